Source: an optimization exercise on an open RTL-to-GDS flow (aim: small area, a short achievable clock period and few clock cycles per item). Production flows keep margins and buffers that such runs may drop.
Function was checked by simulation only, so behaviour that the tests miss may differ from the original.
Runs are listed by start time; runs that overlapped did not see each other's results, and the first one shown may already differ from the original design.
The series may have gaps, and a smaller design here may also do less where the tests do not look.

--- design/flow/run.sh ---
#!/bin/bash
# synth_recipe.tcl (not shown) runs the flow's synth.tcl, then flattens the netlist and writes it again
# the make line also repeats each setting of config.mk as NAME=value (left out here)
make -C /OpenROAD-flow-scripts/flow DESIGN_CONFIG=/design/flow/config.mk WORK_HOME=/design/flow/orfs CLKGATE_MAP_FILE= SYNTH_SCRIPT=/design/flow/synth_recipe.tcl finish
--- design/flow/config.mk ---
export PLATFORM = sky130hd
export DESIGN_NAME = ccm_engine
export DESIGN_NICKNAME = ccm_engine
export VERILOG_FILES = /design/flow/design.v
export SDC_FILE = /design/flow/constraint.sdc
export NUM_CORES = 4
export LEC_CHECK = 0
export CAP_MARGIN = 25
export CORE_MARGIN = 2
export CORE_UTILIZATION = 25
export PLACE_DENSITY = 0.35
export SLEW_MARGIN = 35
--- design/flow/constraint.sdc ---
create_clock -name core_clock -period 14.0 [get_ports {clk}]
set_input_delay 2.8000 -clock core_clock [delete_from_list [all_inputs] [get_ports {clk}]]
set_output_delay 2.8000 -clock core_clock [all_outputs]
set_load 0.01 [all_outputs]
--- design/flow/design.v ---
module ccm_engine (
    input  wire         clk,
    input  wire         rst,           
    input  wire         host_we,
    input  wire [5:0]   host_addr,     
    input  wire [31:0]  host_wdata,
    output reg  [31:0]  host_rdata,
    output wire         irq,
    output reg          mem_req,
    output reg          mem_we,
    output reg  [63:0]  mem_addr,
    output reg  [7:0]   mem_wdata,
    input  wire         mem_ready,
    input  wire [7:0]   mem_rdata,
    input  wire         mem_err,
    output reg          enc_req,
    output reg  [127:0] enc_in,
    input  wire         enc_ack,
    input  wire [127:0] enc_out,
    input  wire         cipher_ok
);
    localparam [3:0] PH_IDLE     = 4'h0,
                     PH_CHECK    = 4'h1,
                     PH_MAC_B0   = 4'h2,
                     PH_MAC_AD   = 4'h3,
                     PH_CTR_S0   = 4'h4,
                     PH_TEXT_CTR = 4'h5,
                     PH_TEXT_MAC = 4'h6,
                     PH_TAG      = 4'h7,
                     PH_SCRUB    = 4'h8,
                     PH_FINISH   = 4'h9;
    localparam [7:0] E_OK        = 8'h00,
                     E_NONCE_LEN = 8'h01,
                     E_TAG_LEN   = 8'h02,
                     E_CIPHER    = 8'h03,
                     E_TOO_LONG  = 8'h04,
                     E_TOO_SHORT = 8'h05,
                     E_AUTH      = 8'h06,
                     E_NOT_CFG   = 8'h07,
                     E_BAD_CMD   = 8'h08,
                     E_BUS       = 8'h09;
    localparam [5:0] A_CTRL   = 6'h00, A_CMD    = 6'h01, A_STATUS = 6'h02,
                     A_CFG    = 6'h03, A_ACTIVE = 6'h04,
                     A_NONCE0 = 6'h08, A_NONCE1 = 6'h09, A_NONCE2 = 6'h0A, A_NONCE3 = 6'h0B,
                     A_ADA_LO = 6'h0C, A_ADA_HI = 6'h0D, A_ADL_LO = 6'h0E, A_ADL_HI = 6'h0F,
                     A_INA_LO = 6'h10, A_INA_HI = 6'h11, A_INL_LO = 6'h12, A_INL_HI = 6'h13,
                     A_OUA_LO = 6'h14, A_OUA_HI = 6'h15, A_OUL_LO = 6'h16, A_OUL_HI = 6'h17;
    reg         ctrl_ie;
    reg         st_busy, st_done, st_ovr;
    reg  [7:0]  st_err;
    reg  [3:0]  cfg_nlen;
    reg  [4:0]  cfg_tlen;
    reg         cfg_valid;
    reg  [3:0]  active_n;
    reg  [4:0]  active_t;
    reg  [127:0] nonce_r;
    reg  [63:0] ad_addr, ad_len, in_addr, in_len, out_addr, out_len;
    reg  [3:0]   phase;
    reg  [31:0]  cmd_word;
    reg  [3:0]   l_nlen;
    reg  [4:0]   l_tlen;
    reg  [127:0] l_nonce;
    reg  [63:0]  l_ad_addr, l_ad_len, l_in_addr, l_in_len, l_out_addr;
    reg  [127:0] Y, A, S0, P, KS;       
    reg  [60:0]  j, n_ad;               
    reg  [60:0]  i, n_txt;              
    reg  [63:0]  M;
    reg  [64:0]  written, scrub_pos;
    reg  [7:0]   diff;
    reg  [7:0]   pend_err;
    reg  [1:0]   stage;                 
    reg  [4:0]   k;                     
    wire       cmd_res_ok = (cmd_word[31:12] == 20'd0) && (cmd_word[7:4] == 4'd0);
    wire [3:0] cmd_op     = cmd_word[3:0];
    wire [3:0] cmd_nlen   = cmd_word[11:8];
    wire       is_config  = cmd_res_ok && (cmd_op == 4'h1) && (cmd_nlen == 4'd0);
    wire       is_seal    = cmd_res_ok && (cmd_op == 4'h2);
    wire       is_open    = cmd_res_ok && (cmd_op == 4'h3);
    wire [3:0] cfg_L  = 4'd15 - active_n;      
    wire [4:0] tag_t  = active_t;
    wire       cfgchk_n_ok = (l_nlen >= 4'd7) && (l_nlen <= 4'd13);
    wire       cfgchk_t_ok = (l_tlen == 5'd4)  || (l_tlen == 5'd6)  || (l_tlen == 5'd8) ||
                             (l_tlen == 5'd10) || (l_tlen == 5'd12) || (l_tlen == 5'd14) ||
                             (l_tlen == 5'd16);
    wire [63:0] m_calc   = is_open ? (l_in_len - {59'd0, tag_t}) : l_in_len;
    reg         m_too_long;
    always @(*) begin
        case (cfg_L)
            4'd2:    m_too_long = (m_calc[63:16] != 48'd0);
            4'd3:    m_too_long = (m_calc[63:24] != 40'd0);
            4'd4:    m_too_long = (m_calc[63:32] != 32'd0);
            4'd5:    m_too_long = (m_calc[63:40] != 24'd0);
            4'd6:    m_too_long = (m_calc[63:48] != 16'd0);
            4'd7:    m_too_long = (m_calc[63:56] != 8'd0);
            default: m_too_long = 1'b0;
        endcase
    end
    wire [64:0] m_calc_p15 = {1'b0, m_calc} + 65'd15;
    wire        has_ad    = (l_ad_len != 64'd0);
    wire [4:0]  tag_m1    = tag_t - 5'd2;           
    wire [3:0]  len_m1    = cfg_L - 4'd1;           
    wire [7:0]  flags_b0  = {1'b0, has_ad, tag_m1[3:1], len_m1[2:0]};
    wire [7:0]  flags_a   = {5'd0, len_m1[2:0]};
    wire [127:0] m_ext = {64'd0, M};
    reg [127:0] b0_blk, a0_blk;
    integer     bb;
    always @(*) begin
        for (bb = 0; bb < 16; bb = bb + 1) begin
            if (bb == 0) begin
                b0_blk[127-8*bb -: 8] = flags_b0;
                a0_blk[127-8*bb -: 8] = flags_a;
            end else if (bb <= active_n) begin
                b0_blk[127-8*bb -: 8] = l_nonce[127-8*(bb-1) -: 8];
                a0_blk[127-8*bb -: 8] = l_nonce[127-8*(bb-1) -: 8];
            end else begin
                b0_blk[127-8*bb -: 8] = m_ext[8*(15-bb) +: 8];
                a0_blk[127-8*bb -: 8] = 8'd0;
            end
        end
    end
    function [127:0] ctr_inc(input [127:0] blk, input [3:0] len_l);
        reg [63:0] mask, low, nxt;
        begin
            mask = (len_l >= 4'd8) ? 64'hFFFF_FFFF_FFFF_FFFF : ((64'd1 << (8 * len_l)) - 64'd1);
            low  = blk[63:0];
            nxt  = (low & ~mask) | ((low + 64'd1) & mask);
            ctr_inc = {blk[127:64], nxt};
        end
    endfunction
    wire        ad_short  = (l_ad_len < 64'd65280);
    wire        ad_medium = !ad_short && (l_ad_len[63:32] == 32'd0);
    wire [3:0]  ad_pl     = ad_short ? 4'd2 : (ad_medium ? 4'd6 : 4'd10);
    wire [79:0] ad_prefix = ad_short  ? {l_ad_len[15:0], 64'd0} :
                            ad_medium ? {16'hFFFE, l_ad_len[31:0], 32'd0} :
                                        {16'hFFFF, l_ad_len};
    wire [64:0] ad_end    = {1'b0, l_ad_len} + {61'd0, ad_pl};      
    wire [65:0] ad_nblk   = {1'b0, ad_end} + 66'd15;
    wire [64:0] ad_pos    = {j, 4'd0} + {60'd0, k};                 
    wire        ad_in_pre = (ad_pos < {61'd0, ad_pl});
    wire        ad_in_dat = !ad_in_pre && (ad_pos < ad_end);
    wire [63:0] ad_mem_a  = l_ad_addr + (ad_pos[63:0] - {60'd0, ad_pl});
    wire [7:0]  ad_pre_b  = ad_prefix[79 - 8*ad_pos[3:0] -: 8];
    wire [60:0] i_m1      = i - 61'd1;
    wire [63:0] txt_base  = {i_m1[59:0], 4'd0};
    wire [63:0] txt_rem   = M - txt_base;
    wire [4:0]  txt_n     = (txt_rem >= 64'd16) ? 5'd16 : txt_rem[4:0];
    function [7:0] blk_byte(input [127:0] blk, input [4:0] idx);
        blk_byte = blk[127 - 8*idx[3:0] -: 8];
    endfunction
    wire [7:0] ks_k  = blk_byte(KS, k);
    wire [7:0] p_k   = blk_byte(P, k);
    wire [7:0] y_k   = blk_byte(Y, k);
    wire [7:0] s0_k  = blk_byte(S0, k);
    wire [64:0] out_len_seal = {1'b0, M} + {60'd0, tag_t};
    always @(*) begin
        mem_req   = 1'b0;
        mem_we    = 1'b0;
        mem_addr  = 64'd0;
        mem_wdata = 8'd0;
        case (phase)
            PH_MAC_AD: if (stage == 2'd0 && k < 5'd16 && ad_in_dat) begin
                mem_req  = 1'b1;
                mem_addr = ad_mem_a;
            end
            PH_TEXT_CTR: begin
                if (stage == 2'd1 && k < txt_n) begin
                    mem_req  = 1'b1;
                    mem_addr = l_in_addr + txt_base + {59'd0, k};
                end else if (stage == 2'd2 && k < txt_n) begin
                    mem_req   = 1'b1;
                    mem_we    = 1'b1;
                    mem_addr  = l_out_addr + txt_base + {59'd0, k};
                    mem_wdata = p_k ^ ks_k;
                end
            end
            PH_TAG: if (stage == 2'd0 && k < tag_t) begin
                mem_req = 1'b1;
                if (is_seal) begin
                    mem_we    = 1'b1;
                    mem_addr  = l_out_addr + M + {59'd0, k};
                    mem_wdata = y_k ^ s0_k;
                end else begin
                    mem_addr  = l_in_addr + M + {59'd0, k};
                end
            end
            PH_SCRUB: begin
                mem_req  = 1'b1;
                mem_we   = 1'b1;
                mem_addr = l_out_addr + scrub_pos[63:0];
            end
            default: ;
        endcase
    end
    always @(*) begin
        enc_req = 1'b0;
        enc_in  = 128'd0;
        case (phase)
            PH_MAC_B0:   begin enc_req = 1'b1;               enc_in = b0_blk; end
            PH_MAC_AD:   begin enc_req = (stage == 2'd1);    enc_in = Y;      end
            PH_CTR_S0:   begin enc_req = 1'b1;               enc_in = a0_blk; end
            PH_TEXT_CTR: begin enc_req = (stage == 2'd0);    enc_in = A;      end
            PH_TEXT_MAC: begin enc_req = 1'b1;               enc_in = Y ^ P;  end
            default: ;
        endcase
    end
    wire mem_done = mem_req && mem_ready && !mem_err;    
    wire mem_fail = mem_req && mem_ready &&  mem_err;    
    wire enc_done = enc_req && enc_ack;
    wire [31:0] status_word = {16'd0, st_err, phase, cfg_valid, st_ovr, st_done, st_busy};
    always @(*) begin
        case (host_addr)
            A_CTRL:   host_rdata = {31'd0, ctrl_ie};
            A_STATUS: host_rdata = status_word;
            A_CFG:    host_rdata = {19'd0, cfg_tlen, 4'd0, cfg_nlen};
            A_ACTIVE: host_rdata = cfg_valid ? {12'd0, cfg_L, 3'd0, active_t, 4'd0, active_n} : 32'd0;
            A_NONCE0: host_rdata = nonce_r[127:96];
            A_NONCE1: host_rdata = nonce_r[95:64];
            A_NONCE2: host_rdata = nonce_r[63:32];
            A_NONCE3: host_rdata = nonce_r[31:0];
            A_ADA_LO: host_rdata = ad_addr[31:0];
            A_ADA_HI: host_rdata = ad_addr[63:32];
            A_ADL_LO: host_rdata = ad_len[31:0];
            A_ADL_HI: host_rdata = ad_len[63:32];
            A_INA_LO: host_rdata = in_addr[31:0];
            A_INA_HI: host_rdata = in_addr[63:32];
            A_INL_LO: host_rdata = in_len[31:0];
            A_INL_HI: host_rdata = in_len[63:32];
            A_OUA_LO: host_rdata = out_addr[31:0];
            A_OUA_HI: host_rdata = out_addr[63:32];
            A_OUL_LO: host_rdata = out_len[31:0];
            A_OUL_HI: host_rdata = out_len[63:32];
            default:  host_rdata = 32'd0;
        endcase
    end
    assign irq = ctrl_ie & st_done;
    wire cmd_write = host_we && (host_addr == A_CMD);
    wire accept    = cmd_write && !st_busy;
    always @(posedge clk) begin
        if (rst) begin
            ctrl_ie  <= 1'b0;
            cfg_nlen <= 4'd0;
            cfg_tlen <= 5'd0;
            nonce_r  <= 128'd0;
            ad_addr  <= 64'd0;  ad_len <= 64'd0;
            in_addr  <= 64'd0;  in_len <= 64'd0;
            out_addr <= 64'd0;
        end else if (host_we) begin
            case (host_addr)
                A_CTRL:   ctrl_ie           <= host_wdata[0];
                A_CFG:    begin cfg_nlen <= host_wdata[3:0]; cfg_tlen <= host_wdata[12:8]; end
                A_NONCE0: nonce_r[127:96]   <= host_wdata;
                A_NONCE1: nonce_r[95:64]    <= host_wdata;
                A_NONCE2: nonce_r[63:32]    <= host_wdata;
                A_NONCE3: nonce_r[31:0]     <= host_wdata;
                A_ADA_LO: ad_addr[31:0]     <= host_wdata;
                A_ADA_HI: ad_addr[63:32]    <= host_wdata;
                A_ADL_LO: ad_len[31:0]      <= host_wdata;
                A_ADL_HI: ad_len[63:32]     <= host_wdata;
                A_INA_LO: in_addr[31:0]     <= host_wdata;
                A_INA_HI: in_addr[63:32]    <= host_wdata;
                A_INL_LO: in_len[31:0]      <= host_wdata;
                A_INL_HI: in_len[63:32]     <= host_wdata;
                A_OUA_LO: out_addr[31:0]    <= host_wdata;
                A_OUA_HI: out_addr[63:32]   <= host_wdata;
                default: ;
            endcase
        end
    end
    task automatic clear_command_state;
        begin
            cmd_word  <= 32'd0;
            l_nlen    <= 4'd0;     l_tlen   <= 5'd0;
            l_nonce   <= 128'd0;
            l_ad_addr <= 64'd0;    l_ad_len <= 64'd0;
            l_in_addr <= 64'd0;    l_in_len <= 64'd0;
            l_out_addr<= 64'd0;
            Y  <= 128'd0;  A <= 128'd0;  S0 <= 128'd0;  P <= 128'd0;  KS <= 128'd0;
            j  <= 61'd0;   n_ad  <= 61'd0;
            i  <= 61'd0;   n_txt <= 61'd0;
            M  <= 64'd0;
            written   <= 65'd0;
            scrub_pos <= 65'd0;
            diff      <= 8'd0;
            pend_err  <= 8'd0;
            stage     <= 2'd0;
            k         <= 5'd0;
        end
    endtask
    task automatic bus_error;
        begin
            pend_err  <= E_BUS;
            scrub_pos <= 65'd0;
            stage     <= 2'd0;
            k         <= 5'd0;
            phase     <= (written != 65'd0) ? PH_SCRUB : PH_FINISH;
        end
    endtask
    always @(posedge clk) begin
        if (rst) begin
            st_busy   <= 1'b0;
            st_done   <= 1'b0;
            st_ovr    <= 1'b0;
            st_err    <= 8'd0;
            cfg_valid <= 1'b0;
            active_n  <= 4'd0;
            active_t  <= 5'd0;
            out_len   <= 64'd0;
            phase     <= PH_IDLE;
            clear_command_state();
        end else begin
            if (host_we && host_addr == A_STATUS) begin
                if (host_wdata[1]) st_done <= 1'b0;
                if (host_wdata[2]) st_ovr  <= 1'b0;
            end
            if (cmd_write && st_busy)
                st_ovr <= 1'b1;
            case (phase)
                PH_IDLE: if (accept) begin
                    cmd_word   <= host_wdata;
                    l_nlen     <= cfg_nlen;
                    l_tlen     <= cfg_tlen;
                    l_nonce    <= nonce_r;
                    l_ad_addr  <= ad_addr;
                    l_ad_len   <= ad_len;
                    l_in_addr  <= in_addr;
                    l_in_len   <= in_len;
                    l_out_addr <= out_addr;
                    st_busy    <= 1'b1;
                    st_done    <= 1'b0;
                    st_err     <= E_OK;
                    phase      <= PH_CHECK;
                end
                PH_CHECK: begin
                    if (is_config) begin
                        if (!cfgchk_n_ok)       pend_err <= E_NONCE_LEN;
                        else if (!cfgchk_t_ok)  pend_err <= E_TAG_LEN;
                        else if (!cipher_ok)    pend_err <= E_CIPHER;
                        else                    pend_err <= E_OK;
                        if (cfgchk_n_ok && cfgchk_t_ok && cipher_ok) begin
                            cfg_valid <= 1'b1;
                            active_n  <= l_nlen;
                            active_t  <= l_tlen;
                        end else begin
                            cfg_valid <= 1'b0;
                            active_n  <= 4'd0;
                            active_t  <= 5'd0;
                        end
                        phase <= PH_FINISH;
                    end else if (is_seal || is_open) begin
                        if (!cfg_valid) begin
                            pend_err <= E_NOT_CFG;
                            phase    <= PH_FINISH;
                        end else if (cmd_nlen != active_n) begin
                            pend_err <= E_NONCE_LEN;
                            phase    <= PH_FINISH;
                        end else if (is_open && (l_in_len < {59'd0, tag_t})) begin
                            pend_err <= E_TOO_SHORT;
                            phase    <= PH_FINISH;
                        end else if (m_too_long) begin
                            pend_err <= E_TOO_LONG;
                            phase    <= PH_FINISH;
                        end else begin
                            M       <= m_calc;
                            n_txt   <= m_calc_p15[64:4];
                            written <= 65'd0;
                            phase   <= PH_MAC_B0;
                        end
                    end else begin
                        pend_err <= E_BAD_CMD;
                        phase    <= PH_FINISH;
                    end
                end
                PH_MAC_B0: if (enc_done) begin
                    Y <= enc_out;
                    j <= 61'd0;
                    if (has_ad) begin
                        n_ad  <= ad_nblk[64:4];
                        phase <= PH_MAC_AD;
                    end else begin
                        n_ad  <= 61'd0;
                        phase <= PH_CTR_S0;
                    end
                    stage <= 2'd0;
                    k     <= 5'd0;
                end
                PH_MAC_AD: begin
                    if (stage == 2'd0) begin
                        if (k == 5'd16) begin
                            stage <= 2'd1;
                        end else if (ad_in_pre) begin
                            Y[127 - 8*k[3:0] -: 8] <= y_k ^ ad_pre_b;
                            k <= k + 5'd1;
                        end else if (ad_in_dat) begin
                            if (mem_fail) begin
                                bus_error();
                            end else if (mem_done) begin
                                Y[127 - 8*k[3:0] -: 8] <= y_k ^ mem_rdata;
                                k <= k + 5'd1;
                            end
                        end else begin
                            k <= k + 5'd1;           
                        end
                    end else if (enc_done) begin
                        Y     <= enc_out;
                        j     <= j + 61'd1;
                        stage <= 2'd0;
                        k     <= 5'd0;
                        if (j + 61'd1 == n_ad)
                            phase <= PH_CTR_S0;
                    end
                end
                PH_CTR_S0: if (enc_done) begin
                    S0 <= enc_out;
                    A  <= ctr_inc(a0_blk, cfg_L);
                    stage <= 2'd0;
                    k     <= 5'd0;
                    if (n_txt != 61'd0) begin
                        i     <= 61'd1;
                        phase <= PH_TEXT_CTR;
                    end else begin
                        phase <= PH_TAG;
                    end
                end
                PH_TEXT_CTR: begin
                    case (stage)
                        2'd0: if (enc_done) begin        
                            KS    <= enc_out;
                            stage <= 2'd1;
                            k     <= 5'd0;
                        end
                        2'd1: begin                      
                            if (k == txt_n) begin
                                stage <= 2'd2;
                                k     <= 5'd0;
                            end else if (mem_fail) begin
                                bus_error();
                            end else if (mem_done) begin
                                P[127 - 8*k[3:0] -: 8] <= mem_rdata;
                                k <= k + 5'd1;
                            end
                        end
                        default: begin                   
                            if (k == txt_n) begin
                                A     <= ctr_inc(A, cfg_L);
                                KS    <= 128'd0;
                                stage <= 2'd0;
                                k     <= 5'd0;
                                phase <= PH_TEXT_MAC;
                            end else if (mem_fail) begin
                                bus_error();
                            end else if (mem_done) begin
                                if (is_open)
                                    P[127 - 8*k[3:0] -: 8] <= p_k ^ ks_k;    
                                written <= {1'b0, txt_base} + {60'd0, k} + 65'd1;
                                k <= k + 5'd1;
                            end
                        end
                    endcase
                end
                PH_TEXT_MAC: if (enc_done) begin
                    Y <= enc_out;
                    P <= 128'd0;
                    if (i == n_txt) begin
                        phase <= PH_TAG;
                    end else begin
                        i     <= i + 61'd1;
                        phase <= PH_TEXT_CTR;
                    end
                    stage <= 2'd0;
                    k     <= 5'd0;
                end
                PH_TAG: begin
                    if (stage == 2'd0) begin
                        if (k == tag_t) begin
                            if (is_seal) begin
                                pend_err <= E_OK;
                                phase    <= PH_FINISH;
                            end else begin
                                stage <= 2'd1;
                            end
                        end else if (mem_fail) begin
                            bus_error();
                        end else if (mem_done) begin
                            if (is_seal)
                                written <= {1'b0, M} + {60'd0, k} + 65'd1;
                            else
                                diff <= diff | (y_k ^ s0_k ^ mem_rdata);
                            k <= k + 5'd1;
                        end
                    end else begin
                        if (diff == 8'd0) begin
                            pend_err <= E_OK;
                            phase    <= PH_FINISH;
                        end else begin
                            pend_err  <= E_AUTH;
                            scrub_pos <= 65'd0;
                            phase     <= (written != 65'd0) ? PH_SCRUB : PH_FINISH;
                        end
                        stage <= 2'd0;
                    end
                end
                PH_SCRUB: if (mem_ready) begin
                    scrub_pos <= scrub_pos + 65'd1;
                    if (scrub_pos + 65'd1 == written)
                        phase <= PH_FINISH;
                end
                PH_FINISH: begin
                    st_err <= pend_err;
                    if (pend_err == E_OK)
                        out_len <= is_seal ? out_len_seal[63:0] : (is_open ? M : 64'd0);
                    else
                        out_len <= 64'd0;
                    st_busy <= 1'b0;
                    st_done <= 1'b1;
                    phase   <= PH_IDLE;
                    clear_command_state();
                end
                default: phase <= PH_IDLE;
            endcase
        end
    end
endmodule
==> results_dict.tcl, run 1 <==
set metrics [dict create \
    grt_pass1_wl_um 1377000 \
    ys_top_cells_by_count "nand2_1, a21oi_1, dfxtp_1" \
    worst_setup_path_end_kind "output port" \
    required_ns 11.20 \
    synth.area.top_cells "dfxtp_1, a21oi_1, nand2_1, ha_1, xnor2_1" \
    timing_worst_slew_pin_value_ns 1.097 \
    relSlewSlack 0.2581 \
    ios 417 \
    start_kind "flip-flop" \
    gp_congestion 1.019 \
    max_cap_violations 0 \
    fmax_mhz 73.25 \
    first_pass_iters 8 \
    dpl.hpwl_um 815700 \
    holdCritPathClass "flip-flop to flip-flop" \
    synth-seq-cells 2124 \
    synth.avg_cell_area_sq_um 7.439 \
    route.detailed.wl_per_inst_um 37.65 \
    cts_buffer_depth 4 \
    critical-path-slowest-cell "or4_1" \
    hp-start "KS[21]" \
    finalHoldViolations 0 \
    synth.most_common_cell "nand2_1" \
    drc 0 \
    port_buffers 416 \
    max_stage_delay_ns 0.58 \
    drtIter0Drc 23168 \
    cts_sinks 2124 \
    cts_buffers 290 \
    cp.buffers_inverters 7 \
    ant_nets 0 \
    clk_latency_ns 1.08 \
    slew_violations 0 \
    drive_gt1_frac 0.07814 \
    timing.final.crit_share 0.9752 \
    cts-root-buf "clkbuf_16" \
    finish.net_count 20716 \
    grt_overflow 0 \
    r2r_slack_ns 2.13 \
    clk_pin_slew_ns 0.06 \
    status "timing/DRC/antenna clean" \
    hold_path_end "KS[21]" \
    yosysTopAreaCell "dfxtp_1" \
    final_util 0.2928 \
    grt_max_degree 192 \
    track_usage 0.3344 \
    crit_top_cell "buf_4" \
    vias 163333 \
    synthFlopType "dfxtp_1" \
    holdPathStages 2 \
    die_w_um 771.3 \
    whs_ns 0.4492 \
    r2r-start "i[0]" \
    num_rows 281 \
    cp_top_family "compound AO/OA/AOI/OAI gates" \
    min_period_ns 13.65 \
    rr_endpoint "Y[100]" \
    setup_ws_ns 0.3473 \
    drt_wl_total_um 1044000 \
    start_util 0.2512 \
    die_area_sq_um 595000 \
    synthArstFlopShare 0 \
    syn_area_sq_um 147200 \
    yosysWarnings 1 \
    worstPathArrival_ns 10.85 \
    synth_cell_types 98 \
    path_class "flip-flop to output port" \
    critPathMaxFanout 8 \
    rsz0062_at_grt "no" \
    area_growth_pct 16.58 \
    vias_per_cell 5.892 \
    finalSetupViolations 0 \
    r2r_cells 40 \
    fp.coreArea_sq_um 586100 \
    dp_slack_ns -0.4010 \
    grt_pass1_vias 148613 \
    skew_ns 0.09811 \
    synth_top_area_frac 0.2889 \
    ys_seq_area_frac 0.2889 \
    die_y_um 771.3 \
    synth_edf_count 0 \
    syn-instance-count 19789 \
    synthesis.nets 20850 \
    antenna_found_initial 143 \
    tritoncts "done" \
    htreeDepth 5 \
]
==> sequential cells by signal, indices dropped and copies added, names as in the netlist, 120 cells and up <==
signal	flops
A	123
KS	128
P	128
S0	128
Y	128
l_nonce	120
nonce_r	128
==> area by class of cell <==
cell class                      instances  area, sq um
Antenna cell                           78        195.2
Clock buffer                          410         8252
Clock inverter                         89         1212
Fill cell                           64101       414500
Inverter                              577         2168
Multi-Input combinational cell      15615        98240
Sequential cell                      2124        42530
Tap cell                             7782         9737
Timing Repair Buffer                 1047         9273
==> cells by family after synthesis <==
logic type,after synthesis,synth area share
AO/OA/AOI/OAI,5621,0.2401
XOR/XNOR,1240,0.07434
adder cells (fa/ha/maj),885,0.07636
buffers and inverters,2050,0.05235
flip-flops,2124,0.2889
multiplexers,313,0.02988
AND/OR/NAND/NOR,7556,0.2381
==> through the flow <==
step           setup TNS (ns)  instances  area (sq um)
6_report                    0      27722        171600
4_1_cts                     0      27630        171000
5_1_grt                     0      27679        171500
3_3_place_gp           -6.591      27110        160900
2_1_floorplan               0      19789        147200
3_5_place_dp           -1.197      27128        161400
==> worst max path at each step <==
stage,start,slack (ns),to,cells after the start
final,i[0],0.35,mem_addr[62],38
after global placement,i[0],-1.11,mem_addr[4],39
after global routing,i[10],0.01,mem_addr[62],37
after detailed placement,i[0],-0.40,mem_addr[22],38
after CTS,i[10],0.03,mem_addr[62],39
after floorplan,i[0],2.69,mem_addr[63],37
==> tightest hold or removal path: stages (launching register included) <==
cell and delay (ns):
dfxtp_1 0.31, nand2_1 0.05, a21oi_1 0.05
==> placed cells by master (no fill, tap or decap), types with 357 or more instances in the layout <==
cell	instances
nand2_1	2966
a21oi_1	2287
dfxtp_1	2116
nor2_1	1293
nand3_1	1236
o21ai_0	941
ha_1	852
xnor2_1	764
buf_4	591
inv_1	571
xor2_1	450
nor3_1	416
clkdlybuf4s50_1	390
a21o_1	357
==> per-layer routing <==
layer  track usage  vias up  share of wire
met2        0.4900     8460           0.42
met1        0.4575    82043           0.43
li1              -    71182              -
met3       0.06752     1602          0.089
met4        0.1820       46          0.066
met5             0        -        0.00030
==> timing repair <==
item / CTS / global route
setup endpoints to repair: 74 / 48
pin swaps: 4 / 5
hold buffers: 0 / 0
cloned: 0 / 0
setup buffers: 3 / 5
gates resized for setup: 24 / 23
Testbench counts, summed over its fixed seeds: cycles 84,161, cmds 136.
Power of run 1 is not shown: the default activity estimate is doubtful for this run.
==> run 2, diff against run 1 <==
==> design/flow/design.v (replaced) <==
module ccm_engine (
    input  wire         clk,
    input  wire         rst,           
    input  wire         host_we,
    input  wire [5:0]   host_addr,     
    input  wire [31:0]  host_wdata,
    output reg  [31:0]  host_rdata,
    output wire         irq,
    output reg          mem_req,
    output reg          mem_we,
    output reg  [63:0]  mem_addr,
    output reg  [7:0]   mem_wdata,
    input  wire         mem_ready,
    input  wire [7:0]   mem_rdata,
    input  wire         mem_err,
    output wire         enc_req,
    output wire [127:0] enc_in,
    input  wire         enc_ack,
    input  wire [127:0] enc_out,
    input  wire         cipher_ok
);
    localparam [3:0] E_OK        = 4'h0,
                     E_NONCE_LEN = 4'h1,
                     E_TAG_LEN   = 4'h2,
                     E_CIPHER    = 4'h3,
                     E_TOO_LONG  = 4'h4,
                     E_TOO_SHORT = 4'h5,
                     E_AUTH      = 4'h6,
                     E_NOT_CFG   = 4'h7,
                     E_BAD_CMD   = 4'h8,
                     E_BUS       = 4'h9;
    localparam [5:0] A_CTRL   = 6'h00, A_CMD    = 6'h01, A_STATUS = 6'h02,
                     A_CFG    = 6'h03, A_ACTIVE = 6'h04,
                     A_NONCE0 = 6'h08, A_NONCE1 = 6'h09, A_NONCE2 = 6'h0A, A_NONCE3 = 6'h0B,
                     A_ADA_LO = 6'h0C, A_ADA_HI = 6'h0D, A_ADL_LO = 6'h0E, A_ADL_HI = 6'h0F,
                     A_INA_LO = 6'h10, A_INA_HI = 6'h11, A_INL_LO = 6'h12, A_INL_HI = 6'h13,
                     A_OUA_LO = 6'h14, A_OUA_HI = 6'h15, A_OUL_LO = 6'h16, A_OUL_HI = 6'h17;
    localparam [2:0] S_IDLE = 3'd0,
                     S_AD   = 3'd1,    
                     S_XFER = 3'd2,    
                     S_TRD  = 3'd3,    
                     S_TWR  = 3'd4,    
                     S_TAG  = 3'd5,    
                     S_FIN  = 3'd6;    
    localparam [1:0] J_B0 = 2'd0, J_MAC = 2'd1, J_CTR = 2'd2, J_S0 = 2'd3;
    reg         ctrl_ie;
    reg         st_busy, st_done, st_ovr;
    reg  [3:0]  st_err;
    reg  [3:0]  cfg_nlen;
    reg  [4:0]  cfg_tlen;
    reg         cfg_valid;
    reg  [3:0]  active_n;
    reg  [4:0]  active_t;
    reg  [127:0] nonce_r;
    reg  [63:0] ad_addr, ad_len, in_addr, in_len, out_addr, out_len;
    reg  [2:0]   st;
    reg          is_open, has_ad, m_zero, dcmd, scrub;
    reg  [3:0]   pend_err;
    reg  [4:0]   k;           
    reg  [3:0]   kw;          
    reg  [7:0]   diff;
    reg  [127:0] Y, D, A;
    reg  [63:0]  ad_ptr, in_ptr, out_ptr, R;
    reg          c_busy;      
    reg  [1:0]   c_job;
    reg          b0_done, ctr_init, need_ctr, s_ok, last_blk, lastctr, s0_iss, s0_done;
    reg          ypend, ptxt, dfold;
    wire [3:0] cfg_L  = 4'd15 - active_n;
    wire [4:0] tag_t  = active_t;
    wire [4:0] tag_m2 = tag_t - 5'd2;
    wire [3:0] len_m1 = cfg_L - 4'd1;
    wire [7:0] flags_b0 = {1'b0, has_ad, tag_m2[3:1], len_m1[2:0]};
    wire [7:0] flags_a  = {5'd0, len_m1[2:0]};
    reg  [63:0] lmask;
    integer     li;
    always @(*) begin
        for (li = 0; li < 8; li = li + 1)
            lmask[8*li +: 8] = (li < cfg_L) ? 8'hFF : 8'h00;
    end
    wire [31:0] cw        = host_wdata;
    wire        cmd_write = host_we && (host_addr == A_CMD);
    wire        accept    = cmd_write && !st_busy;
    wire        cmd_res_ok = (cw[31:12] == 20'd0) && (cw[7:4] == 4'd0);
    wire        c_config  = cmd_res_ok && (cw[3:0] == 4'h1) && (cw[11:8] == 4'd0);
    wire        c_seal    = cmd_res_ok && (cw[3:0] == 4'h2);
    wire        c_open    = cmd_res_ok && (cw[3:0] == 4'h3);
    wire cfgchk_n_ok = (cfg_nlen >= 4'd7) && (cfg_nlen <= 4'd13);
    wire cfgchk_t_ok = (cfg_tlen == 5'd4)  || (cfg_tlen == 5'd6)  || (cfg_tlen == 5'd8) ||
                       (cfg_tlen == 5'd10) || (cfg_tlen == 5'd12) || (cfg_tlen == 5'd14) ||
                       (cfg_tlen == 5'd16);
    wire [63:0] m_calc    = in_len - (c_open ? {59'd0, tag_t} : 64'd0);
    wire        too_short = c_open && (in_len < {59'd0, tag_t});
    reg         m_too_long;
    always @(*) begin
        case (cfg_L)
            4'd2:    m_too_long = (m_calc[63:16] != 48'd0);
            4'd3:    m_too_long = (m_calc[63:24] != 40'd0);
            4'd4:    m_too_long = (m_calc[63:32] != 32'd0);
            4'd5:    m_too_long = (m_calc[63:40] != 24'd0);
            4'd6:    m_too_long = (m_calc[63:48] != 16'd0);
            4'd7:    m_too_long = (m_calc[63:56] != 8'd0);
            default: m_too_long = 1'b0;
        endcase
    end
    reg  [3:0] chk_err;
    always @(*) begin
        if (c_config)
            chk_err = !cfgchk_n_ok ? E_NONCE_LEN : !cfgchk_t_ok ? E_TAG_LEN :
                      !cipher_ok ? E_CIPHER : E_OK;
        else if (c_seal || c_open)
            chk_err = !cfg_valid ? E_NOT_CFG : (cw[11:8] != active_n) ? E_NONCE_LEN :
                      too_short ? E_TOO_SHORT : m_too_long ? E_TOO_LONG : E_OK;
        else
            chk_err = E_BAD_CMD;
    end
    wire start = accept && (c_seal || c_open) && (chk_err == E_OK);
    wire cfg_ok = c_config && (chk_err == E_OK);
    wire        ad_nz     = (ad_len != 64'd0);
    wire        ad_short  = (ad_len < 64'd65280);
    wire        ad_medium = !ad_short && (ad_len[63:32] == 32'd0);
    wire [3:0]  ad_pl     = ad_short ? 4'd2 : (ad_medium ? 4'd6 : 4'd10);
    wire [79:0] ad_prefix = ad_short  ? {ad_len[15:0], 64'd0} :
                            ad_medium ? {16'hFFFE, ad_len[31:0], 32'd0} :
                                        {16'hFFFF, ad_len};
    wire [119:0] a_init = {nonce_r[127:72], (nonce_r[71:8] & ~lmask) | m_calc};
    wire tag_rdy = s0_done && !c_busy && !ypend;
    wire eq_ao   = (ad_ptr == out_ptr);
    wire [7:0] d_byte [0:15];
    wire [7:0] y_byte [0:15];
    wire [7:0] a_byte [0:15];
    genvar gb;
    generate
        for (gb = 0; gb < 16; gb = gb + 1) begin : g_bytes
            assign d_byte[gb] = D[127-8*gb -: 8];
            assign y_byte[gb] = Y[127-8*gb -: 8];
            assign a_byte[gb] = A[127-8*gb -: 8];
        end
    endgenerate
    wire [7:0] dk = d_byte[kw];
    wire [7:0] tk = y_byte[kw] ^ a_byte[kw];
    always @(*) begin
        mem_req   = 1'b0;
        mem_we    = 1'b0;
        mem_addr  = out_ptr;
        mem_wdata = 8'd0;
        case (st)
            S_AD:  begin mem_req = !ypend; mem_addr = ad_ptr; end
            S_TRD: begin mem_req = !ypend; mem_addr = in_ptr; end
            S_TWR: begin mem_req = s_ok; mem_we = 1'b1; mem_wdata = dk; end
            S_TAG: begin
                mem_req = tag_rdy;
                mem_we  = !is_open;
                if (is_open) mem_addr = in_ptr;
                mem_wdata = tk;
            end
            S_FIN: begin mem_req = scrub && !eq_ao; mem_we = 1'b1; mem_addr = ad_ptr; end
            default: ;
        endcase
    end
    wire [63:0] inc_addr = mem_addr + 64'd1;
    wire acc     = mem_req && mem_ready;
    wire ev_ok   = acc && !mem_err;
    wire ev_fail = acc && mem_err && (st != S_FIN);
    assign enc_req = c_busy;
    assign enc_in  = (c_job == J_MAC) ? Y : {(c_job == J_B0) ? flags_b0 : flags_a, A[119:0]};
    wire ack     = c_busy && enc_ack;
    wire ack_y   = ack && !c_job[1];             
    wire ack_ctr = ack && (c_job == J_CTR);
    wire ack_s0  = ack && (c_job == J_S0);
    wire yfly    = c_busy && !c_job[1] && !enc_ack;
    wire r_hi0  = (R[63:5] == 59'd0);
    wire r_is1  = r_hi0 && (R[4:0] == 5'd1);
    wire r_is0  = r_hi0 && (R[4:0] == 5'd0);
    wire r_le16 = r_hi0 && (!R[4] || (R[3:0] == 4'd0));
    wire rd_ad  = (st == S_AD)  && ev_ok;
    wire rd_tx  = (st == S_TRD) && ev_ok;
    wire rd_dp  = (rd_ad || rd_tx) && yfly;      
    wire rd_y   = (rd_ad || rd_tx) && !yfly;     
    wire rd_d   = rd_tx || rd_dp;                
    wire wr_tx  = (st == S_TWR) && ev_ok;
    wire blk_end_ad = rd_ad && ((k[3:0] == 4'd15) || r_is1);
    wire blk_end_tx = rd_tx && ((k[3:0] == 4'd15) || r_is1);
    wire last_wr = wr_tx && ({1'b0, kw} + 5'd1 == k);
    wire d_holds_out = (st == S_TWR) || ((st == S_TRD) && (k != 5'd0));
    wire d_keep  = !(last_wr || (ack_y && !d_holds_out));
    wire [4:0] k_eff = k + {4'd0, rd_tx};
    reg [2:0] st_n;
    reg [4:0] k_n;
    reg [3:0] kw_n;
    reg       ypend_n, ptxt_n, dfold_n, need_ctr_n, s_ok_n, last_blk_n, lastctr_n;
    reg       s0_iss_n, c_busy_n, ctr_init_ev, b0_done_n, ctr_init_n;
    reg [1:0] c_job_n;
    reg [3:0] pend_err_n;
    reg       scrub_n, complete, xfer_ev;
    reg [7:0] diff_n;
    wire [7:0] diff_rd = diff | (mem_rdata ^ tk);
    always @(*) begin
        st_n       = st;
        k_n        = k;
        kw_n       = kw;
        ypend_n    = ypend;
        ptxt_n     = ptxt;
        dfold_n    = dfold;
        need_ctr_n = need_ctr;
        s_ok_n     = s_ok;
        last_blk_n = last_blk;
        lastctr_n  = lastctr;
        s0_iss_n   = s0_iss;
        pend_err_n = pend_err;
        scrub_n    = scrub;
        diff_n     = diff;
        complete   = 1'b0;
        xfer_ev    = 1'b0;
        if (rd_dp) dfold_n = 1'b1;
        else if (ack_y) dfold_n = 1'b0;
        if (ack_ctr) begin
            s_ok_n = 1'b1;
            if (last_blk) lastctr_n = 1'b1;
        end
        case (st)
            S_AD: begin
                if (ev_ok) begin
                    k_n = blk_end_ad ? 5'd0 : k + 5'd1;
                    if (blk_end_ad) begin ypend_n = 1'b1; ptxt_n = 1'b0; end
                    if (r_is1) st_n = S_XFER;
                end else if (ev_fail) begin
                    pend_err_n = E_BUS;
                    st_n       = S_FIN;
                end
            end
            S_XFER: begin
                xfer_ev = 1'b1;
                k_n     = 5'd0;
                kw_n    = 4'd0;
                if (m_zero) st_n = S_TAG;
                else begin
                    st_n = S_TRD;
                    need_ctr_n = 1'b1;
                    s_ok_n     = 1'b0;
                end
            end
            S_TRD: begin
                if (k == 5'd0) last_blk_n = r_le16;
                if (ev_ok) begin
                    k_n = k + 5'd1;
                    if (blk_end_tx) begin
                        ypend_n = 1'b1; ptxt_n = 1'b1;
                        st_n    = S_TWR;
                    end
                end else if (ev_fail) begin
                    pend_err_n = E_BUS;
                    scrub_n    = 1'b1;
                    st_n       = S_FIN;
                end
            end
            S_TWR: begin
                if (ev_ok) begin
                    kw_n = kw + 4'd1;
                    if (last_wr) begin
                        kw_n = 4'd0;
                        k_n  = 5'd0;
                        if (r_is0) st_n = S_TAG;
                        else begin
                            st_n = S_TRD;
                            need_ctr_n = 1'b1;
                            s_ok_n     = 1'b0;
                        end
                    end
                end else if (ev_fail) begin
                    pend_err_n = E_BUS;
                    scrub_n    = 1'b1;
                    st_n       = S_FIN;
                end
            end
            S_TAG: begin
                if (ev_ok) begin
                    kw_n = kw + 4'd1;
                    if (is_open) diff_n = diff_rd;
                    if ({1'b0, kw} + 5'd1 == tag_t) begin
                        if (!is_open) st_n = S_FIN;
                        else if (diff_rd == 8'd0) complete = 1'b1;
                        else begin
                            pend_err_n = E_AUTH;
                            scrub_n    = 1'b1;
                            st_n       = S_FIN;
                        end
                    end
                end else if (ev_fail) begin
                    pend_err_n = E_BUS;
                    scrub_n    = 1'b1;
                    st_n       = S_FIN;
                end
            end
            S_FIN: begin
                if ((!scrub || eq_ao) && !c_busy) complete = 1'b1;
            end
            default: ;
        endcase
        if (complete) st_n = S_IDLE;
        b0_done_n   = b0_done || (ack && c_job == J_B0);
        ctr_init_ev = !ctr_init && !m_zero && b0_done_n &&
                      (st == S_XFER || st == S_TRD || st == S_TWR || st == S_TAG);
        ctr_init_n  = ctr_init || ctr_init_ev;
        c_busy_n    = c_busy && !enc_ack;
        c_job_n     = c_job;
        if ((!c_busy || enc_ack) &&
            (st_n == S_AD || st_n == S_XFER || st_n == S_TRD || st_n == S_TWR || st_n == S_TAG)) begin
            if (ypend_n && !dfold_n && (!ptxt_n || (s_ok_n && (!last_blk_n || s0_iss)))) begin
                c_busy_n = 1'b1; c_job_n = J_MAC; ypend_n = 1'b0;
            end else if (need_ctr_n && ctr_init_n && !(ypend_n && !ptxt_n) && !dfold_n) begin
                c_busy_n = 1'b1; c_job_n = J_CTR; need_ctr_n = 1'b0;
            end else if (!s0_iss && (m_zero ? b0_done_n : lastctr_n)) begin
                c_busy_n = 1'b1; c_job_n = J_S0; s0_iss_n = 1'b1;
            end
        end
    end
    wire [31:0] status_word = {16'd0, 4'd0, st_err, 4'd0, cfg_valid, st_ovr, st_done, st_busy};
    always @(*) begin
        case (host_addr)
            A_CTRL:   host_rdata = {31'd0, ctrl_ie};
            A_STATUS: host_rdata = status_word;
            A_CFG:    host_rdata = {19'd0, cfg_tlen, 4'd0, cfg_nlen};
            A_ACTIVE: host_rdata = cfg_valid ? {12'd0, cfg_L, 3'd0, active_t, 4'd0, active_n} : 32'd0;
            A_NONCE0: host_rdata = nonce_r[127:96];
            A_NONCE1: host_rdata = nonce_r[95:64];
            A_NONCE2: host_rdata = nonce_r[63:32];
            A_NONCE3: host_rdata = nonce_r[31:0];
            A_ADA_LO: host_rdata = ad_addr[31:0];
            A_ADA_HI: host_rdata = ad_addr[63:32];
            A_ADL_LO: host_rdata = ad_len[31:0];
            A_ADL_HI: host_rdata = ad_len[63:32];
            A_INA_LO: host_rdata = in_addr[31:0];
            A_INA_HI: host_rdata = in_addr[63:32];
            A_INL_LO: host_rdata = in_len[31:0];
            A_INL_HI: host_rdata = in_len[63:32];
            A_OUA_LO: host_rdata = out_addr[31:0];
            A_OUA_HI: host_rdata = out_addr[63:32];
            A_OUL_LO: host_rdata = out_len[31:0];
            A_OUL_HI: host_rdata = out_len[63:32];
            default:  host_rdata = 32'd0;
        endcase
    end
    assign irq = ctrl_ie & st_done;
    always @(posedge clk) begin
        if (rst) begin
            ctrl_ie  <= 1'b0;
            cfg_nlen <= 4'd0;
            cfg_tlen <= 5'd0;
            nonce_r  <= 128'd0;
            ad_addr  <= 64'd0;  ad_len <= 64'd0;
            in_addr  <= 64'd0;  in_len <= 64'd0;
            out_addr <= 64'd0;
        end else if (host_we) begin
            case (host_addr)
                A_CTRL:   ctrl_ie           <= host_wdata[0];
                A_CFG:    begin cfg_nlen <= host_wdata[3:0]; cfg_tlen <= host_wdata[12:8]; end
                A_NONCE0: nonce_r[127:96]   <= host_wdata;
                A_NONCE1: nonce_r[95:64]    <= host_wdata;
                A_NONCE2: nonce_r[63:32]    <= host_wdata;
                A_NONCE3: nonce_r[31:0]     <= host_wdata;
                A_ADA_LO: ad_addr[31:0]     <= host_wdata;
                A_ADA_HI: ad_addr[63:32]    <= host_wdata;
                A_ADL_LO: ad_len[31:0]      <= host_wdata;
                A_ADL_HI: ad_len[63:32]     <= host_wdata;
                A_INA_LO: in_addr[31:0]     <= host_wdata;
                A_INA_HI: in_addr[63:32]    <= host_wdata;
                A_INL_LO: in_len[31:0]      <= host_wdata;
                A_INL_HI: in_len[63:32]     <= host_wdata;
                A_OUA_LO: out_addr[31:0]    <= host_wdata;
                A_OUA_HI: out_addr[63:32]   <= host_wdata;
                default: ;
            endcase
        end
    end
    always @(posedge clk) begin
        if (rst) begin
            st_busy   <= 1'b0;
            st_done   <= 1'b0;
            st_ovr    <= 1'b0;
            st_err    <= 4'd0;
            cfg_valid <= 1'b0;
            active_n  <= 4'd0;
            active_t  <= 5'd0;
            out_len   <= 64'd0;
            st        <= S_IDLE;
            c_busy    <= 1'b0;
            c_job     <= J_B0;
            ypend     <= 1'b0;
            dfold     <= 1'b0;
            b0_done   <= 1'b0;
            ctr_init  <= 1'b0;
            need_ctr  <= 1'b0;
            s_ok      <= 1'b0;
            lastctr   <= 1'b0;
            s0_iss    <= 1'b0;
            s0_done   <= 1'b0;
            scrub     <= 1'b0;
            ptxt      <= 1'b0;
            last_blk  <= 1'b0;
            k         <= 5'd0;
            kw        <= 4'd0;
            diff      <= 8'd0;
            pend_err  <= 4'd0;
            is_open   <= 1'b0;
            has_ad    <= 1'b0;
            m_zero    <= 1'b0;
            dcmd      <= 1'b0;
        end else begin
            if (host_we && host_addr == A_STATUS) begin
                if (host_wdata[1]) st_done <= 1'b0;
                if (host_wdata[2]) st_ovr  <= 1'b0;
            end
            if (cmd_write && st_busy)
                st_ovr <= 1'b1;
            if (st == S_IDLE) begin
                if (accept) begin
                    st_busy  <= 1'b1;
                    st_done  <= 1'b0;
                    st_err   <= E_OK;
                    pend_err <= chk_err;
                    is_open  <= c_open;
                    dcmd     <= start;
                    scrub    <= 1'b0;
                    if (c_config) begin
                        cfg_valid <= cfg_ok;
                        active_n  <= cfg_ok ? cfg_nlen : 4'd0;
                        active_t  <= cfg_ok ? cfg_tlen : 5'd0;
                    end
                    has_ad   <= ad_nz;
                    m_zero   <= (m_calc == 64'd0);
                    k        <= {1'b0, ad_pl};
                    kw       <= 4'd0;
                    diff     <= 8'd0;
                    ypend    <= 1'b0;
                    ptxt     <= 1'b0;
                    dfold    <= ad_nz;
                    b0_done  <= 1'b0;
                    ctr_init <= 1'b0;
                    need_ctr <= 1'b0;
                    s_ok     <= 1'b0;
                    lastctr  <= 1'b0;
                    s0_iss   <= 1'b0;
                    s0_done  <= 1'b0;
                    last_blk <= 1'b0;
                    if (start) begin
                        st     <= ad_nz ? S_AD : S_XFER;
                        c_busy <= 1'b1;
                        c_job  <= J_B0;
                    end else begin
                        st <= S_FIN;
                    end
                end
            end else begin
                st       <= st_n;
                k        <= k_n;
                kw       <= kw_n;
                ypend    <= ypend_n;
                ptxt     <= ptxt_n;
                dfold    <= dfold_n;
                need_ctr <= need_ctr_n;
                s_ok     <= s_ok_n;
                last_blk <= last_blk_n;
                lastctr  <= lastctr_n;
                s0_iss   <= s0_iss_n;
                pend_err <= pend_err_n;
                scrub    <= scrub_n;
                diff     <= diff_n;
                c_busy   <= c_busy_n;
                c_job    <= c_job_n;
                b0_done  <= b0_done_n;
                ctr_init <= ctr_init_n;
                if (ack_s0) s0_done <= 1'b1;
                if (complete) begin
                    st_busy <= 1'b0;
                    st_done <= 1'b1;
                    st_err  <= pend_err_n;
                    out_len <= (dcmd && pend_err_n == E_OK) ? (out_ptr - ad_ptr) : 64'd0;
                end
            end
        end
    end
    always @(posedge clk) begin
        if (start) begin
            ad_ptr  <= ad_addr;
            in_ptr  <= in_addr;
            out_ptr <= out_addr;
            R       <= ad_len;
        end else begin
            if (st == S_XFER) begin
                ad_ptr <= out_ptr;
                R      <= A[63:0] & lmask;
            end else if (rd_ad || (st == S_FIN && acc))
                ad_ptr <= inc_addr;
            if ((rd_tx || (st == S_TAG && is_open && ev_ok)))
                in_ptr <= inc_addr;
            if (wr_tx || (st == S_TAG && !is_open && ev_ok))
                out_ptr <= inc_addr;
            if (rd_ad || rd_tx)
                R <= R - 64'd1;
        end
    end
    integer j;
    reg [7:0] yb, db;
    always @(posedge clk) begin
        if (start) begin
            D <= ad_nz ? {ad_prefix, 48'd0} : 128'd0;
            A[119:0] <= a_init;
        end else begin
            for (j = 0; j < 16; j = j + 1) begin
                yb = (rd_y && k[3:0] == j) ? (mem_rdata ^ ((is_open && rd_tx) ? D[127-8*j -: 8] : 8'd0)) : 8'd0;
                if (ack_y)
                    Y[127-8*j -: 8] <= enc_out[127-8*j -: 8] ^ (dfold ? D[127-8*j -: 8] : 8'd0) ^ yb;
                else if (ack_ctr && is_open && (j < k_eff))
                    Y[127-8*j -: 8] <= Y[127-8*j -: 8] ^ enc_out[127-8*j -: 8] ^ yb;
                else
                    Y[127-8*j -: 8] <= Y[127-8*j -: 8] ^ yb;
                db = (rd_d && k[3:0] == j) ? mem_rdata : 8'd0;
                D[127-8*j -: 8] <= (d_keep ? D[127-8*j -: 8] : 8'd0) ^
                                   (ack_ctr ? enc_out[127-8*j -: 8] : 8'd0) ^ db;
            end
            if (ack_s0)
                A <= enc_out;
            else if (ack_ctr || ctr_init_ev)
                A[63:0] <= (A[63:0] & ~(((ack_ctr && last_blk) || ctr_init_ev) ? lmask : 64'd0)) +
                           {63'd0, !(ack_ctr && last_blk)};
        end
    end
endmodule
==> results_dict.tcl, run 2 <==
set metrics [dict create \
    status "timing/DRC/antenna clean" \
    skew_ns 0.08383 \
    first_pass_iters 6 \
    synthArstFlopShare 0 \
    slew_violations 0 \
    synth_edf_count 512 \
    synth_top_area_frac 0.1921 \
    grt_pass1_vias 77989 \
    start_kind "primary input" \
    gp_congestion 1.009 \
    yosysWarnings 1 \
    max_cap_violations 0 \
    worstPathArrival_ns 10.76 \
    dpl.hpwl_um 437600 \
    holdCritPathClass "flip-flop to flip-flop" \
    synth.area.top_cells "edfxtp_1, dfxtp_1, nand2_1, a21oi_1, xor2_1" \
    hold_buffers 0 \
    post_cts_resized 0 \
    r2r-start "kw[0]" \
    grt_overflow 0 \
    worst_setup_path_end_kind "flip-flop" \
    synth.most_common_cell "nand2_1" \
    drt_wl_total_um 580900 \
    finalSetupViolations 0 \
    placed_cell_area_sq_um 89970 \
    yosysTopAreaCell "edfxtp_1" \
    required_ns 14.53 \
    cts_buffers 173 \
    endpoint "A[39]" \
    die_w_um 569.9 \
    nFillCells 34137 \
    synth-seq-cells 1222 \
    cts_buffer_depth 4 \
    antenna_found_initial 69 \
    track_usage 0.3448 \
    clk_latency_ns 0.91 \
    htreeDepth 4 \
    port_buffers 416 \
    route.detailed.wl_per_inst_um 39.72 \
    syn-instance-count 10136 \
    final_common_cell "nand2_1" \
    vias 84493 \
    ios 417 \
    drc 0 \
    clk_pin_slew_ns 0.05 \
    critPathMaxFanout 75 \
    relSlewSlack 0.2512 \
    r2r_slack_ns 6.56 \
    cts-root-buf "clkbuf_16" \
    grt_pass1_wl_um 759900 \
    ys_seq_area_frac 0.3696 \
    fmax_mhz 97.76 \
    die_y_um 569.9 \
    fin_setup_tns_ns 0 \
    cts_sinks 1222 \
    most-common-layout-cells "nand2_1, a21oi_1, nor2_1" \
    grt_max_degree 148 \
    ant_nets 0 \
    vias_per_cell 5.777 \
    place_inst 14287 \
    start_util 0.2515 \
    synthFlopType "dfxtp_1" \
    synth_cell_types 91 \
    rsz0062_at_grt "no" \
    cts_setup_buffers 0 \
    tritoncts "done" \
    final_area_sq_um 95630 \
    finalHoldViolations 0 \
    timing_worst_slew_pin_value_ns 1.123 \
    timing.final.crit_share 0.7307 \
    num_rows 207 \
    area_growth_pct 19.45 \
    min_period_ns 10.23 \
    die_area_sq_um 324800 \
    drtIter0Drc 11926 \
    rr_endpoint "out_len[63]" \
    fp.coreArea_sq_um 318300 \
    synthesis.nets 10412 \
    final_cells 14625 \
    r2r_cells 16 \
    syn_area_sq_um 80050 \
    finish.net_count 10561 \
    final_util 0.3004 \
    drive_gt1_frac 0.09333 \
    startpoint "host_wdata[5]" \
    synth.avg_cell_area_sq_um 7.898 \
    path_class "primary input to flip-flop" \
    ys_top_cells_by_count "nand2_1, a21oi_1, nor2_1" \
]
-- run 2: cell types whose count changed after synthesis, sizes merged, moves of 701 or more --
cell and change:
nand3 -937, ha -763, a21oi -1241, clkbuf -701, nand2 -786, dfxtp -1414
-- run 2: layout make-up --
type / instances / area, sq um / area share
Clock inverter: 51 / 424.2 / 0.004436
Antenna cell: 20 / 50.05 / 0.0005234
Clock buffer: 264 / 5121 / 0.05355
Tap cell: 4180 / 5230 / 0.05469
Multi-Input combinational cell: 7956 / 47520 / 0.4970
Inverter: 172 / 645.6 / 0.006752
Timing Repair Buffer: 760 / 7023 / 0.07344
Sequential cell: 1222 / 29610 / 0.3096
-- run 2: worst min path at each step --
| stage | start | to | cells after the start |
|---|---|---|---|
| after global routing | out_len[63] | out_len[63] | 2 |
| after floorplan | s0_done | s0_done | 2 |
| final | nonce_r[2] | nonce_r[2] | 2 |
| after detailed placement | dcmd | dcmd | 2 |
| after CTS | nonce_r[2] | nonce_r[2] | 2 |
| after global placement | out_len[42] | out_len[42] | 2 |
-- run 2: cells by family after synthesis --
group,after synthesis,share of synthesized area
adders and majority gates,95,0.01504
buffers and inverters,958,0.04664
and+or+nand+nor,4013,0.2160
AOI/OAI and AO/OA,2470,0.1921
xor gates and xnor gates,1079,0.1197
DFF,1222,0.3696
muxes,299,0.04095
-- run 2: critical path, cell delays in order --
cell	delay, ns
clkdlybuf4s50_1	0.93
nor4_1	0.54
nand3_1	0.23
nor3_4	0.31
buf_6	0.23
and3_1	0.18
ha_1	0.21
fa_1	0.24
nor2b_1	0.07
o31a_1	0.33
or4_1	0.42
buf_4	0.25
nor3_1	0.28
xor2_1	0.13
nor4_1	0.74
nand4_1	0.44
o22ai_2	0.41
a31o_4	0.36
nand2_8	0.44
nand3_4	0.66
buf_4	0.38
-- run 2: metal layers --
layer / share of wire / wire (um) / track usage
met5: 0.00022 / 129 / 0
met4: 0.079 / 45790 / 0.2321
met3: 0.079 / 46130 / 0.05665
met2: 0.42 / 246600 / 0.5158
met1: 0.42 / 242200 / 0.4541
-- run 2: through the flow --
stage / setup slack (ns) / hold slack [ns]
global placement: 2.483 / 0.4408
global route: 3.630 / 0.4714
CTS: 3.619 / 0.4578
finish: 3.771 / 0.4563
detailed placement: 2.745 / 0.4476
floorplan: 1.060 / 0.4287
Testbench counts for the RTL of run 2, summed over its fixed seeds: cycles 49,560, cmds 136.
Power of run 2 is not shown: the default activity estimate is doubtful for this run.
==> run 3, diff against run 2 <==
--- a/design/flow/design.v
+++ b/design/flow/design.v
@@ -39,3 +39,2 @@
                      S_AD   = 3'd1,    
-                     S_XFER = 3'd2,    
                      S_TRD  = 3'd3,    
@@ -60,2 +59,3 @@
     reg  [3:0]   kw;          
+    reg  [4:0]   kn;          
     reg  [7:0]   diff;
@@ -66,3 +66,3 @@
     reg          b0_done, ctr_init, need_ctr, s_ok, last_blk, lastctr, s0_iss, s0_done;
-    reg          ypend, ptxt, dfold;
+    reg          ypend, ptxt, dfold, early_used;
     wire [3:0] cfg_L  = 4'd15 - active_n;
@@ -90,16 +90,22 @@
                        (cfg_tlen == 5'd16);
-    wire [63:0] m_calc    = in_len - (c_open ? {59'd0, tag_t} : 64'd0);
+    wire [63:0] m_open    = in_len - {59'd0, tag_t};
+    wire [63:0] m_calc    = cw[0] ? m_open : in_len;
     wire        too_short = c_open && (in_len < {59'd0, tag_t});
-    reg         m_too_long;
-    always @(*) begin
-        case (cfg_L)
-            4'd2:    m_too_long = (m_calc[63:16] != 48'd0);
-            4'd3:    m_too_long = (m_calc[63:24] != 40'd0);
-            4'd4:    m_too_long = (m_calc[63:32] != 32'd0);
-            4'd5:    m_too_long = (m_calc[63:40] != 24'd0);
-            4'd6:    m_too_long = (m_calc[63:48] != 16'd0);
-            4'd7:    m_too_long = (m_calc[63:56] != 8'd0);
-            default: m_too_long = 1'b0;
-        endcase
-    end
+    function automatic too_long_f(input [63:0] m, input [3:0] l);
+        begin
+            case (l)
+                4'd2:    too_long_f = (m[63:16] != 48'd0);
+                4'd3:    too_long_f = (m[63:24] != 40'd0);
+                4'd4:    too_long_f = (m[63:32] != 32'd0);
+                4'd5:    too_long_f = (m[63:40] != 24'd0);
+                4'd6:    too_long_f = (m[63:48] != 16'd0);
+                4'd7:    too_long_f = (m[63:56] != 8'd0);
+                default: too_long_f = 1'b0;
+            endcase
+        end
+    endfunction
+    wire tl_seal = too_long_f(in_len, cfg_L);
+    wire tl_open = too_long_f(m_open, cfg_L);
+    wire m_too_long = cw[0] ? tl_open : tl_seal;
+    wire m_is0 = cw[0] ? (m_open == 64'd0) : (in_len == 64'd0);
     reg  [3:0] chk_err;
@@ -140,4 +146,9 @@
     wire [7:0] tk = y_byte[kw] ^ a_byte[kw];
+    wire rq_ad  = (st == S_AD)  && !ypend && !r_is0;
+    wire rq_trd = (st == S_TRD) && !ypend;
+    wire rq_twr = (st == S_TWR) && s_ok;
+    wire rq_tag = (st == S_TAG) && tag_rdy;
+    wire rq_fin = (st == S_FIN) && scrub && !eq_ao;
     always @(*) begin
-        mem_req   = 1'b0;
+        mem_req   = rq_ad || rq_trd || rq_twr || rq_tag || rq_fin;
         mem_we    = 1'b0;
@@ -146,7 +157,6 @@
         case (st)
-            S_AD:  begin mem_req = !ypend; mem_addr = ad_ptr; end
-            S_TRD: begin mem_req = !ypend; mem_addr = in_ptr; end
-            S_TWR: begin mem_req = s_ok; mem_we = 1'b1; mem_wdata = dk; end
+            S_AD:  mem_addr = ad_ptr;
+            S_TRD: mem_addr = in_ptr;
+            S_TWR: begin mem_we = 1'b1; mem_wdata = dk; end
             S_TAG: begin
-                mem_req = tag_rdy;
                 mem_we  = !is_open;
@@ -155,3 +165,3 @@
             end
-            S_FIN: begin mem_req = scrub && !eq_ao; mem_we = 1'b1; mem_addr = ad_ptr; end
+            S_FIN: begin mem_we = 1'b1; mem_addr = ad_ptr; end
             default: ;
@@ -160,5 +170,4 @@
     wire [63:0] inc_addr = mem_addr + 64'd1;
-    wire acc     = mem_req && mem_ready;
-    wire ev_ok   = acc && !mem_err;
-    wire ev_fail = acc && mem_err && (st != S_FIN);
+    wire m_ok    = mem_ready && !mem_err;
+    wire m_fail  = mem_ready && mem_err;
     assign enc_req = c_busy;
@@ -167,3 +176,5 @@
     wire ack_y   = ack && !c_job[1];             
-    wire ack_ctr = ack && (c_job == J_CTR);
+    wire ack_ctr_raw = ack && (c_job == J_CTR);
+    wire ctr_drop    = ack_ctr_raw && (st == S_TWR) && s_ok;
+    wire ack_ctr     = ack_ctr_raw && !ctr_drop;
     wire ack_s0  = ack && (c_job == J_S0);
@@ -174,4 +185,5 @@
     wire r_le16 = r_hi0 && (!R[4] || (R[3:0] == 4'd0));
-    wire rd_ad  = (st == S_AD)  && ev_ok;
-    wire rd_tx  = (st == S_TRD) && ev_ok;
+    wire rd_ad  = rq_ad  && m_ok;
+    wire rd_tx  = rq_trd && m_ok;
+    wire tg_ok  = rq_tag && m_ok;
     wire rd_dp  = (rd_ad || rd_tx) && yfly;      
@@ -179,13 +191,13 @@
     wire rd_d   = rd_tx || rd_dp;                
-    wire wr_tx  = (st == S_TWR) && ev_ok;
+    wire wr_tx  = rq_twr && m_ok;
     wire blk_end_ad = rd_ad && ((k[3:0] == 4'd15) || r_is1);
+    wire xfer       = (rd_ad && r_is1) || ((st == S_AD) && r_is0);
     wire blk_end_tx = rd_tx && ((k[3:0] == 4'd15) || r_is1);
-    wire last_wr = wr_tx && ({1'b0, kw} + 5'd1 == k);
+    wire last_wr = wr_tx && ({1'b0, kw} == k - 5'd1);
     wire d_holds_out = (st == S_TWR) || ((st == S_TRD) && (k != 5'd0));
     wire d_keep  = !(last_wr || (ack_y && !d_holds_out));
-    wire [4:0] k_eff = k + {4'd0, rd_tx};
     reg [2:0] st_n;
-    reg [4:0] k_n;
+    reg [4:0] k_n, kn_n;
     reg [3:0] kw_n;
-    reg       ypend_n, ptxt_n, dfold_n, need_ctr_n, s_ok_n, last_blk_n, lastctr_n;
+    reg       ypend_n, ptxt_n, dfold_n, need_ctr_n, s_ok_n, last_blk_n, lastctr_n, early_used_n;
     reg       s0_iss_n, c_busy_n, ctr_init_ev, b0_done_n, ctr_init_n;
@@ -193,3 +205,3 @@
     reg [3:0] pend_err_n;
-    reg       scrub_n, complete, xfer_ev;
+    reg       scrub_n, complete;
     reg [7:0] diff_n;
@@ -199,2 +211,3 @@
         k_n        = k;
+        kn_n       = kn;
         kw_n       = kw;
@@ -204,2 +217,3 @@
         need_ctr_n = need_ctr;
+        early_used_n = early_used;
         s_ok_n     = s_ok;
@@ -212,3 +226,2 @@
         complete   = 1'b0;
-        xfer_ev    = 1'b0;
         if (rd_dp) dfold_n = 1'b1;
@@ -221,7 +234,16 @@
             S_AD: begin
-                if (ev_ok) begin
+                if (rd_ad) begin
                     k_n = blk_end_ad ? 5'd0 : k + 5'd1;
                     if (blk_end_ad) begin ypend_n = 1'b1; ptxt_n = 1'b0; end
-                    if (r_is1) st_n = S_XFER;
-                end else if (ev_fail) begin
+                end
+                if (xfer) begin
+                    k_n  = 5'd0;
+                    kw_n = 4'd0;
+                    if (m_zero) st_n = S_TAG;
+                    else begin
+                        st_n = S_TRD;
+                        need_ctr_n = 1'b1;
+                        s_ok_n     = 1'b0;
+                    end
+                end else if (rq_ad && m_fail) begin
                     pend_err_n = E_BUS;
@@ -230,16 +252,8 @@
             end
-            S_XFER: begin
-                xfer_ev = 1'b1;
-                k_n     = 5'd0;
-                kw_n    = 4'd0;
-                if (m_zero) st_n = S_TAG;
-                else begin
-                    st_n = S_TRD;
-                    need_ctr_n = 1'b1;
-                    s_ok_n     = 1'b0;
-                end
-            end
             S_TRD: begin
-                if (k == 5'd0) last_blk_n = r_le16;
-                if (ev_ok) begin
+                if (k == 5'd0) begin
+                    last_blk_n = r_le16;
+                    kn_n       = r_le16 ? R[4:0] : 5'd16;
+                end
+                if (rd_tx) begin
                     k_n = k + 5'd1;
@@ -249,3 +263,3 @@
                     end
-                end else if (ev_fail) begin
+                end else if (rq_trd && m_fail) begin
                     pend_err_n = E_BUS;
@@ -256,3 +270,3 @@
             S_TWR: begin
-                if (ev_ok) begin
+                if (wr_tx) begin
                     kw_n = kw + 4'd1;
@@ -264,7 +278,10 @@
                             st_n = S_TRD;
-                            need_ctr_n = 1'b1;
-                            s_ok_n     = 1'b0;
+                            need_ctr_n   = !(c_busy && c_job == J_CTR && !enc_ack);
+                            s_ok_n       = 1'b0;
+                            early_used_n = 1'b0;
+                            last_blk_n   = r_le16;
+                            kn_n         = r_le16 ? R[4:0] : 5'd16;
                         end
                     end
-                end else if (ev_fail) begin
+                end else if (rq_twr && m_fail) begin
                     pend_err_n = E_BUS;
@@ -275,6 +292,6 @@
             S_TAG: begin
-                if (ev_ok) begin
+                if (tg_ok) begin
                     kw_n = kw + 4'd1;
                     if (is_open) diff_n = diff_rd;
-                    if ({1'b0, kw} + 5'd1 == tag_t) begin
+                    if ({1'b0, kw} == tag_t - 5'd1) begin
                         if (!is_open) st_n = S_FIN;
@@ -287,3 +304,3 @@
                     end
-                end else if (ev_fail) begin
+                end else if (rq_tag && m_fail) begin
                     pend_err_n = E_BUS;
@@ -301,3 +318,3 @@
         ctr_init_ev = !ctr_init && !m_zero && b0_done_n &&
-                      (st == S_XFER || st == S_TRD || st == S_TWR || st == S_TAG);
+                      (st == S_TRD || st == S_TWR || st == S_TAG);
         ctr_init_n  = ctr_init || ctr_init_ev;
@@ -306,3 +323,3 @@
         if ((!c_busy || enc_ack) &&
-            (st_n == S_AD || st_n == S_XFER || st_n == S_TRD || st_n == S_TWR || st_n == S_TAG)) begin
+            (st_n == S_AD || st_n == S_TRD || st_n == S_TWR || st_n == S_TAG)) begin
             if (ypend_n && !dfold_n && (!ptxt_n || (s_ok_n && (!last_blk_n || s0_iss)))) begin
@@ -311,2 +328,4 @@
                 c_busy_n = 1'b1; c_job_n = J_CTR; need_ctr_n = 1'b0;
+            end else if (st_n == S_TWR && s_ok && !r_is0 && !early_used && !ypend_n) begin
+                c_busy_n = 1'b1; c_job_n = J_CTR; early_used_n = 1'b1;
             end else if (!s0_iss && (m_zero ? b0_done_n : lastctr_n)) begin
@@ -317,25 +336,23 @@
     wire [31:0] status_word = {16'd0, 4'd0, st_err, 4'd0, cfg_valid, st_ovr, st_done, st_busy};
+    wire [31:0] active_word = cfg_valid ? {12'd0, cfg_L, 3'd0, active_t, 4'd0, active_n} : 32'd0;
+    reg  [31:0] rg0, rg2, rg3, rg4, rg5;
     always @(*) begin
-        case (host_addr)
-            A_CTRL:   host_rdata = {31'd0, ctrl_ie};
-            A_STATUS: host_rdata = status_word;
-            A_CFG:    host_rdata = {19'd0, cfg_tlen, 4'd0, cfg_nlen};
-            A_ACTIVE: host_rdata = cfg_valid ? {12'd0, cfg_L, 3'd0, active_t, 4'd0, active_n} : 32'd0;
-            A_NONCE0: host_rdata = nonce_r[127:96];
-            A_NONCE1: host_rdata = nonce_r[95:64];
-            A_NONCE2: host_rdata = nonce_r[63:32];
-            A_NONCE3: host_rdata = nonce_r[31:0];
-            A_ADA_LO: host_rdata = ad_addr[31:0];
-            A_ADA_HI: host_rdata = ad_addr[63:32];
-            A_ADL_LO: host_rdata = ad_len[31:0];
-            A_ADL_HI: host_rdata = ad_len[63:32];
-            A_INA_LO: host_rdata = in_addr[31:0];
-            A_INA_HI: host_rdata = in_addr[63:32];
-            A_INL_LO: host_rdata = in_len[31:0];
-            A_INL_HI: host_rdata = in_len[63:32];
-            A_OUA_LO: host_rdata = out_addr[31:0];
-            A_OUA_HI: host_rdata = out_addr[63:32];
-            A_OUL_LO: host_rdata = out_len[31:0];
-            A_OUL_HI: host_rdata = out_len[63:32];
-            default:  host_rdata = 32'd0;
+        case (host_addr[1:0])
+            2'd0: begin rg0 = {31'd0, ctrl_ie};               rg2 = nonce_r[127:96];
+                        rg3 = ad_addr[31:0];  rg4 = in_addr[31:0];  rg5 = out_addr[31:0]; end
+            2'd1: begin rg0 = 32'd0;                          rg2 = nonce_r[95:64];
+                        rg3 = ad_addr[63:32]; rg4 = in_addr[63:32]; rg5 = out_addr[63:32]; end
+            2'd2: begin rg0 = status_word;                    rg2 = nonce_r[63:32];
+                        rg3 = ad_len[31:0];   rg4 = in_len[31:0];   rg5 = out_len[31:0]; end
+            default: begin rg0 = {19'd0, cfg_tlen, 4'd0, cfg_nlen}; rg2 = nonce_r[31:0];
+                        rg3 = ad_len[63:32];  rg4 = in_len[63:32];  rg5 = out_len[63:32]; end
+        endcase
+        case (host_addr[5:2])
+            4'd0:    host_rdata = rg0;
+            4'd1:    host_rdata = (host_addr[1:0] == 2'd0) ? active_word : 32'd0;
+            4'd2:    host_rdata = rg2;
+            4'd3:    host_rdata = rg3;
+            4'd4:    host_rdata = rg4;
+            4'd5:    host_rdata = rg5;
+            default: host_rdata = 32'd0;
         endcase
@@ -343,32 +360,23 @@
     assign irq = ctrl_ie & st_done;
+    wire [31:0] wd = rst ? 32'd0 : host_wdata;
+    function automatic hw(input [5:0] a);
+        hw = rst || (host_we && host_addr == a);
+    endfunction
     always @(posedge clk) begin
-        if (rst) begin
-            ctrl_ie  <= 1'b0;
-            cfg_nlen <= 4'd0;
-            cfg_tlen <= 5'd0;
-            nonce_r  <= 128'd0;
-            ad_addr  <= 64'd0;  ad_len <= 64'd0;
-            in_addr  <= 64'd0;  in_len <= 64'd0;
-            out_addr <= 64'd0;
-        end else if (host_we) begin
-            case (host_addr)
-                A_CTRL:   ctrl_ie           <= host_wdata[0];
-                A_CFG:    begin cfg_nlen <= host_wdata[3:0]; cfg_tlen <= host_wdata[12:8]; end
-                A_NONCE0: nonce_r[127:96]   <= host_wdata;
-                A_NONCE1: nonce_r[95:64]    <= host_wdata;
-                A_NONCE2: nonce_r[63:32]    <= host_wdata;
-                A_NONCE3: nonce_r[31:0]     <= host_wdata;
-                A_ADA_LO: ad_addr[31:0]     <= host_wdata;
-                A_ADA_HI: ad_addr[63:32]    <= host_wdata;
-                A_ADL_LO: ad_len[31:0]      <= host_wdata;
-                A_ADL_HI: ad_len[63:32]     <= host_wdata;
-                A_INA_LO: in_addr[31:0]     <= host_wdata;
-                A_INA_HI: in_addr[63:32]    <= host_wdata;
-                A_INL_LO: in_len[31:0]      <= host_wdata;
-                A_INL_HI: in_len[63:32]     <= host_wdata;
-                A_OUA_LO: out_addr[31:0]    <= host_wdata;
-                A_OUA_HI: out_addr[63:32]   <= host_wdata;
-                default: ;
-            endcase
-        end
+        if (hw(A_CTRL))   ctrl_ie         <= wd[0];
+        if (hw(A_CFG))    begin cfg_nlen <= wd[3:0]; cfg_tlen <= wd[12:8]; end
+        if (hw(A_NONCE0)) nonce_r[127:96] <= wd;
+        if (hw(A_NONCE1)) nonce_r[95:64]  <= wd;
+        if (hw(A_NONCE2)) nonce_r[63:32]  <= wd;
+        if (hw(A_NONCE3)) nonce_r[31:0]   <= wd;
+        if (hw(A_ADA_LO)) ad_addr[31:0]   <= wd;
+        if (hw(A_ADA_HI)) ad_addr[63:32]  <= wd;
+        if (hw(A_ADL_LO)) ad_len[31:0]    <= wd;
+        if (hw(A_ADL_HI)) ad_len[63:32]   <= wd;
+        if (hw(A_INA_LO)) in_addr[31:0]   <= wd;
+        if (hw(A_INA_HI)) in_addr[63:32]  <= wd;
+        if (hw(A_INL_LO)) in_len[31:0]    <= wd;
+        if (hw(A_INL_HI)) in_len[63:32]   <= wd;
+        if (hw(A_OUA_LO)) out_addr[31:0]  <= wd;
+        if (hw(A_OUA_HI)) out_addr[63:32] <= wd;
     end
@@ -415,2 +423,23 @@
             if (st == S_IDLE) begin
+                is_open  <= c_open;
+                has_ad   <= ad_nz;
+                m_zero   <= m_is0;
+                k        <= {1'b0, ad_pl};
+                kw       <= 4'd0;
+                diff     <= 8'd0;
+                ypend    <= 1'b0;
+                ptxt     <= 1'b0;
+                dfold    <= 1'b1;    
+                b0_done  <= 1'b0;
+                ctr_init <= 1'b0;
+                need_ctr <= 1'b0;
+                early_used <= 1'b0;
+                s_ok     <= 1'b0;
+                lastctr  <= 1'b0;
+                s0_iss   <= 1'b0;
+                s0_done  <= 1'b0;
+                last_blk <= 1'b0;
+                scrub    <= 1'b0;
+                pend_err <= chk_err;
+                dcmd     <= start;
                 if (accept) begin
@@ -419,6 +448,2 @@
                     st_err   <= E_OK;
-                    pend_err <= chk_err;
-                    is_open  <= c_open;
-                    dcmd     <= start;
-                    scrub    <= 1'b0;
                     if (c_config) begin
@@ -428,20 +453,4 @@
                     end
-                    has_ad   <= ad_nz;
-                    m_zero   <= (m_calc == 64'd0);
-                    k        <= {1'b0, ad_pl};
-                    kw       <= 4'd0;
-                    diff     <= 8'd0;
-                    ypend    <= 1'b0;
-                    ptxt     <= 1'b0;
-                    dfold    <= ad_nz;
-                    b0_done  <= 1'b0;
-                    ctr_init <= 1'b0;
-                    need_ctr <= 1'b0;
-                    s_ok     <= 1'b0;
-                    lastctr  <= 1'b0;
-                    s0_iss   <= 1'b0;
-                    s0_done  <= 1'b0;
-                    last_blk <= 1'b0;
                     if (start) begin
-                        st     <= ad_nz ? S_AD : S_XFER;
+                        st     <= S_AD;
                         c_busy <= 1'b1;
@@ -455,2 +464,3 @@
                 k        <= k_n;
+                kn       <= kn_n;
                 kw       <= kw_n;
@@ -460,2 +470,3 @@
                 need_ctr <= need_ctr_n;
+                early_used <= early_used_n;
                 s_ok     <= s_ok_n;
@@ -482,3 +493,3 @@
     always @(posedge clk) begin
-        if (start) begin
+        if (st == S_IDLE) begin
             ad_ptr  <= ad_addr;
@@ -488,12 +499,13 @@
         end else begin
-            if (st == S_XFER) begin
-                ad_ptr <= out_ptr;
-                R      <= A[63:0] & lmask;
-            end else if (rd_ad || (st == S_FIN && acc))
+            if (xfer)
+                ad_ptr <= out_ptr;                  
+            else if (rd_ad || (rq_fin && mem_ready))
                 ad_ptr <= inc_addr;
-            if ((rd_tx || (st == S_TAG && is_open && ev_ok)))
+            if (rd_tx || (tg_ok && is_open))
                 in_ptr <= inc_addr;
-            if (wr_tx || (st == S_TAG && !is_open && ev_ok))
+            if (wr_tx || (tg_ok && !is_open))
                 out_ptr <= inc_addr;
-            if (rd_ad || rd_tx)
+            if (xfer)
+                R <= A[63:0] & lmask;               
+            else if (rd_ad || rd_tx)
                 R <= R - 64'd1;
@@ -503,5 +515,7 @@
     reg [7:0] yb, db;
+    wire [63:0] a_lo_inc = A[63:0] + 64'd1;
+    wire [63:0] a_lo_clr = A[63:0] & ~lmask;
     always @(posedge clk) begin
-        if (start) begin
-            D <= ad_nz ? {ad_prefix, 48'd0} : 128'd0;
+        if (st == S_IDLE) begin
+            D <= {ad_prefix, 48'd0};        
             A[119:0] <= a_init;
@@ -509,6 +523,6 @@
             for (j = 0; j < 16; j = j + 1) begin
-                yb = (rd_y && k[3:0] == j) ? (mem_rdata ^ ((is_open && rd_tx) ? D[127-8*j -: 8] : 8'd0)) : 8'd0;
+                yb = (rd_y && k[3:0] == j) ? mem_rdata : 8'd0;
                 if (ack_y)
                     Y[127-8*j -: 8] <= enc_out[127-8*j -: 8] ^ (dfold ? D[127-8*j -: 8] : 8'd0) ^ yb;
-                else if (ack_ctr && is_open && (j < k_eff))
+                else if (ack_ctr && is_open && (j < kn))    
                     Y[127-8*j -: 8] <= Y[127-8*j -: 8] ^ enc_out[127-8*j -: 8] ^ yb;
@@ -522,5 +536,6 @@
                 A <= enc_out;
-            else if (ack_ctr || ctr_init_ev)
-                A[63:0] <= (A[63:0] & ~(((ack_ctr && last_blk) || ctr_init_ev) ? lmask : 64'd0)) +
-                           {63'd0, !(ack_ctr && last_blk)};
+            else if (ack_ctr)
+                A[63:0] <= last_blk ? a_lo_clr : a_lo_inc;
+            else if (ctr_init_ev)
+                A[63:0] <= a_lo_clr | 64'd1;
         end
==> design/flow/flow/run.sh (new file) <==
#!/bin/bash
# Layout flow: the standard ORFS flow (standard.sh, unchanged synthesis),
# with two changes made through ORFS variables:
#  - the port buffers are sky130_fd_sc_hd__buf_2 instead of the default delay
#    buffer, so the combinational host read path is not slowed by them
#    (every port still gets its buffer);
#  - repair_timing aims for 7 ns of setup slack (the SDC clock stays as given).
# Full tool output goes to standard_flow.log in this folder (ORFS keeps its
# per-step logs under orfs/logs).
set -euo pipefail
bash standard.sh \
    "BUFFER_PORTS_ARGS=-buffer_cell sky130_fd_sc_hd__buf_2" \
    SETUP_SLACK_MARGIN=7 \
    finish > standard_flow.log 2>&1
==> design/flow/standard.sh (new file) <==
#!/bin/bash
# synth_recipe.tcl (not shown) runs the flow's synth.tcl, then flattens the netlist and writes it again
# the make line also repeats each setting of config.mk as NAME=value (left out here)
make -C /OpenROAD-flow-scripts/flow DESIGN_CONFIG=/design/flow/config.mk WORK_HOME=/design/flow/orfs CLKGATE_MAP_FILE= SYNTH_SCRIPT=/design/flow/synth_recipe.tcl "${@:-finish}"
--- a/design/flow/config.mk
+++ b/design/flow/config.mk
@@ -7,6 +7,8 @@
 export LEC_CHECK = 0
-export CAP_MARGIN = 25
+export CAP_MARGIN = 15
 export CORE_MARGIN = 2
-export CORE_UTILIZATION = 25
-export PLACE_DENSITY = 0.35
-export SLEW_MARGIN = 35
+export CORE_UTILIZATION = 45
+export CTS_CLUSTER_DIAMETER = 80
+export CTS_CLUSTER_SIZE = 24
+export PLACE_DENSITY = 0.55
+export SLEW_MARGIN = 15
removed: design/flow/run.sh
==> results_dict.tcl, run 3 <==
set metrics [dict create \
    status "complete, but fails checks" \
    violations "max-capacitance violations, max-slew violations" \
    first_pass_iters 9 \
    ys_top_cells_by_count "nand2_1, edfxtp_1, nor2_1" \
    holdCritPathClass "flip-flop to flip-flop" \
    tritoncts "done" \
    synthArstFlopShare 0 \
    grt_overflow 0 \
    synth.area.top_cells "edfxtp_1, nand2_1, dfxtp_1, xnor2_1, xor2_1" \
    r2r_slack_ns 7.55 \
    synthesis.nets 8519 \
    num_rows 151 \
    start_kind "primary input" \
    antenna_found_initial 68 \
    synth.avg_cell_area_sq_um 9.324 \
    synth.most_common_cell "nand2_1" \
    r2r_cells 10 \
    rsz0062_at_grt "yes" \
    timing.final.crit_share 0.5161 \
    die_w_um 417.4 \
    whs_ns 0.4659 \
    die_y_um 417.4 \
    drtIter0Drc 15106 \
    clk_pin_slew_ns 0.08 \
    clk_latency_ns 0.81 \
    fmax_mhz 138.4 \
    gp_congestion 1.118 \
    synth-seq-cells 1228 \
    cts_sinks 1228 \
    critical-path-slowest-cell "mux4_2" \
    start_util 0.4537 \
    final_common_cell "nand2_1" \
    path_cells "buf_16 > buf_12 > mux4_2 > a22oi_2 > nand4_1 > buf_2" \
    dpl.hpwl_um 337900 \
    die_area_sq_um 174200 \
    yosysWarnings 1 \
    nFillCells 15823 \
    min_period_ns 7.225 \
    vias_per_cell 7.094 \
    path_class "primary input to output port" \
    r2r-start "st[0]" \
    cp_top_family "buffers and inverters" \
    htreeDepth 3 \
    skew_ns 0.04578 \
    required_ns 11.20 \
    finalSetupViolations 0 \
    relSlewSlack -0.02352 \
    synth_edf_count 976 \
    vias 76897 \
    grt_pass1_wl_um 595200 \
    worstPathArrival_ns 4.42 \
    syn_area_sq_um 76890 \
    track_usage 0.4999 \
    worst_setup_path_end_kind "output port" \
    drc 0 \
    setup_ws_ns 6.775 \
    synth_cell_types 98 \
    seqCellArea_sq_um 34370 \
    grt_pass1_vias 67752 \
    max_stage_delay_ns 0.50 \
    syn-instance-count 8247 \
    multiInputGateArea_sq_um 41070 \
    ys_seq_area_frac 0.4468 \
    route.detailed.wl_per_inst_um 41.87 \
    most-common-layout-cells "nand2_1, edfxtp_1, nor2_1" \
    port_buffers 416 \
    holdPathStages 2 \
    area_growth_pct 13.99 \
    timing_worst_slew_pin_value_ns 1.526 \
    fin_setup_tns_ns 0 \
    synthFlopType "edfxtp_1" \
    cts_buffer_depth 3 \
    rr_endpoint "R[29]" \
    fp.coreArea_sq_um 169500 \
    dp_slack_ns 5.046 \
    critPathMaxFanout 5 \
    cp.buffers_inverters 3 \
    cts-root-buf "clkbuf_16" \
    hp-start "active_n[0]" \
    max_cap_violations 1 \
    grt_max_degree 164 \
    yosysTopAreaCell "edfxtp_1" \
    cts_buffers 90 \
    finish.net_count 8790 \
    ios 417 \
    slew_violations 3 \
    ant_nets 0 \
    drive_gt1_frac 0.1672 \
    synth_top_area_frac 0.3812 \
    hold_path_end "active_n[0]" \
    finalHoldViolations 0 \
    drt_wl_total_um 453900 \
]
==> run 3: area by class of cell <==
type	instances	area share
diodes	30	0.0008565
clock buffers	101	0.02664
clock inverters	65	0.009935
inverters	161	0.007023
multi-input cells	6304	0.4685
flip-flops and latches	1228	0.3921
well taps	2218	0.03166
repair buffers	733	0.06324
==> run 3: logic make-up after synthesis <==
family,count (synthesis),share of synthesized area
mux,315,0.06226
xor+xnor,878,0.1013
simple gates,3160,0.1823
fa+ha+maj,91,0.01500
flops,1228,0.4468
buf+inv,715,0.03572
compound gates,1860,0.1566
==> run 3: tightest hold or removal path, delay by kind of cell, from the launching register on <==
| family | cells | cell delay, ns |
|---|---|---|
| AO/OA/AOI/OAI | 1 | 0.05 |
| flip-flops | 1 | 0.32 |
| AND/OR/NAND/NOR | 1 | 0.05 |
==> run 3: worst max-delay path by stage <==
stage / start / end / slack [ns] / depth (start not counted)
after global placement: host_addr[1] / host_rdata[10] / 5.16 / 9
after global routing: host_addr[0] / host_rdata[1] / 6.81 / 5
final: host_addr[0] / host_rdata[8] / 6.78 / 6
after floorplan: host_addr[0] / host_rdata[16] / 7.01 / 6
after CTS: host_addr[0] / host_rdata[18] / 6.82 / 7
after detailed placement: host_addr[1] / host_rdata[10] / 5.05 / 9
==> run 3: metal layers <==
| metal | wire [um] | part of all wire | vias to the layer above | GRT usage |
|---|---|---|---|---|
| li1 | - | - | 30441 | - |
| met1 | 168900 | 0.37 | 38042 | 0.6637 |
| met2 | 176800 | 0.39 | 6946 | 0.6733 |
| met3 | 75250 | 0.17 | 1394 | 0.2217 |
| met4 | 32320 | 0.071 | 74 | 0.2761 |
| met5 | 696 | 0.0015 | - | 0 |
==> run 3: repair_timing <==
action	4_1_cts	5_1_grt
endpoints found under the setup margin	131	81
setup buffers	35	38
gates resized for setup	218	76
gates cloned	24	3
endpoints found under the hold margin	0	0
pin swaps	57	40
hold buffers	0	0
==> run 3: metrics by stage <==
step	std cells	instance area (sq um)	utilization
global placement	10544	81650	0.4818
CTS	10769	86810	0.5123
finish	10840	87650	0.5172
global route	10812	87580	0.5168
detailed placement	10544	81660	0.4819
floorplan	8247	76990	-
Testbench counts for the RTL of run 3, summed over its fixed seeds: cycles 49,000, cmds 136.
Power of run 3 is not shown: the default activity estimate is doubtful for this run.
==> run 4, diff against run 3 <==
--- a/design/flow/config.mk
+++ b/design/flow/config.mk
@@ -10,4 +10,4 @@
 export CORE_UTILIZATION = 45
-export CTS_CLUSTER_DIAMETER = 80
-export CTS_CLUSTER_SIZE = 24
+export CTS_CLUSTER_DIAMETER = 60
+export CTS_CLUSTER_SIZE = 20
 export PLACE_DENSITY = 0.55
==> results_dict.tcl, run 4 <==
set metrics [dict create \
    ys_top_cells_by_count "nand2_1, edfxtp_1, nor2_1" \
    max_cap_violations 0 \
    dpl.hpwl_um 337900 \
    synthesis.nets 8519 \
    final_common_cell "nand2_1" \
    worst_setup_path_end_kind "output port" \
    die_y_um 417.4 \
    holdCritPathClass "flip-flop to flip-flop" \
    grt_pass1_wl_um 597800 \
    timing.final.crit_share 0.5156 \
    cts_sinks 1228 \
    yosysWarnings 1 \
    relSlewSlack 0.09316 \
    path_class "primary input to output port" \
    clk_latency_ns 0.84 \
    skew_ns 0.04140 \
    drt_wl_total_um 455100 \
    slew_violations 0 \
    start_util 0.4537 \
    num_rows 151 \
    max_stage_delay_ns 0.53 \
    fp.coreArea_sq_um 169500 \
    ant_nets 0 \
    yosysTopAreaCell "edfxtp_1" \
    drc 0 \
    htreeDepth 4 \
    fin_setup_tns_ns 0 \
    synth.area.top_cells "edfxtp_1, nand2_1, dfxtp_1, xnor2_1, xor2_1" \
    hold_buffers 0 \
    cts_buffers 131 \
    synth_top_area_frac 0.3812 \
    tritoncts "done" \
    vias_per_cell 7.076 \
    route.detailed.wl_per_inst_um 41.69 \
    finish.net_count 8830 \
    syn-instance-count 8247 \
    port_buffers 416 \
    finalSetupViolations 0 \
    crit_top_cell "buf_16" \
    start_kind "primary input" \
    most-common-layout-cells "nand2_1, edfxtp_1, nor2_1" \
    die_area_sq_um 174200 \
    grt_overflow 0 \
    status "timing/DRC/antenna clean" \
    cts_buffer_depth 3 \
    vias 77256 \
    gp_congestion 1.118 \
    path_cells "buf_16 > buf_12 > buf_16 > mux4_2 > a221oi_4 > o21ai_2 > buf_2" \
    whs_ns 0.4641 \
    track_usage 0.5027 \
    synthFlopType "edfxtp_1" \
    worstPathArrival_ns 4.42 \
    area_growth_pct 15.68 \
    timing_worst_slew_pin_value_ns 1.360 \
    grt_pass1_vias 68123 \
    synthArstFlopShare 0 \
    drive_gt1_frac 0.1741 \
    syn_area_sq_um 76890 \
    synth_edf_count 976 \
    critical-path-slowest-cell "mux4_2" \
    synth_cell_types 98 \
    synth-seq-cells 1228 \
    first_pass_iters 9 \
    critPathMaxFanout 6 \
    finalHoldViolations 0 \
    ys_seq_area_frac 0.4468 \
    fmax_mhz 138.5 \
    antenna_found_initial 76 \
    clk_pin_slew_ns 0.07 \
    required_ns 11.20 \
    drtIter0Drc 15007 \
    grt_max_degree 164 \
    synth.avg_cell_area_sq_um 9.324 \
    min_period_ns 7.218 \
    die_w_um 417.4 \
    synth.most_common_cell "nand2_1" \
    cts-root-buf "clkbuf_16" \
    ios 417 \
    rsz0062_at_grt "yes" \
]
==> run 4: cell counts after synthesis <==
Identical to the previous run, type by type.
==> run 4: layer usage <==
metal	track usage	vias up	share of wire
met1	0.6665	38109	0.37
met3	0.2247	1460	0.17
met2	0.6708	7050	0.39
met5	0	-	0.0015
met4	0.2908	80	0.073
li1	-	30557	-
==> run 4: path summary, 6_finish.rpt <==
| check | startpoint | endpoint | slack, ns | cells after the start |
|---|---|---|---|---|
| setup / recovery | host_addr[0] | host_rdata[18] | 6.78 | 7 |
| hold / removal | active_n[0] | active_n[0] | 0.46 | 2 |
| setup reg to reg | st[0] | R[29] | 7.54 | 10 |
| hold reg to reg | active_n[0] | active_n[0] | 0.46 | 2 |
==> run 4: kinds of logic (layout without fill, tap and decap cells) <==
group / count (synthesis) / count (layout) / share of synthesized area
flops: 1228 / 1228 / 0.4468
compound gates: 1860 / 1860 / 0.1566
fa+ha+maj: 91 / 91 / 0.01500
mux: 315 / 315 / 0.06226
simple gates: 3160 / 3160 / 0.1823
other cells: 0 / 34 / 0
buf+inv: 715 / 1134 / 0.03572
xor+xnor: 878 / 878 / 0.1013
==> run 4: metrics by stage <==
step,setup WS [ns],instances,util,area [sq um]
finish,6.782,10918,0.5249,88950
global route,6.795,10885,0.5244,88870
detailed placement,5.046,10544,0.4819,81660
CTS,6.818,10849,0.5198,88090
floorplan,7.006,8247,-,76990
global placement,5.157,10544,0.4818,81650
==> run 4: layout make-up <==
cell class                      count  area (sq um)
Sequential cell                  1228         34370
Timing Repair Buffer              732          5578
Tap cell                         2218          2775
Multi-Input combinational cell   6304         41040
Clock inverter                     97          1035
Antenna cell                       34         85.08
Inverter                          161         615.6
Fill cell                       15683         80520
Clock buffer                      144          3452
==> run 4: worst max-delay path, delay by kind of cell <==
| family | cells | cell delay (ns) |
|---|---|---|
| buf+inv | 4 | 0.56 |
| compound gates | 2 | 0.50 |
| mux | 1 | 0.53 |
==> run 4: what timing repair did <==
action	4_1_cts	5_1_grt
hold endpoints to repair	0	0
pin swaps	59	40
gates cloned	24	3
setup endpoints to repair	131	83
resized for setup	214	83
setup buffers	40	30
Power of run 4 is not shown: the default activity estimate is doubtful for this run.
==> run 5, diff against run 4 <==
--- a/design/flow/config.mk
+++ b/design/flow/config.mk
@@ -7,8 +7,8 @@
 export LEC_CHECK = 0
-export CAP_MARGIN = 15
+export CAP_MARGIN = 25
 export CORE_MARGIN = 2
 export CORE_UTILIZATION = 45
-export CTS_CLUSTER_DIAMETER = 60
-export CTS_CLUSTER_SIZE = 20
+export CTS_CLUSTER_DIAMETER = 80
+export CTS_CLUSTER_SIZE = 24
 export PLACE_DENSITY = 0.55
-export SLEW_MARGIN = 15
+export SLEW_MARGIN = 35
==> results_dict.tcl, run 5 <==
set metrics [dict create \
    track_usage 0.4979 \
    drt_wl_total_um 451000 \
    htreeDepth 3 \
    vias 76495 \
    grt_pass1_vias 67149 \
    drive_gt1_frac 0.1719 \
    num_rows 151 \
    tritoncts "done" \
    hold_buffers 0 \
    critPathMaxFanout 5 \
    status "timing/DRC/antenna clean" \
    path_class "primary input to output port" \
    cts_buffer_depth 3 \
    required_ns 11.20 \
    finalHoldViolations 0 \
    min_period_ns 7.302 \
    synth_cell_types 98 \
    max_stage_delay_ns 0.50 \
    ys_top_cells_by_count "nand2_1, edfxtp_1, nor2_1" \
    grt_overflow 0 \
    synthesis.nets 8519 \
    rsz0062_at_grt "yes" \
    ys_seq_area_frac 0.4468 \
    worstPathArrival_ns 4.50 \
    timing_worst_slew_pin_value_ns 1.132 \
    antenna_found_initial 63 \
    relSlewSlack 0.2454 \
    drc 0 \
    synthArstFlopShare 0 \
    route.detailed.wl_per_inst_um 41.59 \
    grt_max_degree 164 \
    fp.coreArea_sq_um 169500 \
    synth_edf_count 976 \
    syn-instance-count 8247 \
    fin_setup_tns_ns 0 \
    vias_per_cell 7.053 \
    start_kind "primary input" \
    cts-root-buf "clkbuf_16" \
    synth-seq-cells 1228 \
    synth_top_area_frac 0.3812 \
    holdCritPathClass "flip-flop to flip-flop" \
    cts_sinks 1228 \
    most-common-layout-cells "nand2_1, edfxtp_1, nor2_1" \
    first_pass_iters 9 \
    grt_pass1_wl_um 593300 \
    finalSetupViolations 0 \
    path_cells "buf_16 > buf_4 > buf_12 > mux4_2 > a22oi_2 > nand4_1 > buf_2" \
    synthFlopType "edfxtp_1" \
    port_buffers 416 \
    fmax_mhz 137.0 \
    start_util 0.4537 \
    clk_pin_slew_ns 0.08 \
    die_y_um 417.4 \
    clk_latency_ns 0.80 \
    synth.area.top_cells "edfxtp_1, nand2_1, dfxtp_1, xnor2_1, xor2_1" \
    slew_violations 0 \
    max_cap_violations 0 \
    final_area_sq_um 87990 \
    placed_cell_area_sq_um 81900 \
    skew_ns 0.05507 \
    final_common_cell "nand2_1" \
    worst_setup_path_end_kind "output port" \
    syn_area_sq_um 76890 \
    timing.final.crit_share 0.5215 \
    yosysWarnings 1 \
    synth.most_common_cell "nand2_1" \
    die_w_um 417.4 \
    area_growth_pct 14.43 \
    synth.avg_cell_area_sq_um 9.324 \
    cts_buffers 94 \
    die_area_sq_um 174200 \
    critical-path-slowest-cell "mux4_2" \
    finish.net_count 8793 \
    dpl.hpwl_um 336900 \
    drtIter0Drc 15266 \
    yosysTopAreaCell "edfxtp_1" \
    gp_congestion 1.118 \
    ios 417 \
    ant_nets 0 \
]
-- run 5: cell counts after synthesis --
No cell type changed its count.
-- run 5: kinds of logic after synthesis --
group	after synthesis	share of synthesized area
compound gates	1860	0.1566
xor+xnor	878	0.1013
fa+ha+maj	91	0.01500
buf+inv	715	0.03572
flops	1228	0.4468
mux	315	0.06226
simple gates	3160	0.1823
-- run 5: worst max-delay path: cells and delay by family --
kind / cells / cell delay (ns)
mux: 1 / 0.50
compound gates: 1 / 0.22
buf+inv: 4 / 0.64
simple gates: 1 / 0.32
-- run 5: final timing paths --
| path | startpoint | end | slack (ns) | depth (start not counted) |
|---|---|---|---|---|
| max reg2reg | st[0] | in_ptr[63] | 7.72 | 14 |
| max | host_addr[0] | host_rdata[8] | 6.70 | 7 |
| min reg2reg | active_n[0] | active_n[0] | 0.46 | 2 |
| min | active_n[0] | active_n[0] | 0.46 | 2 |
-- run 5: per-stage QoR --
| stage | instances | setup slack (ns) | util | hold WS, ns |
|---|---|---|---|---|
| final | 10845 | 6.698 | 0.5192 | 0.4641 |
| after global routing | 10820 | 6.721 | 0.5188 | 0.4818 |
| after floorplan | 8247 | 7.006 | - | 0.4145 |
| after detailed placement | 10551 | 5.070 | 0.4833 | 0.4493 |
| after global placement | 10544 | 5.157 | 0.4818 | 0.4325 |
| after CTS | 10782 | 6.755 | 0.5141 | 0.4640 |
-- run 5: cell type report --
class	instances	area, sq um
antenna	27	67.56
clock buffer	103	2429
clock inverter	72	964.7
fill	15668	81480
inverter	161	615.6
multi-input combinational	6304	41180
sequential	1228	34370
tap	2218	2775
timing repair buffer	732	5589
-- run 5: routing by layer --
layer	part of all wire	GRT usage	up-vias	wire length [um]
met5	0.0010	0	-	463
met4	0.070	0.2676	48	31770
met3	0.17	0.2270	1336	76720
met2	0.39	0.6725	6946	175600
met1	0.37	0.6581	37719	166400
li1	-	-	30446	-
-- run 5: repair_timing --
action                                 in CTS  in global routing
endpoints found under the hold margin       0                  0
setup buffers                              35                 29
gates cloned                               21                  3
pin swaps                                  47                 36
resized for setup                         192                 80
setup endpoints to repair                 131                 91
Power of run 5 is not shown: the default activity estimate is doubtful for this run.
==> run 6, diff against run 5 <==
--- a/design/flow/config.mk
+++ b/design/flow/config.mk
@@ -9,6 +9,6 @@
 export CORE_MARGIN = 2
-export CORE_UTILIZATION = 45
+export CORE_UTILIZATION = 55
 export CTS_CLUSTER_DIAMETER = 80
 export CTS_CLUSTER_SIZE = 24
-export PLACE_DENSITY = 0.55
+export PLACE_DENSITY = 0.65
 export SLEW_MARGIN = 35
==> results_dict.tcl, run 6 <==
set metrics [dict create \
    final_area_sq_um 86140 \
    gp_congestion 1.167 \
    ant_nets 0 \
    drc 0 \
    port_buffers 416 \
    vias_per_cell 7.456 \
    fmax_mhz 135.3 \
    holdPathStages 2 \
    synth.avg_cell_area_sq_um 9.324 \
    path_class "primary input to output port" \
    fp.coreArea_sq_um 139200 \
    final_common_cell "nand2_1" \
    track_usage 0.5581 \
    clk_pin_slew_ns 0.10 \
    vias 78021 \
    drive_gt1_frac 0.1589 \
    synth_edf_count 976 \
    cts_buffer_depth 3 \
    yosysWarnings 1 \
    ys_top_cells_by_count "nand2_1, edfxtp_1, nor2_1" \
    r2r-start "st[1]" \
    syn_area_sq_um 76890 \
    synthAdderAreaFrac 0.01500 \
    synth.most_common_cell "nand2_1" \
    timing.final.crit_share 0.5280 \
    syn-instance-count 8247 \
    finalHoldViolations 0 \
    max_stage_delay_ns 0.51 \
    synth.area.top_cells "edfxtp_1, nand2_1, dfxtp_1, xnor2_1, xor2_1" \
    start_util 0.5524 \
    hold_path_end "out_len[22]" \
    ys_seq_area_frac 0.4468 \
    hold_buffers 0 \
    synthFlopType "edfxtp_1" \
    ios 417 \
    die_w_um 377.9 \
    dpl.hpwl_um 305800 \
    synth_comb_area_leader "simple AND/OR/NAND/NOR gates" \
    status "timing/DRC/antenna clean" \
    synthArstFlopShare 0 \
    tritoncts "done" \
    min_period_ns 7.392 \
    r2r_slack_ns 7.53 \
    first_pass_iters 15 \
    yosysTopAreaCell "edfxtp_1" \
    worst_setup_path_end_kind "output port" \
    grt_pass1_wl_um 549600 \
    start_kind "primary input" \
    critPathMaxFanout 7 \
    placed_cell_area_sq_um 81240 \
    antenna_found_initial 52 \
    cp_top_family "buffers and inverters" \
    cts_buffers 78 \
    rr_endpoint "in_ptr[63]" \
    synthesis.nets 8519 \
    synth_cell_types 98 \
    finalSetupViolations 0 \
    rsz0062_at_grt "yes" \
    finish.net_count 8747 \
    required_ns 11.20 \
    hp-start "out_len[22]" \
    slew_violations 0 \
    cts_sinks 1228 \
    worstPathArrival_ns 4.59 \
    synth_compound_area_frac 0.1566 \
    skew_ns 0.03839 \
    clk_latency_ns 0.78 \
    route.detailed.wl_per_inst_um 39.57 \
    synth_xor_area_frac 0.1013 \
    die_y_um 377.9 \
    synth-simple-area-share 0.1823 \
    drt_wl_total_um 414100 \
    die_area_sq_um 142800 \
    timing_worst_slew_pin_value_ns 1.137 \
    grt_max_degree 169 \
    most-common-layout-cells "nand2_1, edfxtp_1, nor2_1" \
    max_cap_violations 0 \
    num_rows 137 \
    area_growth_pct 12.03 \
    grt_overflow 0 \
    synth-seq-cells 1228 \
    holdCritPathClass "flip-flop to flip-flop" \
    htreeDepth 3 \
    critical-path-slowest-cell "mux4_2" \
    cts-root-buf "clkbuf_16" \
    path_cells "clkbuf_16 > buf_12 > buf_16 > buf_6 > mux4_2 > a22oi_2 > nand2_1 > buf_2" \
    fin_setup_tns_ns 0 \
    r2r_cells 13 \
    grt_pass1_vias 68174 \
    relSlewSlack 0.2422 \
    synthMuxAreaShare 0.06226 \
    cp.buffers_inverters 5 \
    drtIter0Drc 17786 \
    synth_top_area_frac 0.3812 \
]
[run 6: cell counts after synthesis]
Identical to the previous run, type by type.
[run 6: final cells by class]
class | count | area [sq um]
fillers | 11994 | 53050
flip-flops and latches | 1228 | 34370
clock buffers | 99 | 2083
repair buffers | 701 | 5081
clock inverters | 47 | 589.3
well taps | 1876 | 2347
multi-input cells | 6305 | 40940
diodes | 47 | 117.6
inverters | 161 | 614.3
[run 6: layer usage]
| metal | part of all wire | track usage |
|---|---|---|
| met4 | 0.086 | 0.3388 |
| met5 | 0.0029 | 0.02916 |
| met3 | 0.20 | 0.3153 |
| met2 | 0.38 | 0.7321 |
| met1 | 0.34 | 0.7009 |
[run 6: logic make-up after synthesis]
logic type | after synthesis
simple gates | 3160
compound gates | 1860
flops | 1228
xor+xnor | 878
buf+inv | 715
mux | 315
fa+ha+maj | 91
[run 6: worst reg2reg max path, cell delays in order, from the launching register on]
cell	delay, ns
dfxtp_4	0.59
buf_6	0.43
nand2b_2	0.52
a21oi_1	0.19
buf_4	0.22
o311ai_1	0.72
nand4_1	0.27
a211oi_1	0.74
nor4b_4	0.67
nand4_1	0.60
or2_2	0.55
nor4bb_1	0.33
xnor2_1	0.22
o21ai_0	0.14
[run 6: per-stage QoR]
| step | utilization | setup WS [ns] | std cells | hold WS [ns] |
|---|---|---|---|---|
| floorplan | - | 7.006 | 8247 | 0.4145 |
| global placement | 0.5818 | 5.139 | 10175 | 0.4339 |
| detailed placement | 0.5836 | 5.010 | 10180 | 0.4485 |
| CTS | 0.6135 | 6.704 | 10374 | 0.4702 |
| global route | 0.6182 | 6.652 | 10423 | 0.4892 |
| finish | 0.6189 | 6.608 | 10464 | 0.4744 |
[run 6: how the worst max path moves through the flow]
stage / startpoint / endpoint / cells after the start
after floorplan: host_addr[0] / host_rdata[16] / 6
after global placement: host_addr[1] / host_rdata[10] / 9
after detailed placement: host_addr[1] / host_rdata[10] / 9
after CTS: host_addr[0] / host_rdata[16] / 7
after global routing: host_addr[0] / host_rdata[1] / 6
final: host_addr[0] / host_rdata[23] / 8
[run 6: what timing repair did]
action	4_1_cts	5_1_grt
setup buffers	29	33
cloned	19	2
pin swaps	48	37
gates resized for setup	177	48
endpoints found under the setup margin	73	40
Power of run 6 is not shown: the default activity estimate is doubtful for this run.
==> run 7, diff against run 6 <==
--- a/design/flow/design.v
+++ b/design/flow/design.v
@@ -60,3 +60,3 @@
     reg  [4:0]   kn;          
-    reg  [7:0]   diff;
+    reg          diff;        
     reg  [127:0] Y, D, A;
@@ -206,4 +206,4 @@
     reg       scrub_n, complete;
-    reg [7:0] diff_n;
-    wire [7:0] diff_rd = diff | (mem_rdata ^ tk);
+    reg       diff_n;
+    wire       diff_rd = diff || (mem_rdata != tk);
     always @(*) begin
@@ -297,3 +297,3 @@
                         if (!is_open) st_n = S_FIN;
-                        else if (diff_rd == 8'd0) complete = 1'b1;
+                        else if (!diff_rd) complete = 1'b1;
                         else begin
@@ -409,3 +409,3 @@
             kw        <= 4'd0;
-            diff      <= 8'd0;
+            diff      <= 1'b0;
             pend_err  <= 4'd0;
@@ -428,3 +428,3 @@
                 kw       <= 4'd0;
-                diff     <= 8'd0;
+                diff     <= 1'b0;
                 ypend    <= 1'b0;
--- a/design/flow/flow/run.sh
+++ b/design/flow/flow/run.sh
@@ -3,3 +3,3 @@
 # with two changes made through ORFS variables:
-#  - the port buffers are sky130_fd_sc_hd__buf_2 instead of the default delay
+#  - the port buffers are sky130_fd_sc_hd__buf_1 (resized where timing needs it) instead of the default delay
 #    buffer, so the combinational host read path is not slowed by them
@@ -11,3 +11,3 @@
 bash standard.sh \
-    "BUFFER_PORTS_ARGS=-buffer_cell sky130_fd_sc_hd__buf_2" \
+    "BUFFER_PORTS_ARGS=-buffer_cell sky130_fd_sc_hd__buf_1" \
     SETUP_SLACK_MARGIN=7 \
--- a/design/flow/config.mk
+++ b/design/flow/config.mk
@@ -9,6 +9,6 @@
 export CORE_MARGIN = 2
-export CORE_UTILIZATION = 55
+export CORE_UTILIZATION = 45
 export CTS_CLUSTER_DIAMETER = 80
 export CTS_CLUSTER_SIZE = 24
-export PLACE_DENSITY = 0.65
+export PLACE_DENSITY = 0.55
 export SLEW_MARGIN = 35
==> results_dict.tcl, run 7 <==
set metrics [dict create \
    cts-root-buf "clkbuf_16" \
    max_stage_delay_ns 0.48 \
    cts_buffer_depth 3 \
    antenna_found_initial 80 \
    nFillCells 15977 \
    path_class "primary input to output port" \
    dpl.hpwl_um 353600 \
    finalHoldViolations 0 \
    synth.avg_cell_area_sq_um 9.335 \
    syn_area_sq_um 77220 \
    synth_edf_count 976 \
    htreeDepth 3 \
    synthesis.nets 8544 \
    synth-seq-cells 1221 \
    area_growth_pct 13.09 \
    fin_setup_tns_ns 0 \
    path_cells "clkbuf_16 > buf_16 > buf_12 > mux4_2 > a22o_1 > a221oi_2 > o21ai_1 > buf_4" \
    clk_pin_slew_ns 0.08 \
    status "timing/DRC/antenna clean" \
    synthArstFlopShare 0 \
    critical-path-slowest-cell "mux4_2" \
    synth_top_area_frac 0.3795 \
    worstPathArrival_ns 4.55 \
    ys_seq_area_frac 0.4431 \
    start_kind "primary input" \
    critPathMaxFanout 6 \
    clk_latency_ns 0.81 \
    ios 417 \
    ys_top_cells_by_count "nand2_1, edfxtp_1, nor2_1" \
    synthFlopType "edfxtp_1" \
    slew_violations 0 \
    hold_buffers 0 \
    timing.final.crit_share 0.5251 \
    track_usage 0.5157 \
    cp.buffers_inverters 4 \
    synth.area.top_cells "edfxtp_1, nand2_1, xnor2_1, dfxtp_1, a21oi_1" \
    grt_max_degree 185 \
    drc 0 \
    syn-instance-count 8272 \
    grt_overflow 0 \
    synth.most_common_cell "nand2_1" \
    die_y_um 418.2 \
    max_cap_violations 0 \
    most-common-layout-cells "nand2_1, edfxtp_1, xnor2_1" \
    grt_pass1_vias 67325 \
    required_ns 11.20 \
    min_period_ns 7.352 \
    port_buffers 416 \
    grt_pass1_wl_um 609300 \
    timing_worst_slew_pin_value_ns 1.186 \
    drt_wl_total_um 468900 \
    skew_ns 0.03898 \
    tritoncts "done" \
    final_common_cell "nand2_1" \
    vias_per_cell 7.162 \
    num_rows 152 \
    yosysWarnings 1 \
    die_area_sq_um 174900 \
    cts_buffers 93 \
    vias 77988 \
    cts_sinks 1221 \
    start_util 0.4516 \
    cp_top_family "compound AO/OA/AOI/OAI gates" \
    fp.coreArea_sq_um 171000 \
    rsz0062_at_grt "yes" \
    synth_cell_types 109 \
    gp_congestion 1.137 \
    ant_nets 0 \
    fmax_mhz 136.0 \
    relSlewSlack 0.2041 \
    holdCritPathClass "flip-flop to flip-flop" \
    worst_setup_path_end_kind "output port" \
    first_pass_iters 10 \
    whs_ns 0.4866 \
    drtIter0Drc 16141 \
    finish.net_count 8805 \
    drive_gt1_frac 0.1228 \
    route.detailed.wl_per_inst_um 43.06 \
    yosysTopAreaCell "edfxtp_1" \
    finalSetupViolations 0 \
    die_w_um 418.2 \
]
## run 7: final cells by class
class | count | area [sq um] | area share
Multi-Input combinational cell | 6320 | 41300 | 0.4729
Timing Repair Buffer | 734 | 4970 | 0.05691
Tap cell | 2233 | 2794 | 0.03199
Clock inverter | 71 | 900.9 | 0.01032
Clock buffer | 104 | 2410 | 0.02759
Sequential cell | 1221 | 34230 | 0.3920
Inverter | 163 | 620.6 | 0.007106
Antenna cell | 43 | 107.6 | 0.001232
## run 7: kinds of logic (layout without fill, tap and decap cells)
group,Yosys count,after routing,synth area share
and+or+nand+nor,3111,3112,0.1811
AOI/OAI and AO/OA,1912,1912,0.1616
DFF,1221,1221,0.4431
xor gates and xnor gates,899,899,0.1023
buffers and inverters,732,1072,0.03667
muxes,306,306,0.06026
adders and majority gates,91,91,0.01494
other,0,43,0
## run 7: worst paths after layout
check        slack [ns]              to  cells after the start          from
min                0.49         lastctr                      2       lastctr
max                6.65  host_rdata[19]                      8  host_addr[0]
min reg2reg        0.49         lastctr                      2       lastctr
max reg2reg        7.67     out_ptr[61]                     14         st[1]
## run 7: repair_timing
item | CTS | global route
resized for setup | 165 | 70
setup buffers | 23 | 23
setup endpoints to repair | 62 | 96
pin swaps | 38 | 34
cloned | 20 | 2
## run 7: metal layers
| layer | up-vias | part of all wire | routed length [um] | track usage |
|---|---|---|---|---|
| met5 | - | 0.0024 | 1137 | 0.01389 |
| met3 | 1394 | 0.18 | 83930 | 0.2696 |
| met2 | 7402 | 0.38 | 178100 | 0.6727 |
| li1 | 30646 | - | - | - |
| met4 | 50 | 0.074 | 34750 | 0.2880 |
| met1 | 38496 | 0.36 | 171000 | 0.6734 |
## run 7: stage by stage
| stage | setup slack [ns] | instances | area [sq um] | utilization |
|---|---|---|---|---|
| after floorplan | 7.010 | 8272 | 77380 | - |
| final | 6.648 | 10889 | 87330 | 0.5108 |
| after global routing | 6.668 | 10853 | 87240 | 0.5102 |
| after detailed placement | 5.632 | 10598 | 81830 | 0.4786 |
| after CTS | 6.682 | 10816 | 86470 | 0.5058 |
| after global placement | 5.639 | 10594 | 81590 | 0.4772 |
## run 7: worst min-delay path: stages (launching register included)
cell     delay [ns]
dfxtp_1        0.32
a21oi_1        0.06
nor2_1         0.07
Testbench counts for the RTL of run 7, summed over its fixed seeds: cycles 49,000, cmds 136.
Power of run 7 is not shown: the default activity estimate is doubtful for this run.
==> run 8, diff against run 7 <==
--- a/design/flow/config.mk
+++ b/design/flow/config.mk
@@ -9,6 +9,6 @@
 export CORE_MARGIN = 2
-export CORE_UTILIZATION = 45
+export CORE_UTILIZATION = 55
 export CTS_CLUSTER_DIAMETER = 80
 export CTS_CLUSTER_SIZE = 24
-export PLACE_DENSITY = 0.55
+export PLACE_DENSITY = 0.65
 export SLEW_MARGIN = 35
==> results_dict.tcl, run 8 <==
set metrics [dict create \
    timing_worst_slew_pin_value_ns 1.397 \
    finalHoldViolations 0 \
    cts_sinks 1221 \
    final_common_cell "nand2_1" \
    die_y_um 378.7 \
    holdCritPathClass "flip-flop to flip-flop" \
    slew_violations 0 \
    cp_top_family "buffers and inverters" \
    synth_cell_types 109 \
    grt_max_degree 181 \
    fp.coreArea_sq_um 139400 \
    worst_setup_path_end_kind "output port" \
    synth-seq-cells 1221 \
    required_ns 11.20 \
    skew_ns 0.07504 \
    ys_top_cells_by_count "nand2_1, edfxtp_1, nor2_1" \
    synthFlopType "edfxtp_1" \
    syn_area_sq_um 77220 \
    min_period_ns 7.325 \
    start_util 0.5541 \
    htreeDepth 3 \
    synth_top_area_frac 0.3795 \
    area_growth_pct 11.32 \
    cp.buffers_inverters 4 \
    die_w_um 378.7 \
    grt_overflow 0 \
    final_util 0.6168 \
    placed_cell_area_sq_um 81140 \
    drc 0 \
    yosysWarnings 1 \
    max_cap_violations 0 \
    fin_setup_tns_ns 0 \
    vias 80830 \
    fmax_mhz 136.5 \
    drive_gt1_frac 0.1113 \
    whs_ns 0.4949 \
    drtIter0Drc 19315 \
    finish.net_count 8741 \
    relSlewSlack 0.06877 \
    path_cells "clkbuf_16 > buf_12 > buf_16 > mux4_2 > a221o_2 > buf_6" \
    yosysTopAreaCell "edfxtp_1" \
    synthesis.nets 8544 \
    port_buffers 416 \
    timing.final.crit_share 0.5232 \
    antenna_found_initial 94 \
    cts-root-buf "clkbuf_16" \
    dpl.hpwl_um 330200 \
    start_kind "primary input" \
    syn-instance-count 8272 \
    synth.area.top_cells "edfxtp_1, nand2_1, xnor2_1, dfxtp_1, a21oi_1" \
    gp_congestion 1.143 \
    finalSetupViolations 0 \
    ant_nets 0 \
    first_pass_iters 14 \
    ys_seq_area_frac 0.4431 \
    final_area_sq_um 85960 \
    worstPathArrival_ns 4.53 \
    drt_wl_total_um 446200 \
    clk_latency_ns 0.81 \
    cts_buffers 79 \
    synthArstFlopShare 0 \
    status "timing/DRC/antenna clean" \
    critPathMaxFanout 6 \
    route.detailed.wl_per_inst_um 42.32 \
    rsz0062_at_grt "yes" \
    max_stage_delay_ns 0.51 \
    clk_pin_slew_ns 0.09 \
    track_usage 0.5987 \
    cts_buffer_depth 3 \
    grt_pass1_vias 69247 \
    grt_pass1_wl_um 583200 \
    vias_per_cell 7.666 \
    most-common-layout-cells "nand2_1, edfxtp_1, xnor2_1" \
    hold_buffers 0 \
    critical-path-slowest-cell "mux4_2" \
    num_rows 137 \
    synth_edf_count 976 \
    die_area_sq_um 143400 \
    synth.most_common_cell "nand2_1" \
    path_class "primary input to output port" \
    tritoncts "done" \
    synth.avg_cell_area_sq_um 9.335 \
    ios 417 \
]
[run 8: cell counts after synthesis]
No cell type changed its count.
[run 8: kinds of logic after synthesis]
family | share of synthesized area
xor+xnor | 0.1023
compound gates | 0.1616
mux | 0.06026
fa+ha+maj | 0.01494
buf+inv | 0.03667
flops | 0.4431
simple gates | 0.1811
[run 8: what timing repair did]
action                     in CTS  in global routing
gates cloned                   21                  1
setup endpoints to repair      41                 42
pin swaps                      33                 30
setup buffers                  28                  6
gates resized for setup       168                 55
[run 8: per-stage QoR]
stage                     std cells  setup WS, ns
after global placement        10198         5.291
final                         10544         6.675
after detailed placement      10205         5.335
after CTS                     10402         6.760
after floorplan                8272         7.010
after global routing          10440         6.691
[run 8: worst min-delay path, delay by kind of cell, from the launching register on]
kind               cells  cell delay (ns)
DFF                    1             0.34
AOI/OAI and AO/OA      1             0.06
and+or+nand+nor        1             0.05
[run 8: area by class of cell]
type,count,area (sq um)
sequential,1221,34230
antenna,132,330.3
clock inverter,42,581.8
inverter,163,619.3
clock buffer,106,2100
timing repair buffer,685,4559
multi-input combinational,6319,41190
tap,1876,2347
fill,11720,53400
[run 8: path summary, 6_finish.rpt]
path                                   start             to  slack (ns)  cells past startpoint
worst max register to register   active_t[2]       c_job[0]        7.49                     14
worst min register to register   out_len[44]    out_len[44]        0.49                      2
worst min-delay path             out_len[44]    out_len[44]        0.49                      2
worst max-delay path            host_addr[0]  host_rdata[6]        6.67                      6
[run 8: per-layer routing]
layer  share of wire  wire, um  vias to the layer above  track usage
met1            0.33    147300                    38384       0.7264
met2            0.36    160000                     9369       0.7347
li1                -         -                    30564            -
met3            0.21     94960                     2435       0.4121
met4           0.094     42030                       78       0.4014
met5          0.0042      1893                        -      0.08645
Power of run 8 is not shown: the default activity estimate is doubtful for this run.

-- port drivers added, routing unchanged --
No port has a modelled driver above. Below, the same layouts with a new extraction and two added sets of constraints. Step 1 assumes that a clkbuf_16 drives the clock port and a buf_2 every other input. Step 2 times the ports against the registers' clock, not the clock port: input delays grow and output delays shrink by t, the midpoint of the rising clock arrivals with the driver on. a / b / c = ideal ports / drivers / drivers and shift; a / b = the first two.
run | t, ns | slack for setup (ns) | worst setup path after step 2 | cell pins on the clock port's net
run 1 | 1.155 | 0.347 / 0.208 / 1.363 | register to output | 1
run 2 | 0.989 | 3.771 / 3.787 / 2.798 | input to register | 1
run 3 | 0.875 | 6.775 / 6.317 / 6.317 | input to output | 1
run 4 | 0.913 | 6.782 / 6.262 / 6.262 | input to output | 1
run 5 | 0.867 | 6.698 / 6.208 / 6.208 | input to output | 1
run 6 | 0.855 | 6.608 / 6.366 / 6.366 | input to output | 1
run 7 | 0.883 | 6.648 / 6.432 / 6.432 | input to output | 1
run 8 | 0.863 | 6.675 / 6.384 / 6.384 | input to output | 1
The setup slack of run 2, which loses most, moves by +0.016 ns with the drivers and by -0.973 ns with both steps.
